Source: an optimization exercise on an open RTL-to-GDS flow (aim: small area, a short achievable clock period and few clock cycles per item). Production flows keep margins and buffers that such runs may drop. RTL that was checked went through simulation tests only; none was proved equivalent to the original. Order is by start time. A run may have started before the one above it ended, and the first run may already hold edits. Not every run is shown, and edits may drop behaviour that the tests do not exercise. Function not checked in runs 2 and 3: the RTL went through the layout flow alone. Power is estimated from default activity; no workload was simulated.

## design/flow/config.mk

```make
export PLATFORM = sky130hd
export DESIGN_NAME = saturating_counter_array
export DESIGN_NICKNAME = saturating_counter_array
export VERILOG_FILES = /design/flow/design.v
export SDC_FILE = /design/flow/constraint.sdc
export NUM_CORES = 4
export LEC_CHECK = 0
export CAP_MARGIN = 20
export CORE_MARGIN = 2
export CORE_UTILIZATION = 30
export PLACE_DENSITY = 0.5
export SLEW_MARGIN = 20
```

## design/flow/constraint.sdc

```tcl
create_clock -name core_clock -period 9.0 [get_ports {clk}]
set_input_delay 1.8000 -clock core_clock [delete_from_list [all_inputs] [get_ports {clk}]]
set_output_delay 1.8000 -clock core_clock [all_outputs]
set_load 0.01 [all_outputs]
```

## design/flow/design.v

```verilog
module saturating_counter_array (
    input  wire        clk,
    input  wire        rst,             
    input  wire        cmd_valid,
    output wire        cmd_ready,
    input  wire [3:0]  cmd_op,
    input  wire [31:0] cmd_addr,
    output wire        rsp_valid,
    output wire [2:0]  rsp_status,
    output wire [11:0] rsp_data,
    output wire        fault_o,
    output wire [4:0]  peer_rd_idx,
    input  wire [31:0] peer_rd_data,
    input  wire [15:0] peer_size,
    input  wire [7:0]  peer_counter_width,
    input  wire [15:0] peer_threshold,
    input  wire [7:0]  peer_offset_bits,
    input  wire [3:0]  peer_num_masks,
    input  wire [23:0] peer_mask_lsbs,    
    input  wire [23:0] peer_mask_sizes    
);
    localparam [2:0] ST_OK       = 3'd0;
    localparam [2:0] ST_ILLEGAL  = 3'd1;
    localparam [2:0] ST_COMPAT   = 3'd3;
    localparam [2:0] ST_HALTED   = 3'd4;
    reg [1023:0] cnt;             
    reg          fault_q;
    reg          merging_q;       
    reg [7:0]    idx_q;           
    reg          set_q, unset_q, clr_q;      
    reg          get_q, isset_q, tot_q;      
    reg [11:0]   total_q;         
    reg [6:0]    dsum_q;          
    reg          rsp_valid_q;
    reg [2:0]    rsp_status_q;
    assign cmd_ready   = ~merging_q;
    assign rsp_valid   = rsp_valid_q;
    assign rsp_status  = rsp_status_q;
    assign fault_o     = fault_q;
    assign peer_rd_idx = idx_q[7:3];
    wire [7:0] idx = cmd_addr[13:6] ^ cmd_addr[21:14] ^ cmd_addr[29:22];
    wire is_set   = (cmd_op == 4'h1);
    wire is_unset = (cmd_op == 4'h2);
    wire is_get   = (cmd_op == 4'h3);
    wire is_isset = (cmd_op == 4'h4);
    wire is_total = (cmd_op == 4'h5);
    wire is_clear = (cmd_op == 4'h6);
    wire is_merge = (cmd_op == 4'h7);
    wire illegal  = (cmd_op == 4'h0) | cmd_op[3];
    wire compat = (peer_size          == 16'd256) &&
                  (peer_counter_width == 8'd4)    &&
                  (peer_threshold     == 16'd4)   &&
                  (peer_offset_bits   == 8'd6)    &&
                  (peer_num_masks     == 4'd3)    &&
                  (peer_mask_lsbs     == {8'd16, 8'd8, 8'd0}) &&
                  (peer_mask_sizes    == {8'd8, 8'd8, 8'd8});
    wire go     = cmd_valid & ~merging_q;     
    wire ex     = go & ~fault_q;              
    wire mstart = ex & is_merge & compat;
    reg [31:0] word;
    integer w;
    always @* begin
        word = 32'd0;
        for (w = 0; w < 32; w = w + 1)
            if (idx_q[7:3] == w) word = cnt[32*w +: 32];
    end
    wire [3:0] cur     = word[4*idx_q[2:0] +: 4];
    wire       cur_max = (cur == 4'd15);
    wire       cur_min = (cur == 4'd0);
    wire [3:0] newval  = set_q ? (cur_max ? 4'd15 : cur + 4'd1)
                               : (cur_min ? 4'd0  : cur - 4'd1);
    assign rsp_data = ({12{get_q}}   & {8'd0, cur}) |
                      ({12{isset_q}} & {11'd0, cur[3] | cur[2]}) |
                      ({12{tot_q}}   & total_q);
    reg [3:0] merged [0:7];
    reg [6:0] dsum;
    integer k;
    always @* begin : sat_add
        reg [4:0] s;
        dsum = 7'd0;
        for (k = 0; k < 8; k = k + 1) begin
            s = {1'b0, word[4*k +: 4]} + {1'b0, peer_rd_data[4*k +: 4]};
            merged[k] = s[4] ? 4'd15 : s[3:0];
            dsum = dsum + (s[4] ? {3'd0, ~word[4*k +: 4]} : {3'd0, peer_rd_data[4*k +: 4]});
        end
    end
    wire zero_all = rst | clr_q;
    wire write_sc = set_q | unset_q;
    genvar gw, gk;
    generate
        for (gk = 0; gk < 8; gk = gk + 1) begin : lane
            wire       lsel = merging_q | (write_sc & (idx_q[2:0] == gk));
            wire [3:0] wd   = zero_all ? 4'd0 : (merging_q ? merged[gk] : newval);
            for (gw = 0; gw < 32; gw = gw + 1) begin : wrd
                wire en = zero_all | (lsel & (idx_q[7:3] == gw));
                always @(posedge clk)
                    if (en) cnt[4*(8*gw+gk) +: 4] <= wd;
            end
        end
    endgenerate
    wire [11:0] tbase = total_q + {5'd0, dsum_q};
    always @(posedge clk) begin
        if (rst) begin
            fault_q     <= 1'b0;
            merging_q   <= 1'b0;
            set_q       <= 1'b0;
            unset_q     <= 1'b0;
            clr_q       <= 1'b0;
            get_q       <= 1'b0;
            isset_q     <= 1'b0;
            tot_q       <= 1'b0;
            total_q     <= 12'd0;
            dsum_q      <= 7'd0;
            rsp_valid_q <= 1'b0;
        end else begin
            if (clr_q)
                total_q <= 12'd0;
            else if (set_q & ~cur_max)
                total_q <= tbase + 12'd1;
            else if (unset_q & ~cur_min)
                total_q <= tbase - 12'd1;
            else
                total_q <= tbase;
            dsum_q <= merging_q ? dsum : 7'd0;
            set_q   <= 1'b0;
            unset_q <= 1'b0;
            clr_q   <= 1'b0;
            get_q   <= 1'b0;
            isset_q <= 1'b0;
            tot_q   <= 1'b0;
            rsp_valid_q  <= 1'b0;
            rsp_status_q <= ST_OK;
            if (merging_q) begin
                idx_q[7:3] <= idx_q[7:3] + 5'd1;
                if (idx_q[7:3] == 5'd31) begin
                    merging_q   <= 1'b0;
                    rsp_valid_q <= 1'b1;
                end
            end else if (go) begin
                idx_q <= mstart ? 8'd0 : idx;
                if (mstart) begin
                    merging_q <= 1'b1;
                end else begin
                    rsp_valid_q <= 1'b1;
                    if (fault_q) begin
                        rsp_status_q <= ST_HALTED;
                    end else if (illegal) begin
                        fault_q      <= 1'b1;
                        rsp_status_q <= ST_ILLEGAL;
                    end else if (is_merge) begin
                        fault_q      <= 1'b1;
                        rsp_status_q <= ST_COMPAT;
                    end else begin
                        set_q   <= is_set;
                        unset_q <= is_unset;
                        clr_q   <= is_clear;
                        get_q   <= is_get;
                        isset_q <= is_isset;
                        tot_q   <= is_total;
                    end
                end
            end
        end
    end
endmodule
```

## design/flow/run.sh

```bash
#!/bin/bash
# synth_recipe.tcl (not shown) runs the flow's synth.tcl, then flattens the netlist and writes it again
# the make line also repeats each setting of config.mk as NAME=value (left out here)
make -C /OpenROAD-flow-scripts/flow DESIGN_CONFIG=/design/flow/config.mk WORK_HOME=/design/flow/orfs CLKGATE_MAP_FILE= SYNTH_SCRIPT=/design/flow/synth_recipe.tcl finish
```

==> key figures, run 1 <==
Status
  – Status: finished clean

STA
  – Final hold violations: 0
  – Final min period: approximately 8.6 ns
  – RSZ-0062 raised after global routing: false
  – Final TNS setup: 0 ns
  – Max Clock Skew: 0.0582 ns
  – Measured slew at the worst slew-check pin: 1.17 ns
  – Max frequency: roughly 120 MHz
  – Final setup vio count: 0
  – Fin crit share: between 90 and 100%
  – Slew HR: around 22%
  – Pins Over Slew Limit: 0

GRT
  – Gr usage total: a little over a fifth
  – Global-route wire length before repair: 268000 µm
  – Vias in the first global route: about 36000
  – Largest net degree at the start of global routing: 173
  – Overflow after GRT: 0
  – Initial antenna violation count: 2

Pwr
  – VDD IR max: approximately 0.00025 V
  – Switching share of power: between 30 and 40%
  – Clock power share: about 31%
  – Combinational Power Share: a little under a quarter
  – Switch Pwr: about 4.6 mW
  – Power share of the sequential group: between 40% and 50%
  – P_int: approximately 10 mW
  – PD cells: between 200 and 300 nW/µm²
  – Overall power: 15.1 mW
  – Leakage: 20.3 nW

Floorplanning
  – Die Span X: 411 µm
  – Core Region: roughly 160000 µm²
  – Row count: ~150
  – Die area: between 150000 and 200000 µm²
  – Total I/O pin count: a little under 200
  – Chip height: roughly 410 µm
  – Initial core utilization: about 30%

Worst setup path
  – Max stage delay on crit path: ~0.6 ns
  – Worst Path Required: 9.63 ns
  – CP Class: reg2reg
  – CP max FO: 34
  – CP max-delay cell: ha_4
  – Endpoint class of the critical path: register
  – Crit path DAT: ~9 ns
  – Most used cell, CP: inv_1
  – Startpoint types: register

Route
  – DR vias: 37400
  – Via density: around 5.8
  – Routed WL: around 190000 µm
  – DRT Pass-1 Iters: 8
  – Wirelength per Cell: between 20 and 30 µm
  – Final ANT Viol Nets: 0
  – DRT iter0 DRCs: about 4400
  – DRC: 0

Logic synthesis
  – Synth area leader: edfxtp_1
  – Synth Flop Type: edfxtp_1
  – Synth area leaders: edfxtp_1 63%, o21ai_0 4.6%, a21oi_1 2.6%, nand2_1 1.8%, nor2_1 1.6%
  – Number of synthesized register bits: ~1100
  – Post-synthesis mux area share: less than 1%
  – Post-synthesis cell type count: approximately 120
  – Ys async rst share: 0%
  – Mapped Cells: 3959
  – Most frequent cells after synthesis: 1035 x edfxtp_1, 457 x o21ai_0, 257 x a21oi_1
  – Compound-Gate Fraction of Synth Area: between 10% and 20%
  – Simple-gate share of the synthesized area: under 10%
  – Syn Area/Cell: roughly 13 µm²
  – Xor and xnor fraction of the mapped netlist area: between 1 and 1.5%
  – Synth top area share: between 60% and 70%
  – Synthesized area: just under 50000 µm²
  – Post-synthesis adder-cell area fraction: approximately 2.7%
  – Yosys warnings: 2
  – Sequential fraction of the synthesis area: between 60% and 70%
  – Syn Nets: 4219
  – Post-synth EDFFs: 1035
  – Most common cell in the netlist: edfxtp_1
  – Largest family of logic cells by synthesized area: compound AO/OA/AOI/OAI gates

Placed design
  – Hpwl dp: 136000 µm
  – RePlAce Congestion: approximately 0.94
  – IO Port Bufs: 185

Layout
  – Share of layout cells above drive strength 1: approximately an eighth
  – Syn-to-layout area delta: 18.8%
  – Layout fillers: roughly 16000
  – Final #Nets: ~4500
  – Diode count: 0

Clocking
  – CTS max path bufs: 3
  – CTS-repair resized insts: 0
  – # hold bufs at CTS: 0
  – Post-CTS setup buffer count: 0
  – CTS Buf Count: ~110
  – Clock sinks: 1063
  – Root Buffer Master: clkbuf_16
  – Htree depth: 3
  – Clock transition at path regs: 0.07 ns
  – CTS tree: done
  – Clock Latency Late Sink: 0.74 ns

Run
  – Max-cap violations: 0

Hold path
  – Min-delay worst type: reg2reg
-- layer usage --
metal / global-route usage [%] / part of all wire [%] / vias up
li1: - / - / 16000
met3: 2.82 / 8.4 / 264
met5: 0 / 0 / -
met2: 35.1 / 46 / 1966
met4: 8.59 / 3.9 / 0
met1: 30.2 / 41 / 19100
-- final timing paths --
kind,startpoint,to,slack [ns],cells after the start
min reg2reg,fault_q,fault_q,0.55,2
max,idx_q[3],dsum_q[6],0.45,29
min,fault_q,fault_q,0.55,2
max reg2reg,idx_q[3],dsum_q[6],0.45,29
-- cell families after synthesis --
group / after synthesis
compound gates: 1390
xor+xnor: 63
fa+ha+maj: 89
buf+inv: 435
flops: 1063
mux: 13
simple gates: 906
-- state kept, by name (all words and copies together) (netlist names) --
signal and cells:
fault_q 1, total_q 12, set_q 1, rsp_valid_q 1, unset_q 1, dsum_q 7, clr_q 1, idx_q 8
tot_q 1, cnt 1024, merging_q 1, isset_q 1, rsp_status_q 3, get_q 1
-- power groups by stage --
stage / Clock [mW] / Sequential, mW / Combinational, mW
4_1_cts: 4.75 / 6.81 / 3.53
5_1_grt: 4.93 / 6.88 / 3.87
2_1_floorplan: 0 / 6.82 / 1.99
3_3_place_gp: 0 / 6.90 / 3.49
6_report: 4.71 / 6.81 / 3.54
3_5_place_dp: 0 / 6.90 / 3.52
-- worst max-delay path, delay by kind of cell, from the launching register on --
| kind | cells | cell delay (ns) |
|---|---|---|
| AND/OR/NAND/NOR | 4 | 1.31 |
| AO/OA/AOI/OAI | 8 | 1.71 |
| multiplexers | 1 | 0.18 |
| adder cells (fa/ha/maj) | 8 | 3.58 |
| flip-flops | 1 | 0.52 |
| buffers and inverters | 8 | 1.09 |
-- cells in the final DEF (no fill, tap or decap), drive strengths merged, types with 19 or more instances in the layout --
cell type	synthesis	layout
nor2	214	214
a221oi	49	49
o211ai	30	30
nor2b	35	35
dfxtp	28	28
edfxtp	1035	1035
xor2	30	30
nand2	239	239
a21o	30	30
inv	111	118
fa	32	32
nand3	73	73
xnor2	33	33
o221ai	43	43
nor4	39	39
ha	57	57
nand2b	39	39
a32oi	24	24
nand4	28	28
o22ai	93	93
o32ai	29	29
a31oi	35	35
a22oi	54	54
and2	19	19
clkinv	2	48
buf	151	261
a21oi	258	258
o21a	39	39
clkdlybuf4s50	0	185
nor3	67	67
a211oi	31	31
o21ai	460	460
clkbuf	171	129
-- through the flow --
stage	instances	cell area [µm²]	hold WS [ns]	utilization, %	setup slack [ns]
after floorplan	3959	49600	0.535	-	1.34
after global placement	6272	55200	0.538	33.6	0.332
after detailed placement	6272	55200	0.541	33.6	0.278
after CTS	6473	58900	0.556	35.8	0.229
after global routing	6473	58900	0.573	35.8	0.106
final	6473	58900	0.553	35.8	0.447
-- layout make-up --
| cell class | count | area [µm²] | share of cell area, % |
|---|---|---|---|
| multi-input cells | 2461 | 16500 | 27.9 |
| flip-flops and latches | 1063 | 31600 | 53.7 |
| inverters | 113 | 424 | 0.720 |
| repair buffers | 446 | 3970 | 6.75 |
| clock inverters | 72 | 838 | 1.42 |
| clock buffers | 129 | 2810 | 4.78 |
| well taps | 2189 | 2740 | 4.65 |
Testbench counts, summed over its fixed seeds: cycles 20,544, commands 12,000.
==> run 2, diff against run 1 <==
--- a/design/flow/design.v
+++ b/design/flow/design.v
@@ -27,6 +27,7 @@
     reg          fault_q;
     reg          merging_q;       
     reg [7:0]    idx_q;           
+    reg [31:0]   word_q;          
     reg          set_q, unset_q, clr_q;      
     reg          get_q, isset_q, tot_q;      
     reg [11:0]   total_q;         
@@ -57,40 +58,39 @@
     wire go     = cmd_valid & ~merging_q;     
     wire ex     = go & ~fault_q;              
     wire mstart = ex & is_merge & compat;
-    reg [31:0] word;
-    integer w;
-    always @* begin
-        word = 32'd0;
-        for (w = 0; w < 32; w = w + 1)
-            if (idx_q[7:3] == w) word = cnt[32*w +: 32];
-    end
-    wire [3:0] cur     = word[4*idx_q[2:0] +: 4];
+    wire [3:0] cur     = word_q[4*idx_q[2:0] +: 4];
     wire       cur_max = (cur == 4'd15);
     wire       cur_min = (cur == 4'd0);
     wire [3:0] newval  = set_q ? (cur_max ? 4'd15 : cur + 4'd1)
                                : (cur_min ? 4'd0  : cur - 4'd1);
+    wire       write_sc = set_q | unset_q;
     assign rsp_data = ({12{get_q}}   & {8'd0, cur}) |
                       ({12{isset_q}} & {11'd0, cur[3] | cur[2]}) |
                       ({12{tot_q}}   & total_q);
     reg [3:0] merged [0:7];
-    reg [6:0] dsum;
+    reg [3:0] delta  [0:7];
     integer k;
     always @* begin : sat_add
         reg [4:0] s;
-        dsum = 7'd0;
         for (k = 0; k < 8; k = k + 1) begin
-            s = {1'b0, word[4*k +: 4]} + {1'b0, peer_rd_data[4*k +: 4]};
+            s = {1'b0, word_q[4*k +: 4]} + {1'b0, peer_rd_data[4*k +: 4]};
             merged[k] = s[4] ? 4'd15 : s[3:0];
-            dsum = dsum + (s[4] ? {3'd0, ~word[4*k +: 4]} : {3'd0, peer_rd_data[4*k +: 4]});
+            delta[k]  = s[4] ? ~word_q[4*k +: 4] : peer_rd_data[4*k +: 4];
         end
     end
+    wire [4:0] ds01 = delta[0] + delta[1];
+    wire [4:0] ds23 = delta[2] + delta[3];
+    wire [4:0] ds45 = delta[4] + delta[5];
+    wire [4:0] ds67 = delta[6] + delta[7];
+    wire [5:0] ds03 = ds01 + ds23;
+    wire [5:0] ds47 = ds45 + ds67;
+    wire [6:0] dsum = ds03 + ds47;
     wire zero_all = rst | clr_q;
-    wire write_sc = set_q | unset_q;
     genvar gw, gk;
     generate
         for (gk = 0; gk < 8; gk = gk + 1) begin : lane
             wire       lsel = merging_q | (write_sc & (idx_q[2:0] == gk));
-            wire [3:0] wd   = zero_all ? 4'd0 : (merging_q ? merged[gk] : newval);
+            wire [3:0] wd   = {4{~zero_all}} & (merging_q ? merged[gk] : newval);
             for (gw = 0; gw < 32; gw = gw + 1) begin : wrd
                 wire en = zero_all | (lsel & (idx_q[7:3] == gw));
                 always @(posedge clk)
@@ -98,6 +98,30 @@
             end
         end
     endgenerate
+    wire [4:0] rsel = merging_q ? idx_q[7:3] + 5'd1 :
+                      is_merge  ? 5'd0 : idx[7:3];
+    wire [31:0] rs = 32'd1 << rsel;
+    reg [31:0] word;
+    integer w;
+    always @* begin
+        word = 32'd0;
+        for (w = 0; w < 32; w = w + 1)
+            word = word | (cnt[32*w +: 32] & {32{rs[w]}});
+    end
+    wire fwd = write_sc & (idx_q[7:3] == rsel);
+    reg [31:0] word_n;
+    integer j;
+    always @* begin
+        for (j = 0; j < 8; j = j + 1)
+            word_n[4*j +: 4] = (fwd & (idx_q[2:0] == j)) ? newval : word[4*j +: 4];
+        if (clr_q)
+            word_n = 32'd0;
+    end
+    always @(posedge clk) begin
+        word_q     <= word_n;
+        idx_q[7:3] <= rsel;
+        idx_q[2:0] <= idx[2:0];
+    end
     wire [11:0] tbase = total_q + {5'd0, dsum_q};
     always @(posedge clk) begin
         if (rst) begin
@@ -131,13 +155,11 @@
             rsp_valid_q  <= 1'b0;
             rsp_status_q <= ST_OK;
             if (merging_q) begin
-                idx_q[7:3] <= idx_q[7:3] + 5'd1;
                 if (idx_q[7:3] == 5'd31) begin
                     merging_q   <= 1'b0;
                     rsp_valid_q <= 1'b1;
                 end
             end else if (go) begin
-                idx_q <= mstart ? 8'd0 : idx;
                 if (mstart) begin
                     merging_q <= 1'b1;
                 end else begin
--- a/design/flow/config.mk
+++ b/design/flow/config.mk
@@ -7,6 +7,6 @@
 export LEC_CHECK = 0
 export CAP_MARGIN = 20
 export CORE_MARGIN = 2
-export CORE_UTILIZATION = 30
-export PLACE_DENSITY = 0.5
+export CORE_UTILIZATION = 50
+export PLACE_DENSITY = 0.6
 export SLEW_MARGIN = 20
==> run 2 against run 1 <==
  * Hold slack gained 0.031 ns
  * Clock-buffer cell count grew 13
  * Clock skew shrank 0.026 ns
  * Still clean
==> key figures, run 2 <==
Route
  – Routed WL: between 200000 and 250000 µm
  – DRC: 0
  – DRT iter0 DRCs: 6528
  – Via density: between 7 and 8
  – DR vias: approximately 36000
  – Wirelength per Cell: slightly above 40 µm
  – Final ANT Viol Nets: 0
  – DRT Pass-1 Iters: 9

Clocking
  – CTS tree: done
  – Htree depth: 3
  – CTS max path bufs: 3
  – CTS-repair resized insts: 0
  – Clock sinks: ~1100
  – Post-CTS setup buffer count: 0
  – Root Buffer Master: clkbuf_16
  – Clock transition at path regs: about 0.060 ns
  – # hold bufs at CTS: 0
  – Clock Latency Late Sink: ~0.74 ns
  – CTS Buf Count: between 100 and 150

Floorplanning
  – Die area: 96000 µm²
  – Row count: ~110
  – Total I/O pin count: between 150 and 200
  – Die Span X: a little over 300 µm
  – Chip height: about 310 µm
  – Core Region: just over 90000 µm²
  – Initial core utilization: 50.2%

GRT
  – Vias in the first global route: 33300
  – Overflow after GRT: 0
  – Largest net degree at the start of global routing: between 150 and 200
  – Global-route wire length before repair: around 270000 µm
  – Gr usage total: between 40% and 50%
  – Initial antenna violation count: 34

Logic synthesis
  – Mapped Cells: approximately 3300
  – Ys async rst share: 0%
  – Synth Flop Type: edfxtp_1
  – Syn Area/Cell: 14.2 µm²
  – Synthesized area: roughly 47000 µm²
  – Most frequent cells after synthesis: 1027 x edfxtp_1, 341 x o21ai_0, 244 x a22oi_1
  – Post-synthesis cell type count: between 100 and 150
  – Synth top area share: about 66%
  – Synth area leaders: edfxtp_1 66%, a22oi_1 3.9%, o21ai_0 3.7%, dfxtp_1 2.9%, ha_1 1.6%
  – Yosys warnings: 3
  – Synth area leader: edfxtp_1
  – Post-synth EDFFs: around 1000
  – Number of synthesized register bits: between 1000 and 1500
  – Most common cell in the netlist: edfxtp_1
  – Sequential fraction of the synthesis area: a little under 70%
  – Syn Nets: between 3000 and 4000

Status
  – Status: finished clean

STA
  – Final setup vio count: 0
  – RSZ-0062 raised after global routing: false
  – Hold WS: slightly below 0.6 ns
  – Measured slew at the worst slew-check pin: between 1 and 1.5 ns
  – Final TNS setup: 0 ns
  – Max Clock Skew: around 0.032 ns
  – Final min period: roughly 6.5 ns
  – Slew HR: between 10 and 15%
  – Pins Over Slew Limit: 0
  – Max frequency: about 150 MHz
  – Final hold violations: 0
  – Fin crit share: between 70% and 80%

Pwr
  – PD cells: 337 nW/µm²
  – Leakage: around 19 nW
  – Overall power: approximately 18 mW
  – VDD IR max: roughly 0.00033 V

Layout
  – Largest register by flop count: cnt
  – Syn-to-layout area delta: 16.5%
  – Most common cell after layout, fill and taps aside: edfxtp_1
  – Final #Nets: approximately 3800
  – Number of flip-flops in the largest register: roughly 1000
  – Layout fillers: roughly 7400
  – Share of layout cells above drive strength 1: 12.0%
  – Final instance area: between 50000 and 60000 µm²
  – Regs by FF count: cnt (1024), word_q (32), total_q (12)
  – Final core occ: around three fifths
  – Most frequent cells in the layout: 1027 x edfxtp_1, 333 x o21ai_0, 244 x a22oi_1, 185 x clkdlybuf4s50_1, 166 x nand2_1

Run
  – Max-cap violations: 0

Placed design
  – RePlAce Congestion: roughly 1.0
  – IO Port Bufs: 185
  – Hpwl dp: 134000 µm
  – Placed cell area: 50700 µm²

Worst setup path
  – CP max-delay cell: nor3_4
  – Endpoint class of the critical path: register
  – Worst Path Required: between 9 and 10 ns
  – Startpoint types: primary input
  – Critical-path cell list: clkdlybuf4s50_1 -> nand4b_2 -> a21o_1 -> nand2_2 -> inv_4 -> buf_4 -> nor3_4 -> a22o_1 -> a222oi_1 -> and4_1 -> a211oi_1
  – CP Class: in2reg
  – Max stage delay on crit path: around 1.1 ns
  – Crit path DAT: approximately 7.1 ns
  – CP max FO: 33

Hold path
  – Min-delay worst type: reg2reg
==> run 2: cell count changes in the layout (fill, tap and decap cells not counted), moves of 33 or more <==
cell / change
a22oi_1: +190
dfxtp_1: +40
o21ai_0: -124
diode_2: +43
nand2_1: -72
nor2_1: -115
buf_4: -106
o221ai_1: -36
nor3_1: -33
o22ai_1: -66
a21oi_1: -163
a22o_1: +45
inv_1: -45
==> run 2: layer usage <==
metal / wire length, µm / global-route usage (%)
met3: 32500 / 15.8
met1: 70200 / 53.6
met5: 85 / 0
met2: 85000 / 59.5
met4: 14300 / 26.0
==> run 2: path summary, 6_finish.rpt <==
path	startpoint	end	slack, ns	depth (start not counted)
setup / recovery	cmd_op[2]	word_q[21]	2.45	11
setup reg to reg	idx_q[4]	word_q[21]	2.84	13
hold / removal	total_q[11]	total_q[11]	0.58	3
hold reg to reg	total_q[11]	total_q[11]	0.58	3
==> run 2: cell type report <==
type	instances	area, µm²	area share, %
flip-flops and latches	1095	32200	59.1
multi-input cells	1914	13800	25.3
repair buffers	334	3070	5.63
clock buffers	142	2870	5.27
well taps	1254	1570	2.88
clock inverters	60	642	1.18
inverters	67	254	0.466
diodes	43	108	0.198
==> run 2: logic make-up after synthesis <==
kind of cell               Yosys count  synth area share [%]
AOI/OAI and AO/OA                 1100                  16.1
xor gates and xnor gates            51                  1.21
adders and majority gates           90                  2.92
buffers and inverters              275                  2.53
DFF                               1095                  68.9
muxes                               45                  1.25
and+or+nand+nor                    628                  7.11
==> run 2: worst max-delay path: cells and delay by family <==
family / cells / cell delay, ns
compound gates: 4 / 1.96
simple gates: 4 / 1.97
buf+inv: 3 / 1.23
==> run 2: report_power, final <==
| part | internal (mW) | switching (mW) | leakage (nW) | total, mW |
|---|---|---|---|---|
| Sequential | 8.01 | 0.626 | 11.1 | 8.63 |
| Combinational | 1.50 | 3.66 | 6.03 | 5.17 |
| Clock | 2.54 | 2.00 | 1.69 | 4.54 |
==> run 2: metrics by stage <==
| step | std cells | setup slack, ns |
|---|---|---|
| final | 4909 | 2.45 |
| after CTS | 4861 | 2.75 |
| after detailed placement | 4659 | 2.03 |
| after global routing | 4874 | 2.48 |
| after global placement | 4658 | 2.01 |
| after floorplan | 3284 | 3.01 |
==> run 3, diff against run 2 <==
--- a/design/flow/design.v
+++ b/design/flow/design.v
@@ -32,13 +32,14 @@
     reg          get_q, isset_q, tot_q;      
     reg [11:0]   total_q;         
     reg [6:0]    dsum_q;          
+    reg [31:0]   peer_q;          
     reg          rsp_valid_q;
     reg [2:0]    rsp_status_q;
     assign cmd_ready   = ~merging_q;
     assign rsp_valid   = rsp_valid_q;
     assign rsp_status  = rsp_status_q;
     assign fault_o     = fault_q;
-    assign peer_rd_idx = idx_q[7:3];
+    assign peer_rd_idx = merging_q ? idx_q[7:3] + 5'd1 : 5'd0;
     wire [7:0] idx = cmd_addr[13:6] ^ cmd_addr[21:14] ^ cmd_addr[29:22];
     wire is_set   = (cmd_op == 4'h1);
     wire is_unset = (cmd_op == 4'h2);
@@ -73,9 +74,9 @@
     always @* begin : sat_add
         reg [4:0] s;
         for (k = 0; k < 8; k = k + 1) begin
-            s = {1'b0, word_q[4*k +: 4]} + {1'b0, peer_rd_data[4*k +: 4]};
+            s = {1'b0, word_q[4*k +: 4]} + {1'b0, peer_q[4*k +: 4]};
             merged[k] = s[4] ? 4'd15 : s[3:0];
-            delta[k]  = s[4] ? ~word_q[4*k +: 4] : peer_rd_data[4*k +: 4];
+            delta[k]  = s[4] ? ~word_q[4*k +: 4] : peer_q[4*k +: 4];
         end
     end
     wire [4:0] ds01 = delta[0] + delta[1];
@@ -113,12 +114,12 @@
     integer j;
     always @* begin
         for (j = 0; j < 8; j = j + 1)
-            word_n[4*j +: 4] = (fwd & (idx_q[2:0] == j)) ? newval : word[4*j +: 4];
-        if (clr_q)
-            word_n = 32'd0;
+            word_n[4*j +: 4] = (clr_q | (fwd & (idx_q[2:0] == j))) ?
+                               (newval & {4{~clr_q}}) : word[4*j +: 4];
     end
     always @(posedge clk) begin
         word_q     <= word_n;
+        peer_q     <= peer_rd_data;
         idx_q[7:3] <= rsel;
         idx_q[2:0] <= idx[2:0];
     end
--- a/design/flow/config.mk
+++ b/design/flow/config.mk
@@ -9,4 +9,5 @@
 export CORE_MARGIN = 2
 export CORE_UTILIZATION = 50
 export PLACE_DENSITY = 0.6
+export SETUP_SLACK_MARGIN = 4
 export SLEW_MARGIN = 20
==> run 3 against run 2 <==
  * Still clean on timing, DRC and antenna
  * Die area increased by 0.55%
  * Non-clock buffer count decreased by 26
  * Sequential cell count increased by 32
  * Wire length decreased by 17%
  * Critical path type unchanged
  * Critical endpoint is now word_q[13]
==> key figures, run 3 <==
Hold path
  – Min-delay worst type: reg2reg
  – Hold depth: 3
  – Hold Path Sink: total_q[11]
  – Hold Startpoint: total_q[11]

Route
  – DRT iter0 DRCs: between 5000 and 6000
  – Wirelength per Cell: about 34 µm
  – Routed WL: ~170000 µm
  – DRC: 0
  – DRT Pass-1 Iters: 6
  – Final ANT Viol Nets: 0
  – Via density: between 6 and 7
  – DR vias: between 30000 and 40000

Pwr
  – Overall power: approximately 19 mW
  – PD cells: 343 nW/µm²
  – Leakage: between 15 and 20 nW
  – VDD IR max: 0.000345 V

STA
  – Final min period: roughly 5 ns
  – Measured slew at the worst slew-check pin: about 1.3 ns
  – Fin crit share: a little under three fifths
  – Pins Over Slew Limit: 0
  – Final hold violations: 0
  – Final setup margin: 3.92 ns
  – Max Clock Skew: around 0.06 ns
  – RSZ-0062 raised after global routing: true
  – Slew HR: between 10% and 20%
  – Max frequency: a little under 200 MHz
  – Final setup vio count: 0
  – Final TNS setup: 0 ns

Worst setup path
  – Startpoint types: primary input
  – Worst reg2reg setup slack: 4.14 ns
  – Worst flop-to-flop path endpoint: dsum_q[6]
  – Worst Path Required: between 9 and 10 ns
  – Crit path DAT: between 5 and 6 ns
  – Path depth of the worst reg2reg path: 21
  – Endpoint class of the critical path: register
  – CP Class: in2reg
  – CP max FO: 29
  – RR Startpoint: word_q[0]

GRT
  – Overflow after GRT: 0
  – Vias in the first global route: approximately 32000
  – Global-route wire length before repair: 233000 µm
  – Largest net degree at the start of global routing: 182
  – Initial antenna violation count: 12
  – Gr usage total: about a third

Layout
  – Syn-to-layout area delta: 17.2%
  – Largest register by flop count: cnt
  – Final core occ: about three fifths
  – Most frequent cells in the layout: 1027 x edfxtp_1, 312 x o21ai_0, 184 x clkdlybuf4s50_1, 168 x nand2_1, 158 x a22oi_1
  – Number of flip-flops in the largest register: between 1000 and 1500
  – Final #Nets: ~3800
  – Share of layout cells above drive strength 1: about an eighth
  – Fin cells: 4860
  – Most common cell after layout, fill and taps aside: edfxtp_1
  – Regs by FF count: cnt (1024), peer_q (32), word_q (32)

Logic synthesis
  – Synthesized area: 47000 µm²
  – Yosys warnings: 3
  – Ys async rst share: 0%
  – Most common cell in the netlist: edfxtp_1
  – Synth area leader: edfxtp_1
  – Synth Flop Type: edfxtp_1
  – Synth area leaders: edfxtp_1 66%, dfxtp_1 4.3%, o21ai_0 3.4%, a22oi_1 2.5%, mux2i_1 2.2%
  – Post-synth EDFFs: 1027
  – Mapped Cells: approximately 3300
  – Most frequent cells after synthesis: 1027 x edfxtp_1, 316 x o21ai_0, 171 x nand2_1
  – Number of synthesized register bits: between 1000 and 1500
  – Synth top area share: ~66%
  – Syn Area/Cell: approximately 14 µm²
  – Sequential fraction of the synthesis area: between 60% and 70%
  – Post-synthesis cell type count: ~80
  – Syn Nets: roughly 3500

Status
  – Status: finished clean

Floorplanning
  – Die Span X: 311 µm
  – Chip height: between 300 and 400 µm
  – Initial core utilization: 50.5%
  – Total I/O pin count: 194
  – Die area: between 90000 and 100000 µm²
  – Core Region: ~93000 µm²
  – Row count: about 110

Placed design
  – Place WS: 2.25 ns
  – IO Port Bufs: between 150 and 200
  – Hpwl dp: 104000 µm
  – DP Cell Count: ~4600
  – RePlAce Congestion: ~0.94

Clocking
  – # hold bufs at CTS: 0
  – CTS max path bufs: 3
  – Htree depth: 3
  – CTS Buf Count: 112
  – Clock sinks: ~1100
  – Clock Latency Late Sink: 0.71 ns
  – CTS tree: done
  – Clock transition at path regs: around 0.060 ns
  – Root Buffer Master: clkbuf_16

Run
  – Max-cap violations: 0
[run 3: cell types whose count changed after synthesis, moves of 18 or more]
cell       before  now
o22ai_1        26   61
nand3_1        86   47
inv_1          66   88
a22oi_1       244  158
a221o_1        12   30
o21ai_0       341  316
dfxtp_1        68  100
clkbuf_1      118  167
buf_2          63   31
mux2i_1        14  102
a2bb2oi_1       2   34
[run 3: worst max path at each step]
stage | from | endpoint | slack (ns) | depth (start not counted)
after floorplan | word_q[20] | dsum_q[6] | 4.56 | 19
after global placement | cmd_op[1] | word_q[27] | 2.38 | 11
after detailed placement | cmd_op[1] | word_q[27] | 2.25 | 11
after CTS | cmd_op[0] | word_q[31] | 4.00 | 11
after global routing | word_q[8] | dsum_q[6] | 3.92 | 20
final | cmd_addr[19] | word_q[13] | 3.92 | 10
[run 3: logic make-up (layout without fill, tap and decap cells)]
kind of cell	after synthesis	count (layout)	synth area share, %
flops	1127	1127	69.8
compound gates	1030	1030	14.7
buf+inv	303	611	2.51
other cells	0	21	0
xor+xnor	49	49	1.09
mux	117	117	2.79
fa+ha+maj	92	92	2.96
simple gates	557	559	6.06
[run 3: repair_timing]
action,4_1_cts,5_1_grt
endpoints found under the setup margin,37,31
cloned,3,1
setup buffers,17,4
pin swaps,9,8
gates resized for setup,61,38
[run 3: power by group]
group | switching (mW) | internal, mW | total (mW)
logic | 3.59 | 1.75 | 5.34
clock network | 2.01 | 2.64 | 4.65
registers | 0.647 | 8.24 | 8.89
[run 3: critical path, stage by stage]
cell	delay (ns)
clkdlybuf4s50_1	0.46
xnor3_1	0.50
mux2_2	0.40
nor4_4	0.34
buf_4	0.54
and2_4	0.51
a22oi_1	0.18
nand4_1	0.25
nor4b_1	0.10
a221oi_1	0.50
[run 3: per-stage QoR]
step | hold slack (ns) | instance area, µm²
finish | 0.609 | 55100
global route | 0.626 | 55000
CTS | 0.610 | 54800
detailed placement | 0.598 | 50800
global placement | 0.601 | 50800
floorplan | 0.551 | 47000
[run 3: area by class of cell]
type,count,area [µm²]
inverter,92,355
clock inverter,68,627
sequential,1127,32900
clock buffer,143,3000
multi-input combinational,1847,13700
antenna,21,52.6
fill,7161,38100
tap,1254,1570
timing repair buffer,308,2930
[run 3: routing by layer]
| layer | vias to the layer above | GRT usage [%] | part of all wire (%) |
|---|---|---|---|
| met1 | 16600 | 47.5 | 38 |
| met2 | 2475 | 49.5 | 43 |
| met5 | - | 0 | 0 |
| met4 | 0 | 15.4 | 4.9 |
| li1 | 13500 | - | - |
| met3 | 404 | 9.64 | 14 |
==> run 4, diff against run 3 <==
--- a/design/flow/design.v
+++ b/design/flow/design.v
@@ -35,7 +35,8 @@
     reg [31:0]   peer_q;          
     reg          rsp_valid_q;
     reg [2:0]    rsp_status_q;
-    assign cmd_ready   = ~merging_q;
+    wire   last        = merging_q & (idx_q[7:3] == 5'd31);    
+    assign cmd_ready   = ~merging_q | last;
     assign rsp_valid   = rsp_valid_q;
     assign rsp_status  = rsp_status_q;
     assign fault_o     = fault_q;
@@ -56,7 +57,7 @@
                   (peer_num_masks     == 4'd3)    &&
                   (peer_mask_lsbs     == {8'd16, 8'd8, 8'd0}) &&
                   (peer_mask_sizes    == {8'd8, 8'd8, 8'd8});
-    wire go     = cmd_valid & ~merging_q;     
+    wire go     = cmd_valid & cmd_ready;      
     wire ex     = go & ~fault_q;              
     wire mstart = ex & is_merge & compat;
     wire [3:0] cur     = word_q[4*idx_q[2:0] +: 4];
@@ -65,9 +66,10 @@
     wire [3:0] newval  = set_q ? (cur_max ? 4'd15 : cur + 4'd1)
                                : (cur_min ? 4'd0  : cur - 4'd1);
     wire       write_sc = set_q | unset_q;
+    wire [11:0] tbase = total_q + {5'd0, dsum_q};
     assign rsp_data = ({12{get_q}}   & {8'd0, cur}) |
                       ({12{isset_q}} & {11'd0, cur[3] | cur[2]}) |
-                      ({12{tot_q}}   & total_q);
+                      ({12{tot_q}}   & tbase);
     reg [3:0] merged [0:7];
     reg [3:0] delta  [0:7];
     integer k;
@@ -99,7 +101,7 @@
             end
         end
     endgenerate
-    wire [4:0] rsel = merging_q ? idx_q[7:3] + 5'd1 :
+    wire [4:0] rsel = (merging_q & ~last) ? idx_q[7:3] + 5'd1 :
                       is_merge  ? 5'd0 : idx[7:3];
     wire [31:0] rs = 32'd1 << rsel;
     reg [31:0] word;
@@ -109,13 +111,13 @@
         for (w = 0; w < 32; w = w + 1)
             word = word | (cnt[32*w +: 32] & {32{rs[w]}});
     end
-    wire fwd = write_sc & (idx_q[7:3] == rsel);
+    wire hit = idx_q[7:3] == rsel;
     reg [31:0] word_n;
     integer j;
     always @* begin
         for (j = 0; j < 8; j = j + 1)
-            word_n[4*j +: 4] = (clr_q | (fwd & (idx_q[2:0] == j))) ?
-                               (newval & {4{~clr_q}}) : word[4*j +: 4];
+            word_n[4*j +: 4] = (clr_q | (hit & (merging_q | (write_sc & (idx_q[2:0] == j))))) ?
+                               ({4{~clr_q}} & (merging_q ? merged[j] : newval)) : word[4*j +: 4];
     end
     always @(posedge clk) begin
         word_q     <= word_n;
@@ -123,7 +125,6 @@
         idx_q[7:3] <= rsel;
         idx_q[2:0] <= idx[2:0];
     end
-    wire [11:0] tbase = total_q + {5'd0, dsum_q};
     always @(posedge clk) begin
         if (rst) begin
             fault_q     <= 1'b0;
@@ -155,12 +156,11 @@
             tot_q   <= 1'b0;
             rsp_valid_q  <= 1'b0;
             rsp_status_q <= ST_OK;
-            if (merging_q) begin
-                if (idx_q[7:3] == 5'd31) begin
-                    merging_q   <= 1'b0;
-                    rsp_valid_q <= 1'b1;
-                end
-            end else if (go) begin
+            if (merging_q & (idx_q[7:3] == 5'd30))
+                rsp_valid_q <= 1'b1;
+            if (last)
+                merging_q <= 1'b0;
+            if (go) begin
                 if (mstart) begin
                     merging_q <= 1'b1;
                 end else begin
--- a/design/flow/config.mk
+++ b/design/flow/config.mk
@@ -7,7 +7,8 @@
 export LEC_CHECK = 0
 export CAP_MARGIN = 20
 export CORE_MARGIN = 2
-export CORE_UTILIZATION = 50
-export PLACE_DENSITY = 0.6
-export SETUP_SLACK_MARGIN = 4
+export CORE_UTILIZATION = 40
+export CTS_BUF_LIST = sky130_fd_sc_hd__clkbuf_4 sky130_fd_sc_hd__clkbuf_8
+export PLACE_DENSITY = 0.55
+export SETUP_SLACK_MARGIN = 4.5
 export SLEW_MARGIN = 20
==> run 4 against run 3 <==
  * Die area rose by 25%
  * Final cell count is 12% higher
  * Combinational power grew 9.7%
  * Largest power group unchanged
==> key figures, run 4 <==
Floorplanning
  – Row count: approximately 130
  – Die area: 120000 µm²
  – Die Span X: 347 µm
  – Initial core utilization: between 40% and 50%
  – Core Region: between 100000 and 150000 µm²
  – Chip height: ~350 µm
  – Total I/O pin count: approximately 190

Status
  – Status: finished clean

Pwr
  – Leakage: about 21 nW
  – Overall power: ~19 mW
  – VDD IR max: approximately 0.0011 V
  – PD cells: roughly 330 nW/µm²

Route
  – DRC: 0
  – Final ANT Viol Nets: 0
  – DR vias: about 35000
  – Via density: about 6.4
  – Wirelength per Cell: about 35 µm
  – Routed WL: approximately 190000 µm
  – DRT Pass-1 Iters: 9
  – DRT iter0 DRCs: about 5300

Clocking
  – Clock Latency Late Sink: 0.89 ns
  – CTS Buf Count: roughly 180
  – CTS tree: done
  – CTS max path bufs: 3
  – Clock transition at path regs: 0.06 ns
  – Htree depth: 4
  – Root Buffer Master: clkbuf_8
  – Clock sinks: 1127

GRT
  – Overflow after GRT: 0
  – Vias in the first global route: ~33000
  – Initial antenna violation count: 15
  – Gr usage total: between 30% and 40%
  – Global-route wire length before repair: around 260000 µm
  – Largest net degree at the start of global routing: 80

Layout
  – Syn-to-layout area delta: 23.0%
  – Share of layout cells above drive strength 1: around 23%
  – Final instance area: roughly 58000 µm²
  – Most frequent cells in the layout: 1027 x edfxtp_1, 286 x o21ai_0, 230 x buf_4, 214 x a22oi_1, 193 x clkbuf_8
  – Layout fillers: 10100
  – Regs by FF count: cnt (1024), peer_q (32), word_q (32)
  – Most common cell after layout, fill and taps aside: edfxtp_1
  – Final core occ: between 40 and 50%
  – Final #Nets: around 4000
  – Sequential Area: about 33000 µm²
  – Fin cells: 5422
  – Multi-input logic area: about 15000 µm²
  – Largest register by flop count: cnt
  – Number of flip-flops in the largest register: roughly 1000

Logic synthesis
  – Post-synthesis cell type count: 97
  – Yosys warnings: 3
  – Synthesized area: ~47000 µm²
  – Synth area leaders: edfxtp_1 66%, dfxtp_1 4.3%, a22oi_1 3.4%, o21ai_0 3.2%, ha_1 1.6%
  – Number of synthesized register bits: between 1000 and 1500
  – Synth Flop Type: edfxtp_1
  – Sequential fraction of the synthesis area: approximately 70%
  – Most frequent cells after synthesis: 1027 x edfxtp_1, 298 x o21ai_0, 216 x a22oi_1
  – Mapped Cells: about 3300
  – Syn Nets: between 3000 and 4000
  – Post-synth EDFFs: around 1000
  – Synth area leader: edfxtp_1
  – Ys async rst share: 0%
  – Syn Area/Cell: between 10 and 15 µm²
  – Synth top area share: 65.5%
  – Most common cell in the netlist: edfxtp_1

Worst setup path
  – Worst reg2reg setup slack: 4.51 ns
  – CP max FO: 3
  – Worst flop-to-flop path endpoint: dsum_q[6]
  – Path depth of the worst reg2reg path: 21
  – Crit path DAT: approximately 3.2 ns
  – Endpoint class of the critical path: output pin
  – Worst Path Required: 7.20 ns
  – RR Startpoint: word_q[12]
  – Startpoint types: register
  – CP Class: reg2out

STA
  – Max Clock Skew: about 0.043 ns
  – Measured slew at the worst slew-check pin: around 1.2 ns
  – RSZ-0062 raised after global routing: true
  – Final min period: approximately 5.0 ns
  – Final hold violations: 0
  – Final TNS setup: 0 ns
  – Max frequency: 199 MHz
  – Final setup vio count: 0
  – Fin crit share: between 50% and 60%
  – Pins Over Slew Limit: 0
  – Slew HR: between 15 and 20%

Placed design
  – IO Port Bufs: about 190
  – DP Cell Count: 4917
  – Hpwl dp: between 100000 and 150000 µm
  – RePlAce Congestion: 0.918
  – Placed cell area: between 50000 and 60000 µm²

Hold path
  – Hold Path Sink: fault_q
  – Hold depth: 2
  – Min-delay worst type: reg2reg
  – Hold Startpoint: fault_q

Run
  – Max-cap violations: 0
-- run 4: cell count changes after synthesis, moves of 33 or more --
cell	delta
and3_1	+40
a22oi_1	+58
a21oi_1	-64
nand3_1	+77
o22ai_1	-54
a2bb2oi_1	-33
mux2i_1	-86
-- run 4: per-stage QoR --
step | hold WS (ns) | worst slack (ns)
2_1_floorplan | 0.520 | 4.53
3_3_place_gp | 0.539 | 2.35
3_5_place_dp | 0.549 | 2.30
4_1_cts | 0.557 | 3.92
5_1_grt | 0.601 | 3.85
6_report | 0.549 | 3.97
-- run 4: cell families after synthesis --
kind of cell | share of synthesized area [%]
simple gates | 7.94
xor+xnor | 1.42
fa+ha+maj | 3.01
buf+inv | 2.66
flops | 69.8
mux | 0.890
compound gates | 14.3
-- run 4: how the worst max path moves through the flow --
stage | start | end | slack (ns) | cells past startpoint
after CTS | dsum_q[0] | rsp_data[10] | 3.92 | 10
after global placement | cmd_op[1] | word_q[17] | 2.35 | 10
after global routing | dsum_q[0] | rsp_data[10] | 3.85 | 10
final | dsum_q[0] | rsp_data[10] | 3.97 | 10
after floorplan | word_q[4] | dsum_q[6] | 4.53 | 22
after detailed placement | cmd_op[2] | word_q[9] | 2.30 | 12
-- run 4: routing by layer --
layer	share of wire (%)	wire, µm	up-vias	track usage, %
li1	-	-	14100	-
met1	36	68100	17500	38.5
met2	46	86000	2373	47.9
met3	11	21000	514	6.66
met4	6.5	12200	4	16.9
met5	0.017	31	-	0
-- run 4: power breakdown --
part / internal (mW) / switching [mW]
clock: 2.38 / 2.09
sequential: 7.96 / 0.574
combinational: 2.15 / 3.71
-- run 4: worst max-delay path, cell delays in order, from the launching register on --
cell and delay [ns]:
dfxtp_2 0.32, ha_4 0.16, fa_2 0.35, a21o_1 0.17, a21o_1 0.22, a211o_1 0.34, a21oi_2 0.18, nor2b_2 0.08
xor2_2 0.25, and2_1 0.15, buf_2 0.13
-- run 4: layout make-up --
type                       instances  share of cell area (%)
antenna                           12                  0.0519
clock buffer                     255                    5.38
clock inverter                    71                   0.840
inverter                          93                   0.639
multi-input combinational       1860                    25.0
sequential                      1127                    56.9
tap                             1524                    3.29
timing repair buffer             480                    7.91
-- run 4: repair_timing --
item / 4_1_cts / 5_1_grt
gates resized for setup: 332 / 123
endpoints found under the setup margin: 662 / 302
gates cloned: 2 / 5
hold buffers: 0 / 0
pin swaps: 88 / 78
setup buffers: 106 / 54
Testbench counts for the RTL of run 4, summed over its fixed seeds: cycles 20,277, commands 12,000.
==> run 5, diff against run 4 <==
--- a/design/flow/design.v
+++ b/design/flow/design.v
@@ -31,12 +31,15 @@
     reg          set_q, unset_q, clr_q;      
     reg          get_q, isset_q, tot_q;      
     reg [11:0]   total_q;         
+    reg [19:0]   pair_q;          
+    reg          pv_q;            
     reg [6:0]    dsum_q;          
+    reg          totw_q;          
     reg [31:0]   peer_q;          
     reg          rsp_valid_q;
     reg [2:0]    rsp_status_q;
     wire   last        = merging_q & (idx_q[7:3] == 5'd31);    
-    assign cmd_ready   = ~merging_q | last;
+    assign cmd_ready   = (~merging_q | last) & ~totw_q;
     assign rsp_valid   = rsp_valid_q;
     assign rsp_status  = rsp_status_q;
     assign fault_o     = fault_q;
@@ -66,10 +69,9 @@
     wire [3:0] newval  = set_q ? (cur_max ? 4'd15 : cur + 4'd1)
                                : (cur_min ? 4'd0  : cur - 4'd1);
     wire       write_sc = set_q | unset_q;
-    wire [11:0] tbase = total_q + {5'd0, dsum_q};
     assign rsp_data = ({12{get_q}}   & {8'd0, cur}) |
                       ({12{isset_q}} & {11'd0, cur[3] | cur[2]}) |
-                      ({12{tot_q}}   & tbase);
+                      ({12{tot_q}}   & total_q);
     reg [3:0] merged [0:7];
     reg [3:0] delta  [0:7];
     integer k;
@@ -85,9 +87,9 @@
     wire [4:0] ds23 = delta[2] + delta[3];
     wire [4:0] ds45 = delta[4] + delta[5];
     wire [4:0] ds67 = delta[6] + delta[7];
-    wire [5:0] ds03 = ds01 + ds23;
-    wire [5:0] ds47 = ds45 + ds67;
-    wire [6:0] dsum = ds03 + ds47;
+    wire [6:0] dsum = ({2'd0, pair_q[4:0]}   + {2'd0, pair_q[9:5]}) +
+                      ({2'd0, pair_q[14:10]} + {2'd0, pair_q[19:15]});
+    wire tot_ready = ~merging_q & ~pv_q;
     wire zero_all = rst | clr_q;
     genvar gw, gk;
     generate
@@ -125,6 +127,7 @@
         idx_q[7:3] <= rsel;
         idx_q[2:0] <= idx[2:0];
     end
+    wire [11:0] tbase = total_q + {5'd0, dsum_q};
     always @(posedge clk) begin
         if (rst) begin
             fault_q     <= 1'b0;
@@ -136,7 +139,10 @@
             isset_q     <= 1'b0;
             tot_q       <= 1'b0;
             total_q     <= 12'd0;
+            pair_q      <= 20'd0;
+            pv_q        <= 1'b0;
             dsum_q      <= 7'd0;
+            totw_q      <= 1'b0;
             rsp_valid_q <= 1'b0;
         end else begin
             if (clr_q)
@@ -147,7 +153,9 @@
                 total_q <= tbase - 12'd1;
             else
                 total_q <= tbase;
-            dsum_q <= merging_q ? dsum : 7'd0;
+            pair_q <= merging_q ? {ds67, ds45, ds23, ds01} : 20'd0;
+            pv_q   <= merging_q;
+            dsum_q <= clr_q ? 7'd0 : dsum;
             set_q   <= 1'b0;
             unset_q <= 1'b0;
             clr_q   <= 1'b0;
@@ -160,9 +168,16 @@
                 rsp_valid_q <= 1'b1;
             if (last)
                 merging_q <= 1'b0;
+            if (totw_q & tot_ready) begin
+                totw_q      <= 1'b0;
+                rsp_valid_q <= 1'b1;
+                tot_q       <= 1'b1;
+            end
             if (go) begin
                 if (mstart) begin
                     merging_q <= 1'b1;
+                end else if (ex & is_total & ~tot_ready) begin
+                    totw_q <= 1'b1;
                 end else begin
                     rsp_valid_q <= 1'b1;
                     if (fault_q) begin
==> design/flow/flow/run.sh (new file) <==
#!/bin/bash
# The standard layout, with one change: the port buffers that placement
# inserts on every input and output use buf_2 instead of the default cell.
set -euo pipefail
export BUFFER_PORTS_ARGS="-buffer_cell sky130_fd_sc_hd__buf_2"
bash standard.sh > standard_flow.log 2>&1
==> design/flow/standard.sh (new file) <==
#!/bin/bash
# synth_recipe.tcl (not shown) runs the flow's synth.tcl, then flattens the netlist and writes it again
# the make line also repeats each setting of config.mk as NAME=value (left out here)
make -C /OpenROAD-flow-scripts/flow DESIGN_CONFIG=/design/flow/config.mk WORK_HOME=/design/flow/orfs CLKGATE_MAP_FILE= SYNTH_SCRIPT=/design/flow/synth_recipe.tcl "${@:-finish}"
removed: design/flow/run.sh
==> run 5 against run 4 <==
  * Final cell count grew 2.8%
  * Global-route usage rose by 1.9 points
  * Clock power is 5.1% higher
  * Synthesized cell count up 4.3%
  * Highest routed layer unchanged
==> key figures, run 5 <==
Status
  – Status: finished clean

Floorplanning
  – Die Span X: 351 µm
  – Die area: ~120000 µm²
  – Initial core utilization: about two fifths
  – Total I/O pin count: just under 200
  – Core Region: roughly 120000 µm²
  – Row count: about 130
  – Chip height: 351 µm

GRT
  – Largest net degree at the start of global routing: ~190
  – Overflow after GRT: 0
  – Initial antenna violation count: 19
  – Global-route wire length before repair: 271000 µm
  – Vias in the first global route: 33800
  – Gr usage total: 32.1%

Pwr
  – PD cells: around 320 nW/µm²
  – VDD IR max: 0.000157 V
  – Leakage: ~20 nW

STA
  – Pins Over Slew Limit: 0
  – Fin crit share: roughly 50%
  – Final setup margin: between 4 and 5 ns
  – Max frequency: roughly 220 MHz
  – Final TNS setup: 0 ns
  – Final hold violations: 0
  – Measured slew at the worst slew-check pin: roughly 1.3 ns
  – RSZ-0062 raised after global routing: true
  – Slew HR: a little under an eighth
  – Max Clock Skew: ~0.08 ns
  – Final setup vio count: 0
  – Final min period: roughly 4.6 ns

Worst setup path
  – Critical path endpoint: word_q[19]
  – Worst reg2reg setup slack: 4.44 ns
  – CP max-delay cell: nor4_1
  – Path depth of the worst reg2reg path: 13
  – Worst setup path start: cmd_op[3]
  – Critical-path cell list: buf_2 -> and4b_2 -> or3_4 -> a2bb2oi_4 -> buf_4 -> nor2_4 -> buf_4 -> a22oi_1 -> nand4_1 -> nor4_1 -> a221oi_1
  – Worst Path Required: 9.71 ns
  – CP delay by family, top: simple AND/OR/NAND/NOR gates
  – Crit path buf inv count: 3
  – RR Startpoint: idx_q[3]
  – Worst flop-to-flop path endpoint: word_q[19]
  – Crit path DAT: roughly 5.3 ns
  – Max stage delay on crit path: around 0.70 ns
  – Endpoint class of the critical path: register
  – Most used cell, CP: buf_4
  – CP Class: in2reg
  – CP max FO: 21
  – Startpoint types: primary input
  – CP Depth: 11

Route
  – Routed WL: ~200000 µm
  – DRT Pass-1 Iters: 9
  – DR vias: about 36000
  – Via density: about 6.5
  – DRC: 0
  – Wirelength per Cell: approximately 36 µm
  – Final ANT Viol Nets: 0
  – DRT iter0 DRCs: a little under 6000

Layout
  – Final #Nets: roughly 4000
  – Number of flip-flops in the largest register: just over 1000
  – Share of layout cells above drive strength 1: a little over a fifth
  – Regs by FF count: cnt (1024), peer_q (32), word_q (32)
  – Syn-to-layout area delta: 16.9%
  – Layout fillers: about 11000
  – Largest register by flop count: cnt
  – Most frequent cells in the layout: 1027 x edfxtp_1, 313 x o21ai_0, 271 x a22oi_1, 207 x clkbuf_8, 185 x buf_2
  – Most common cell after layout, fill and taps aside: edfxtp_1

Logic synthesis
  – Synth area leader: edfxtp_1
  – Syn Area/Cell: around 14 µm²
  – Number of synthesized register bits: 1149
  – Yosys warnings: 3
  – Mapped Cells: around 3400
  – Syn Nets: 3705
  – Sequential fraction of the synthesis area: 69.2%
  – Ys async rst share: 0%
  – Most frequent cells after synthesis: 1027 x edfxtp_1, 320 x o21ai_0, 271 x a22oi_1
  – Synth Flop Type: edfxtp_1
  – Synthesized area: between 40000 and 50000 µm²
  – Synth area leaders: edfxtp_1 64%, dfxtp_1 5.1%, a22oi_1 4.2%, o21ai_0 3.3%, ha_1 2.0%
  – Post-synthesis cell type count: 94
  – Most common cell in the netlist: edfxtp_1
  – Post-synth EDFFs: between 1000 and 1500
  – Synth top area share: between 60 and 70%

Placed design
  – RePlAce Congestion: 0.949
  – Place WS: about 2.6 ns
  – Hpwl dp: between 100000 and 150000 µm
  – IO Port Bufs: 185

Clocking
  – Htree depth: 4
  – CTS Buf Count: 189
  – CTS max path bufs: 3
  – Root Buffer Master: clkbuf_8
  – # hold bufs at CTS: 0
  – Clock transition at path regs: approximately 0.06 ns
  – Clock Latency Late Sink: a little over 0.9 ns
  – CTS tree: done
  – Clock sinks: roughly 1100

Hold path
  – Min-delay worst type: reg2reg

Run
  – Max-cap violations: 0
-- run 5: cell count changes in the layout (fill, tap and decap cells not counted), sizes merged, moves of 30 or more --
cell | previous run | this run
a22o | 75 | 30
a32o | 33 | 2
a22oi | 216 | 272
buf | 294 | 367
clkdlybuf4s50 | 160 | 0
a21oi | 77 | 107
-- run 5: timing repair --
| action | in CTS | in global routing |
|---|---|---|
| endpoints found under the setup margin | 263 | 45 |
| pin swaps | 15 | 5 |
| resized for setup | 55 | 25 |
| hold endpoints to repair | 0 | 0 |
| setup buffers | 43 | 8 |
-- run 5: cell type report --
type / instances / area, µm² / area share [%]
flip-flops and latches: 1149 / 33300 / 59.2
multi-input cells: 1994 / 14200 / 25.3
clock buffers: 281 / 3400 / 6.06
repair buffers: 367 / 2430 / 4.33
well taps: 1612 / 2020 / 3.59
clock inverters: 64 / 443 / 0.788
inverters: 78 / 319 / 0.568
diodes: 27 / 67.6 / 0.120
-- run 5: kinds of logic (layout without fill, tap and decap cells) --
family                     count (synthesis)  count (layout)  share of synthesized area [%]
DFF                                     1149            1149                           69.2
AOI/OAI and AO/OA                        985             985                           13.8
buffers and inverters                    292             790                           2.67
xor gates and xnor gates                  54              54                           1.22
and+or+nand+nor                          801             801                           8.71
adders and majority gates                 99              99                           2.93
other                                      0              27                              0
muxes                                     55              55                           1.46
-- run 5: tightest hold or removal path: stages (launching register included) --
cell and delay, ns:
dfxtp_1 0.35, inv_1 0.08, a21oi_1 0.06
-- run 5: per-stage QoR --
stage	power [mW]	std cells	utilization [%]	hold slack [ns]	area (µm²)
2_1_floorplan	10.8	3435	-	0.468	48100
3_5_place_dp	12.9	5149	43.0	0.521	51500
6_report	17.9	5572	47.0	0.533	56200
5_1_grt	18.4	5546	46.9	0.578	56100
4_1_cts	17.7	5537	46.8	0.531	56000
3_3_place_gp	12.9	5149	43.0	0.519	51500
-- run 5: worst min-delay path by stage --
| stage | depth (start not counted) | endpoint | slack [ns] | from |
|---|---|---|---|---|
| 2_1_floorplan | 2 | tot_q | 0.47 | totw_q |
| 3_3_place_gp | 2 | totw_q | 0.52 | pv_q |
| 3_5_place_dp | 2 | tot_q | 0.52 | totw_q |
| 4_1_cts | 2 | tot_q | 0.53 | totw_q |
| 5_1_grt | 2 | totw_q | 0.58 | pv_q |
| 6_report | 2 | fault_q | 0.53 | fault_q |
-- run 5: routing by layer --
metal | share of wire, % | GRT usage (%)
met2 | 42 | 45.9
met3 | 14 | 10.7
met5 | 0.086 | 0
met4 | 6.8 | 20.4
met1 | 37 | 41.8
-- run 5: power by group --
part           total (mW)  internal (mW)  switching, mW
Clock                4.70           2.52           2.19
Sequential           9.09           8.41          0.679
Combinational        4.08           1.04           3.04
Testbench counts for the RTL of run 5, summed over its fixed seeds: cycles 20,328, commands 12,000.
==> run 6, diff against run 5 <==
==> design/flow/config.mk (replaced) <==
export PLATFORM = sky130hd
export DESIGN_NAME = saturating_counter_array
export DESIGN_NICKNAME = saturating_counter_array
export VERILOG_FILES = /design/flow/design.v
export SDC_FILE = /design/flow/constraint.sdc
export NUM_CORES = 4
export LEC_CHECK = 0
export CAP_MARGIN = 20
export CORE_MARGIN = 2
export CORE_UTILIZATION = 45
export PLACE_DENSITY = 0.6
export SETUP_SLACK_MARGIN = 5
export SLEW_MARGIN = 20
==> run 6 against run 5 <==
  * Still clean on timing, DRC and antenna
  * Clock skew down 0.047 ns
  * Sequential share of layout area down 2.6 points
  * Via count up 1.9%
  * Synthesized area unchanged
  * Final cell count down 3.6%
  * Non-clock buffer count up 156
  * Wire length up 0.38%
  * Maximum frequency up 7.9%
  * Synthesized cell count unchanged
  * Register-to-register slack better by 0.54 ns
  * Clock-buffer cell count down 114
  * Setup slack better by 0.34 ns
  * Critical endpoint is now rsp_data[0]
  * Largest cell class unchanged
==> key figures, run 6 <==
Pwr
  – Leakage: 21.5 nW
  – VDD IR max: 0.000183 V
  – PD cells: 312 nW/µm²

Logic synthesis
  – Yosys warnings: 3
  – Ys async rst share: 0%
  – Mapped Cells: ~3400
  – Syn Nets: 3705
  – Most frequent cells after synthesis: 1027 x edfxtp_1, 320 x o21ai_0, 271 x a22oi_1
  – Post-synth EDFFs: 1027
  – Synth area leaders: edfxtp_1 64%, dfxtp_1 5.1%, a22oi_1 4.2%, o21ai_0 3.3%, ha_1 2.0%
  – Number of synthesized register bits: ~1100
  – Post-synthesis cell type count: 94
  – Sequential fraction of the synthesis area: between 60% and 70%
  – Synth top area share: roughly 64%
  – Synth area leader: edfxtp_1
  – Synth Flop Type: edfxtp_1
  – Synthesized area: roughly 48000 µm²
  – Syn Area/Cell: around 14 µm²
  – Most common cell in the netlist: edfxtp_1

Route
  – DRT Pass-1 Iters: 6
  – Final ANT Viol Nets: 0
  – DRC: 0
  – Wirelength per Cell: ~37 µm
  – DR vias: 36700
  – DRT iter0 DRCs: 6567
  – Routed WL: around 200000 µm
  – Via density: slightly below 7

Worst setup path
  – Worst Path Required: a little over 7 ns
  – CP Class: reg2out
  – CP delay by family, top: multiplexers
  – Critical-path cell list: buf_12 -> mux4_2 -> mux2i_4 -> nand2_1 -> a221o_1 -> buf_2
  – Crit path DAT: about 2.5 ns
  – Startpoint types: register
  – Crit path buf inv count: 2
  – Max stage delay on crit path: 0.54 ns
  – CP max-delay cell: mux4_2
  – Endpoint class of the critical path: output pin
  – CP max FO: 5

STA
  – Max frequency: around 230 MHz
  – Fin crit share: a little under half
  – Measured slew at the worst slew-check pin: 1.36 ns
  – Pins Over Slew Limit: 0
  – Final hold violations: 0
  – Final setup margin: 4.72 ns
  – Slew HR: around 8.5%
  – Final min period: ~4.3 ns
  – Max Clock Skew: slightly above 0.03 ns
  – RSZ-0062 raised after global routing: true
  – Final setup vio count: 0
  – Final TNS setup: 0 ns

Placed design
  – RePlAce Congestion: ~0.95
  – IO Port Bufs: ~190
  – Place WS: 2.65 ns
  – Hpwl dp: between 100000 and 150000 µm

Floorplanning
  – Die Span X: between 300 and 400 µm
  – Initial core utilization: 45.5%
  – Core Region: 106000 µm²
  – Die area: 109000 µm²
  – Total I/O pin count: 194
  – Chip height: around 330 µm
  – Row count: 119

Layout
  – Layout fillers: 8427
  – Most frequent cells in the layout: 1027 x edfxtp_1, 312 x o21ai_0, 253 x a22oi_1, 213 x buf_4, 182 x buf_2
  – Share of layout cells above drive strength 1: 24.0%
  – Final core occ: 55.6%
  – Most common cell after layout, fill and taps aside: edfxtp_1
  – Regs by FF count: cnt (1024), peer_q (32), word_q (32)
  – Number of flip-flops in the largest register: ~1000
  – Final #Nets: about 4100
  – Syn-to-layout area delta: 22.3%
  – Largest register by flop count: cnt

Clocking
  – CTS Buf Count: between 100 and 150
  – Clock transition at path regs: roughly 0.070 ns
  – Clock Latency Late Sink: a little over 0.7 ns
  – # hold bufs at CTS: 0
  – Clock sinks: between 1000 and 1500
  – Root Buffer Master: clkbuf_16
  – Htree depth: 3
  – CTS tree: done
  – CTS max path bufs: 3

GRT
  – Overflow after GRT: 0
  – Initial antenna violation count: 23
  – Global-route wire length before repair: roughly 270000 µm
  – Gr usage total: 36.0%
  – Largest net degree at the start of global routing: 68
  – Vias in the first global route: 34400

Status
  – Status: finished clean

Hold path
  – Min-delay worst type: reg2reg

Run
  – Max-cap violations: 0
==> run 6: logic make-up (layout without fill, tap and decap cells) <==
| kind of cell | after synthesis | count (layout) | share of synthesized area, % |
|---|---|---|---|
| AND/OR/NAND/NOR | 801 | 804 | 8.71 |
| other | 0 | 16 | 0 |
| flip-flops | 1149 | 1149 | 69.2 |
| buffers and inverters | 292 | 821 | 2.67 |
| adder cells (fa/ha/maj) | 99 | 99 | 2.93 |
| AO/OA/AOI/OAI | 985 | 985 | 13.8 |
| multiplexers | 55 | 55 | 1.46 |
| XOR/XNOR | 54 | 54 | 1.22 |
==> run 6: power breakdown <==
part | switching [mW] | internal (mW)
sequential | 0.695 | 8.42
combinational | 3.20 | 1.35
clock | 2.08 | 2.60
==> run 6: worst paths after layout <==
| check | cells past startpoint | slack [ns] | from | end |
|---|---|---|---|---|
| worst max-delay path | 6 | 4.72 | idx_q[0] | rsp_data[0] |
| worst min-delay path | 2 | 0.54 | totw_q | tot_q |
| worst max register to register | 14 | 4.98 | idx_q[7] | word_q[11] |
| worst min register to register | 2 | 0.54 | totw_q | tot_q |
==> run 6: stage by stage <==
stage,std cells,instance area [µm²],hold WS [ns],power (mW)
after floorplan,3435,48300,0.468,10.8
after global routing,5361,58800,0.585,18.8
after global placement,4921,51100,0.511,12.8
final,5374,58800,0.540,18.3
after CTS,5310,57900,0.527,17.9
after detailed placement,4922,51200,0.520,12.8
==> run 6: worst register-to-register path: cells and delay by family (launching register included) <==
kind,cells,cell delay (ns)
compound gates,3,0.57
fa+ha+maj,1,0.35
buf+inv,5,0.87
flops,1,0.62
simple gates,5,1.41
==> run 6: area by class of cell <==
class | instances | area, µm² | share of cell area, %
Antenna cell | 16 | 40.0 | 0.0681
Clock inverter | 49 | 405 | 0.690
Timing Repair inverter | 4 | 57.6 | 0.0979
Clock buffer | 167 | 3220 | 5.48
Inverter | 78 | 323 | 0.549
Timing Repair Buffer | 523 | 4680 | 7.97
Multi-Input combinational cell | 1997 | 15000 | 25.5
Sequential cell | 1149 | 33300 | 56.7
Tap cell | 1391 | 1740 | 2.96
==> run 6: timing repair <==
item	4_1_cts	5_1_grt
setup endpoints to repair	929	416
resized for setup	278	94
setup buffers	161	45
pin swaps	82	45
cloned	11	3
==> run 6: metal layers <==
| layer | routed length (µm) | GRT usage, % |
|---|---|---|
| met5 | 435 | 0.739 |
| met4 | 16700 | 25.5 |
| met2 | 83400 | 50.9 |
| met3 | 32900 | 13.8 |
| met1 | 67500 | 45.4 |
==> run 7, diff against run 6 <==
--- a/design/flow/design.v
+++ b/design/flow/design.v
@@ -27,6 +27,8 @@
     reg          fault_q;
     reg          merging_q;       
     reg [7:0]    idx_q;           
+    reg [4:0]    nb_q;            
+    reg          ready_q;         
     reg [31:0]   word_q;          
     reg          set_q, unset_q, clr_q;      
     reg          get_q, isset_q, tot_q;      
@@ -39,11 +41,12 @@
     reg          rsp_valid_q;
     reg [2:0]    rsp_status_q;
     wire   last        = merging_q & (idx_q[7:3] == 5'd31);    
-    assign cmd_ready   = (~merging_q | last) & ~totw_q;
+    wire   cont        = merging_q & ~last;                   
+    assign cmd_ready   = ready_q;      
     assign rsp_valid   = rsp_valid_q;
     assign rsp_status  = rsp_status_q;
     assign fault_o     = fault_q;
-    assign peer_rd_idx = merging_q ? idx_q[7:3] + 5'd1 : 5'd0;
+    assign peer_rd_idx = merging_q ? nb_q : 5'd0;
     wire [7:0] idx = cmd_addr[13:6] ^ cmd_addr[21:14] ^ cmd_addr[29:22];
     wire is_set   = (cmd_op == 4'h1);
     wire is_unset = (cmd_op == 4'h2);
@@ -103,7 +106,7 @@
             end
         end
     endgenerate
-    wire [4:0] rsel = (merging_q & ~last) ? idx_q[7:3] + 5'd1 :
+    wire [4:0] rsel = cont      ? nb_q :
                       is_merge  ? 5'd0 : idx[7:3];
     wire [31:0] rs = 32'd1 << rsel;
     reg [31:0] word;
@@ -125,9 +128,13 @@
         word_q     <= word_n;
         peer_q     <= peer_rd_data;
         idx_q[7:3] <= rsel;
+        nb_q       <= rsel + 5'd1;
         idx_q[2:0] <= idx[2:0];
     end
     wire [11:0] tbase = total_q + {5'd0, dsum_q};
+    wire merging_n = cont | mstart;
+    wire totw_n    = (totw_q | (ex & is_total & ~mstart)) & ~tot_ready;
+    wire ready_n   = ~totw_n & (~merging_n | (cont & (idx_q[7:3] == 5'd30)));
     always @(posedge clk) begin
         if (rst) begin
             fault_q     <= 1'b0;
@@ -144,7 +151,9 @@
             dsum_q      <= 7'd0;
             totw_q      <= 1'b0;
             rsp_valid_q <= 1'b0;
+            ready_q     <= 1'b1;
         end else begin
+            ready_q <= ready_n;
             if (clr_q)
                 total_q <= 12'd0;
             else if (set_q & ~cur_max)
--- a/design/flow/config.mk
+++ b/design/flow/config.mk
@@ -8,6 +8,8 @@
 export CAP_MARGIN = 20
 export CORE_MARGIN = 2
 export CORE_UTILIZATION = 45
+export CTS_CLUSTER_DIAMETER = 100
+export CTS_CLUSTER_SIZE = 30
 export PLACE_DENSITY = 0.6
 export SETUP_SLACK_MARGIN = 5
 export SLEW_MARGIN = 20
==> run 7 against run 6 <==
  * Still clean on timing, DRC and antenna
  * Setup slack got worse by 0.19 ns
  * Hold slack got worse by 0.083 ns
  * Final cell count decreased by 1.1%
  * Via count decreased by 0.65%
  * Wire length decreased by 1.1%
  * Clock-buffer cell count decreased by 100
  * Critical path type is now in2reg
  * Largest power group unchanged
==> key figures, run 7 <==
Placed design
  – Hpwl dp: roughly 120000 µm
  – RePlAce Congestion: roughly 0.97
  – IO Port Bufs: around 190

Worst setup path
  – Startpoint types: primary input
  – Endpoint class of the critical path: register
  – Path depth of the worst reg2reg path: 15
  – Crit path DAT: about 5.0 ns
  – CP max FO: 4
  – Worst flop-to-flop path endpoint: word_q[28]
  – CP Class: in2reg
  – Worst reg2reg setup slack: 4.66 ns
  – RR Startpoint: merging_q
  – Worst Path Required: approximately 9.5 ns

STA
  – Slew HR: approximately an eighth
  – Final hold violations: 0
  – Final setup vio count: 0
  – RSZ-0062 raised after global routing: true
  – Final min period: 4.46 ns
  – Hold WS: 0.457 ns
  – Measured slew at the worst slew-check pin: approximately 1.3 ns
  – Max frequency: between 200 and 250 MHz
  – Max Clock Skew: 0.0313 ns
  – Pins Over Slew Limit: 0
  – Final TNS setup: 0 ns
  – Fin crit share: about half

Clocking
  – CTS tree: done
  – Clock transition at path regs: 0.11 ns
  – CTS max path bufs: 3
  – Root Buffer Master: clkbuf_16
  – Clock sinks: 1155
  – Htree depth: 2
  – CTS Buf Count: 46
  – # hold bufs at CTS: 0
  – Clock Latency Late Sink: between 0.6 and 0.7 ns

Hold path
  – Hold depth: 1
  – Hold Path Sink: tot_q
  – Min-delay worst type: reg2reg
  – Hold Startpoint: pv_q

Pwr
  – PD cells: roughly 270 nW/µm²
  – VDD IR max: approximately 0.00016 V
  – Leakage: about 21 nW

Route
  – DRC: 0
  – Routed WL: 199000 µm
  – Via density: ~6.9
  – DRT iter0 DRCs: between 6000 and 7000
  – DR vias: 36500
  – DRT Pass-1 Iters: 6
  – Wirelength per Cell: between 30 and 40 µm
  – Final ANT Viol Nets: 0

Logic synthesis
  – Post-synth EDFFs: between 1000 and 1500
  – Most frequent cells after synthesis: 1027 x edfxtp_1, 317 x o21ai_0, 226 x a22oi_1
  – Synthesized area: roughly 48000 µm²
  – Synth top area share: 64.0%
  – Yosys warnings: 3
  – Syn Nets: 3684
  – Ys async rst share: 0%
  – Mapped Cells: roughly 3400
  – Synth area leader: edfxtp_1
  – Sequential fraction of the synthesis area: ~70%
  – Synth Flop Type: edfxtp_1
  – Most common cell in the netlist: edfxtp_1
  – Synth area leaders: edfxtp_1 64%, dfxtp_1 5.3%, a22oi_1 3.5%, o21ai_0 3.3%, ha_1 2.0%
  – Syn Area/Cell: about 14 µm²
  – Post-synthesis cell type count: between 90 and 100
  – Number of synthesized register bits: 1155

GRT
  – Grt met2 use: between 40% and 50%
  – Gr usage total: between 30 and 40%
  – Top Usage Layer GRT: met2
  – Overflow after GRT: 0
  – Global-route wire length before repair: 265000 µm
  – Initial antenna violation count: 14
  – Vias in the first global route: 33200
  – GR Util met1: between 40 and 50%
  – Grt met3 use: between 10% and 20%
  – Largest net degree at the start of global routing: ~140

Floorplanning
  – Row count: 120
  – Total I/O pin count: slightly below 200
  – Die Span X: 331 µm
  – Core Region: about 110000 µm²
  – Initial core utilization: between 40 and 50%
  – Chip height: ~330 µm
  – Die area: around 110000 µm²

Layout
  – Multi-input logic area: roughly 16000 µm²
  – Most common cell after layout, fill and taps aside: edfxtp_1
  – Number of flip-flops in the largest register: between 1000 and 1500
  – Regs by FF count: cnt (1024), peer_q (32), word_q (32)
  – Largest register by flop count: cnt
  – Final #Nets: 4129
  – Layout fillers: about 8700
  – Syn-to-layout area delta: 20.3%
  – Sequential Area: between 30000 and 40000 µm²
  – Most frequent cells in the layout: 1027 x edfxtp_1, 313 x o21ai_0, 267 x buf_4, 181 x nand2_1, 181 x buf_2
  – Share of layout cells above drive strength 1: about a quarter

Status
  – Status: finished clean

Run
  – Max-cap violations: 0
==> run 7: changes by cell type in the layout (fill, tap and decap cells not counted), moves of 27 or more <==
cell	previous run	this run
nand4_1	71	44
nand3_1	112	79
nand2_1	152	181
buf_4	213	267
a22oi_2	19	52
clkbuf_16	120	53
a22oi_1	253	175
mux2_2	0	50
==> run 7: cells by family (layout without fill, tap and decap cells) <==
kind of cell / Yosys count / in the layout / synth area share [%]
multiplexers: 113 / 113 / 2.54
XOR/XNOR: 53 / 53 / 1.05
AO/OA/AOI/OAI: 1000 / 1000 / 14.3
flip-flops: 1155 / 1155 / 69.3
buffers and inverters: 288 / 763 / 2.48
AND/OR/NAND/NOR: 702 / 702 / 7.28
other: 0 / 27 / 0
adder cells (fa/ha/maj): 101 / 101 / 2.98
==> run 7: final cells by class <==
cell class | count | area share [%]
diodes | 27 | 0.117
clock buffers | 67 | 2.16
clock inverters | 11 | 0.261
inverters | 89 | 0.734
multi-input cells | 1969 | 26.9
flip-flops and latches | 1155 | 57.7
well taps | 1403 | 3.03
repair buffers | 594 | 9.10
repair inverters | 2 | 0.0302
==> run 7: power breakdown <==
group | switching (mW) | leakage (nW) | internal (mW)
sequential | 0.619 | 11.5 | 7.93
combinational | 2.94 | 8.68 | 1.41
clock | 1.68 | 0.672 | 1.06
==> run 7: worst max-delay path by stage <==
stage                            start          to  slack, ns  depth (start not counted)
after global placement       cmd_op[3]  word_q[10]       2.36                         13
after detailed placement     cmd_op[3]  word_q[10]       2.38                         13
after floorplan              cmd_op[0]   word_q[4]       4.43                         15
after CTS                 cmd_addr[26]  word_q[27]       4.74                         15
after global routing         cmd_op[3]  word_q[14]       4.52                         18
final                     cmd_addr[18]  word_q[28]       4.54                         15
==> run 7: through the flow <==
step | util (%) | std cells | worst slack [ns] | power (mW) | cell area, µm²
after detailed placement | 48.5 | 4937 | 2.38 | 12.1 | 51700
after CTS | 52.9 | 5207 | 4.74 | 15.2 | 56400
after floorplan | - | 3412 | 4.43 | 10.3 | 48600
after global placement | 48.5 | 4937 | 2.36 | 12.0 | 51700
after global routing | 54.3 | 5295 | 4.52 | 16.0 | 57900
final | 54.4 | 5317 | 4.54 | 15.6 | 58000
==> run 7: metal layers <==
layer | share of wire (%) | routed length [µm]
met1 | 35 | 68700
met2 | 42 | 83900
met3 | 16 | 31100
met4 | 7.3 | 14600
met5 | 0.11 | 213
==> run 7: repair_timing <==
action,CTS,global route
resized for setup,333,141
cloned,5,8
setup buffers,187,74
endpoints found under the setup margin,738,505
pin swaps,127,105
==> run 7: worst max-delay path, stage by stage <==
cell	delay (ns)
buf_6	0.09
xnor3_1	0.42
nor2_4	0.08
mux2i_4	0.23
inv_2	0.12
ha_4	0.23
o211ai_1	0.12
buf_4	0.21
nor2_4	0.06
buf_8	0.16
buf_8	0.13
a222oi_1	0.50
nand4_1	0.29
nor4_4	0.40
a211oi_2	0.15
Testbench counts for the RTL of run 7, summed over its fixed seeds: cycles 20,328, commands 12,000.
==> run 8, diff against run 7 <==
--- a/design/flow/design.v
+++ b/design/flow/design.v
@@ -26,7 +26,8 @@
     reg [1023:0] cnt;             
     reg          fault_q;
     reg          merging_q;       
-    reg [7:0]    idx_q;           
+    reg [7:3]    idx_q;           
+    reg [7:0]    lane_q;          
     reg [4:0]    nb_q;            
     reg          ready_q;         
     reg [31:0]   word_q;          
@@ -66,7 +67,13 @@
     wire go     = cmd_valid & cmd_ready;      
     wire ex     = go & ~fault_q;              
     wire mstart = ex & is_merge & compat;
-    wire [3:0] cur     = word_q[4*idx_q[2:0] +: 4];
+    reg  [3:0] cur;
+    integer m;
+    always @* begin
+        cur = 4'd0;
+        for (m = 0; m < 8; m = m + 1)
+            cur = cur | (word_q[4*m +: 4] & {4{lane_q[m]}});
+    end
     wire       cur_max = (cur == 4'd15);
     wire       cur_min = (cur == 4'd0);
     wire [3:0] newval  = set_q ? (cur_max ? 4'd15 : cur + 4'd1)
@@ -97,7 +104,7 @@
     genvar gw, gk;
     generate
         for (gk = 0; gk < 8; gk = gk + 1) begin : lane
-            wire       lsel = merging_q | (write_sc & (idx_q[2:0] == gk));
+            wire       lsel = merging_q | (write_sc & lane_q[gk]);
             wire [3:0] wd   = {4{~zero_all}} & (merging_q ? merged[gk] : newval);
             for (gw = 0; gw < 32; gw = gw + 1) begin : wrd
                 wire en = zero_all | (lsel & (idx_q[7:3] == gw));
@@ -121,7 +128,7 @@
     integer j;
     always @* begin
         for (j = 0; j < 8; j = j + 1)
-            word_n[4*j +: 4] = (clr_q | (hit & (merging_q | (write_sc & (idx_q[2:0] == j))))) ?
+            word_n[4*j +: 4] = (clr_q | (hit & (merging_q | (write_sc & lane_q[j])))) ?
                                ({4{~clr_q}} & (merging_q ? merged[j] : newval)) : word[4*j +: 4];
     end
     always @(posedge clk) begin
@@ -129,7 +136,7 @@
         peer_q     <= peer_rd_data;
         idx_q[7:3] <= rsel;
         nb_q       <= rsel + 5'd1;
-        idx_q[2:0] <= idx[2:0];
+        lane_q     <= 8'd1 << idx[2:0];
     end
     wire [11:0] tbase = total_q + {5'd0, dsum_q};
     wire merging_n = cont | mstart;
==> run 8 against run 7 <==
  * Still clean on timing, DRC and antenna
  * Synthesized area rose by 0.27%
  * Sequential share of layout area rose by 1.0 points
  * Power rose by 1.6%
  * Die area rose by 0.27%
  * Critical endpoint unchanged
==> key figures, run 8 <==
Layout
  – Most frequent cells in the layout: 1027 x edfxtp_1, 301 x o21ai_0, 240 x a22oi_1, 208 x buf_4, 182 x buf_2
  – Final core occ: a little over half
  – Number of flip-flops in the largest register: a little over 1000
  – Most common cell after layout, fill and taps aside: edfxtp_1
  – Regs by FF count: cnt (1024), peer_q (32), word_q (32)
  – Syn-to-layout area delta: 18.3%
  – Layout fillers: around 9000
  – Share of layout cells above drive strength 1: 23.0%
  – Largest register by flop count: cnt
  – Final #Nets: between 4000 and 5000
  – Fin cells: between 5000 and 6000

Logic synthesis
  – Number of synthesized register bits: 1160
  – Ys async rst share: 0%
  – Syn Nets: 3752
  – Yosys warnings: 3
  – Synth area leader: edfxtp_1
  – Synth Flop Type: edfxtp_1
  – Synth area leaders: edfxtp_1 64%, dfxtp_1 5.5%, a22oi_1 4.1%, o21ai_0 3.2%, ha_1 1.9%
  – Most common cell in the netlist: edfxtp_1
  – Post-synth EDFFs: between 1000 and 1500
  – Most frequent cells after synthesis: 1027 x edfxtp_1, 310 x o21ai_0, 265 x a22oi_1
  – Sequential fraction of the synthesis area: a little over two thirds
  – Synth top area share: 63.8%
  – Mapped Cells: ~3500
  – Post-synthesis cell type count: 86
  – Synthesized area: between 40000 and 50000 µm²
  – Syn Area/Cell: approximately 14 µm²

Worst setup path
  – CP max FO: 17
  – Crit path buf inv count: 5
  – Worst Path Required: 9.56 ns
  – Endpoint class of the critical path: register
  – Path depth of the worst reg2reg path: 10
  – RR Startpoint: idx_q[7]
  – CP max-delay cell: nand4_1
  – CP Class: in2reg
  – Worst reg2reg setup slack: approximately 4.7 ns
  – Worst flop-to-flop path endpoint: word_q[28]
  – Most used cell, CP: buf_12
  – Worst setup path start: cmd_op[3]
  – Crit path DAT: 5.07 ns
  – Max stage delay on crit path: around 0.46 ns
  – Startpoint types: primary input
  – CP delay by family, top: compound AO/OA/AOI/OAI gates
  – Critical-path cell list: buf_6 -> nand4b_1 -> o211a_4 -> buf_12 -> a21oi_4 -> buf_12 -> buf_4 -> inv_6 -> and4_1 -> a2111oi_4 -> o2111a_1 -> nand4_1 -> a31o_1

Clocking
  – Clock sinks: between 1000 and 1500
  – CTS tree: done
  – Clock Latency Late Sink: about 0.7 ns
  – Clock transition at path regs: around 0.11 ns
  – CTS max path bufs: 3
  – Root Buffer Master: clkbuf_16
  – Htree depth: 2
  – CTS Buf Count: 46

GRT
  – Vias in the first global route: ~33000
  – Gr usage total: between 30% and 40%
  – Initial antenna violation count: 14
  – Largest net degree at the start of global routing: 153
  – Overflow after GRT: 0
  – Global-route wire length before repair: about 270000 µm

Route
  – Routed WL: 197000 µm
  – DR vias: roughly 36000
  – Via density: 6.85
  – Final ANT Viol Nets: 0
  – DRT Pass-1 Iters: 6
  – DRC: 0
  – DRT iter0 DRCs: about 6400
  – Wirelength per Cell: about 37 µm

Pwr
  – Leakage: 20.6 nW
  – Combinational Power Share: ~28%
  – Power share of the sequential group: between 50% and 60%
  – Clock power share: roughly 17%
  – VDD IR max: roughly 0.00017 V
  – PD cells: 278 nW/µm²
  – Switch Pwr: roughly 5.4 mW
  – Switching share of power: between 30% and 40%
  – P_int: 10.5 mW

STA
  – RSZ-0062 raised after global routing: true
  – Slew HR: between 10% and 20%
  – Measured slew at the worst slew-check pin: approximately 1.3 ns
  – Final setup margin: between 4 and 5 ns
  – Final TNS setup: 0 ns
  – Fin crit share: about 50%
  – Max Clock Skew: 0.0437 ns
  – Final min period: roughly 4.5 ns
  – Pins Over Slew Limit: 0
  – Final hold violations: 0
  – Max frequency: between 200 and 250 MHz
  – Final setup vio count: 0

Floorplanning
  – Row count: 120
  – Die Span X: ~330 µm
  – Core Region: 107000 µm²
  – Chip height: 332 µm
  – Total I/O pin count: 194
  – Die area: between 100000 and 150000 µm²
  – Initial core utilization: a little under half

Placed design
  – Hpwl dp: ~120000 µm
  – Place WS: around 2.2 ns
  – DP Cell Count: between 4000 and 5000
  – RePlAce Congestion: between 0.9 and 1
  – IO Port Bufs: between 150 and 200

Run
  – Max-cap violations: 0

Hold path
  – Min-delay worst type: reg2reg
  – Hold depth: 1
  – Hold Startpoint: pv_q
  – Hold Path Sink: tot_q

Status
  – Status: finished clean
==> run 8: stage by stage <==
step | instance area, µm² | total power [mW] | hold slack (ns)
after floorplan | 48600 | 10.4 | 0.415
after global placement | 51800 | 12.3 | 0.440
after detailed placement | 51800 | 12.4 | 0.444
after CTS | 56200 | 15.5 | 0.458
after global routing | 57100 | 16.3 | 0.482
final | 57200 | 15.9 | 0.463
==> run 8: kinds of logic (layout without fill, tap and decap cells) <==
| group | after synthesis | after routing | share of synthesized area (%) |
|---|---|---|---|
| compound gates | 1059 | 1059 | 15.0 |
| xor+xnor | 60 | 60 | 1.21 |
| fa+ha+maj | 98 | 98 | 2.90 |
| buf+inv | 303 | 662 | 2.47 |
| flops | 1160 | 1160 | 69.3 |
| mux | 61 | 61 | 1.35 |
| other cells | 0 | 11 | 0 |
| simple gates | 742 | 746 | 7.73 |
==> run 8: worst register-to-register path, stage by stage, from the launching register on <==
cell	delay, ns
dfxtp_1	0.67
nand3_1	0.26
o21ai_1	0.85
a21boi_1	0.34
buf_4	0.30
nor3_2	0.12
buf_6	0.17
a2111oi_4	0.38
o2111a_1	0.29
nand4_1	0.46
a31o_1	0.39
==> run 8: final cells by class <==
class	count	area [µm²]	area share, %
antenna	11	27.5	0.0482
timing repair inverter	1	8.76	0.0153
tap	1403	1760	3.07
inverter	85	384	0.672
clock buffer	66	1250	2.18
multi-input combinational	2024	15600	27.4
timing repair buffer	500	4400	7.70
clock inverter	10	163	0.285
sequential	1160	33500	58.7
==> run 8: timing repair <==
action,CTS,global route
setup buffers,134,44
hold buffers,0,0
endpoints found under the setup margin,280,295
pin swaps,101,99
resized for setup,307,89
gates cloned,11,4
==> run 8: power by group through the flow <==
stage	Combinational, mW	Sequential, mW	Clock (mW)
3_5_place_dp	3.64	8.74	0
4_1_cts	4.12	8.63	2.75
6_report	4.46	8.67	2.77
3_3_place_gp	3.60	8.70	0
5_1_grt	4.60	8.79	2.90
2_1_floorplan	1.93	8.51	0
==> run 8: worst max-delay path by stage <==
stage / end / slack [ns] / depth (start not counted)
4_1_cts: word_q[19] / 4.70 / 15
5_1_grt: word_q[28] / 4.50 / 14
2_1_floorplan: word_q[19] / 4.33 / 13
3_3_place_gp: word_q[12] / 2.24 / 16
3_5_place_dp: word_q[12] / 2.24 / 16
6_report: word_q[28] / 4.49 / 13
==> run 8: metal layers <==
metal,track usage [%],wire length (µm)
met5,0,243
met4,21.1,15000
met3,9.34,28500
met2,51.3,84600
met1,45.7,68100
Testbench counts for the RTL of run 8, summed over its fixed seeds: cycles 20,328, commands 12,000.
==> run 9, diff against run 8 <==
--- a/design/flow/config.mk
+++ b/design/flow/config.mk
@@ -13,3 +13,4 @@
 export PLACE_DENSITY = 0.6
 export SETUP_SLACK_MARGIN = 5
 export SLEW_MARGIN = 20
+export TNS_END_PERCENT = 0
==> run 9 against run 8 <==
  * Register-to-register slack lost 0.09 ns
  * Setup slack gained 0.036 ns
  * Hold slack gained 0.029 ns
  * First-iteration DRC count shrank 5.0%
  * Sequential share of layout area grew 1.4 points
  * Via count grew 0.46%
  * Die area is the same
  * Synthesized cell count is the same
  * Non-clock buffer count shrank 50
  * Critical path type unchanged
  * Wire length shrank 0.44%
==> key figures, run 9 <==
Clocking
  – CTS tree: done
  – CTS max path bufs: 3
  – Clock sinks: roughly 1200
  – Htree depth: 2
  – Root Buffer Master: clkbuf_16
  – Clock Latency Late Sink: 0.68 ns
  – CTS Buf Count: 46
  – Clock transition at path regs: roughly 0.11 ns

Logic synthesis
  – Synth Flop Type: edfxtp_1
  – Synth area leaders: edfxtp_1 64%, dfxtp_1 5.5%, a22oi_1 4.1%, o21ai_0 3.2%, ha_1 1.9%
  – Post-synthesis cell type count: between 80 and 90
  – Syn Area/Cell: approximately 14 µm²
  – Synth area leader: edfxtp_1
  – Synth top area share: 63.8%
  – Number of synthesized register bits: around 1200
  – Most frequent cells after synthesis: 1027 x edfxtp_1, 310 x o21ai_0, 265 x a22oi_1
  – Synthesized area: roughly 48000 µm²
  – Most common cell in the netlist: edfxtp_1
  – Mapped Cells: 3483
  – Yosys warnings: 3
  – Post-synth EDFFs: a little over 1000
  – Sequential fraction of the synthesis area: between 60% and 70%
  – Syn Nets: ~3800
  – Ys async rst share: 0%

GRT
  – Overflow after GRT: 0
  – Top Usage Layer GRT: met2
  – Grt met2 use: just over 50%
  – Largest net degree at the start of global routing: around 180
  – GR Util met1: between 40% and 50%
  – Initial antenna violation count: 18
  – Gr usage total: around a third
  – Grt met3 use: 11.9%
  – Global-route wire length before repair: between 200000 and 300000 µm
  – Vias in the first global route: around 34000

Layout
  – Share of layout cells above drive strength 1: 19.8%
  – Most frequent cells in the layout: 1027 x edfxtp_1, 307 x o21ai_0, 256 x a22oi_1, 193 x buf_4
  – Final instance area: 55800 µm²
  – Regs by FF count: cnt (1024), peer_q (32), word_q (32)
  – Largest register by flop count: cnt
  – Syn-to-layout area delta: 15.4%
  – Layout fillers: around 8900
  – Final core occ: a little over half
  – Most common cell after layout, fill and taps aside: edfxtp_1
  – Final #Nets: 4035
  – Number of flip-flops in the largest register: between 1000 and 1500

Worst setup path
  – Crit path DAT: approximately 5.1 ns
  – CP delay by family, top: compound AO/OA/AOI/OAI gates
  – Max stage delay on crit path: about 0.42 ns
  – Crit path buf inv count: 5
  – Worst Path Required: around 9.6 ns
  – CP Class: in2reg
  – Endpoint class of the critical path: register
  – CP max FO: 7
  – Startpoint types: primary input
  – CP max-delay cell: nand4_1
  – Critical-path cell list: buf_6 -> nand4b_1 -> buf_4 -> o211a_4 -> a32oi_4 -> inv_2 -> ha_4 -> clkinv_8 -> a211oi_4 -> buf_16 -> and3_4 -> a2111oi_4 -> o2111a_2 -> nand4_1 -> a31o_1

Floorplanning
  – Initial core utilization: 45.3%
  – Die Span X: ~330 µm
  – Core Region: approximately 110000 µm²
  – Chip height: 332 µm
  – Die area: 110000 µm²
  – Total I/O pin count: a little under 200
  – Row count: 120

Placed design
  – IO Port Bufs: 185
  – Placed cell area: 51600 µm²
  – RePlAce Congestion: 0.949
  – Place WS: between 1.5 and 2 ns
  – Hpwl dp: between 100000 and 150000 µm

Pwr
  – Leakage: 20.1 nW
  – Clock power share: approximately 17%
  – Power share of the sequential group: 55.6%
  – Overall power: between 15 and 20 mW
  – Switch Pwr: around 5.2 mW
  – Combinational Power Share: approximately 27%
  – P_int: between 10 and 15 mW
  – PD cells: 279 nW/µm²
  – VDD IR max: 0.000155 V
  – Switching share of power: about 34%

STA
  – Final setup vio count: 0
  – RSZ-0062 raised after global routing: true
  – Max Clock Skew: roughly 0.033 ns
  – Final setup margin: roughly 4.5 ns
  – Final TNS setup: 0 ns
  – Pins Over Slew Limit: 0
  – Measured slew at the worst slew-check pin: 1.28 ns
  – Final min period: about 4.5 ns
  – Final hold violations: 0
  – Fin crit share: 49.7%
  – Max frequency: ~220 MHz
  – Slew HR: between 10 and 15%

Run
  – Max-cap violations: 0

Route
  – DR vias: ~36000
  – Routed WL: between 150000 and 200000 µm
  – DRC: 0
  – DRT iter0 DRCs: a little over 6000
  – Final ANT Viol Nets: 0
  – Wirelength per Cell: 37.5 µm
  – DRT Pass-1 Iters: 9
  – Via density: 6.93

Hold path
  – Min-delay worst type: reg2reg

Status
  – Status: finished clean
==> run 9: cell counts after synthesis <==
Identical to the previous run, type by type.
==> run 9: area by class of cell <==
class / instances / area (µm²) / share of cell area (%)
timing repair inverter: 2 / 17.5 / 0.0314
timing repair buffer: 450 / 3760 / 6.75
antenna: 29 / 72.6 / 0.130
inverter: 85 / 392 / 0.702
multi-input combinational: 2021 / 14900 / 26.7
clock buffer: 61 / 1230 / 2.21
sequential: 1160 / 33500 / 60.1
tap: 1403 / 1760 / 3.15
clock inverter: 10 / 120 / 0.215
==> run 9: per-layer routing <==
metal	up-vias	part of all wire [%]
li1	14400	-
met1	18100	35
met2	3069	43
met3	652	15
met4	12	7.4
met5	-	0.045
==> run 9: worst reg2reg max path, stage by stage (launching register included) <==
cell and delay (ns):
dfxtp_1 0.52, and2_1 0.44, nand2_2 0.53, a32oi_4 0.49
inv_2 0.13, ha_4 0.24, clkinv_8 0.10, a211oi_4 0.07
buf_16 0.21, and3_4 0.20, a2111oi_4 0.34, o2111a_2 0.30
nand4_1 0.42, a31o_1 0.38
==> run 9: power groups by stage <==
stage,registers [mW],clock network [mW],logic [mW]
floorplan,8.51,0,1.91
global placement,8.71,0,3.57
detailed placement,8.74,0,3.61
CTS,8.63,2.69,3.98
global route,8.78,2.84,4.34
finish,8.66,2.69,4.22
==> run 9: stage by stage <==
stage / hold WS [ns] / instances
after global routing: 0.506 / 5199
after floorplan: 0.415 / 3483
after CTS: 0.482 / 5168
after detailed placement: 0.454 / 4970
after global placement: 0.456 / 4970
final: 0.492 / 5221
==> run 9: logic make-up (layout without fill, tap and decap cells) <==
family	count (synthesis)	count (layout)	synth area share [%]
adders and majority gates	98	98	2.90
DFF	1160	1160	69.3
buffers and inverters	303	608	2.47
muxes	61	61	1.35
and+or+nand+nor	742	743	7.73
xor gates and xnor gates	60	60	1.21
AOI/OAI and AO/OA	1059	1059	15.0
other	0	29	0
==> run 9: worst paths after layout <==
kind / start / to / slack [ns] / cells after the start
setup / recovery: cmd_op[3] / word_q[28] / 4.53 / 15
hold / removal: pv_q / tot_q / 0.49 / 1
setup reg to reg: idx_q[4] / word_q[28] / 4.56 / 13
hold reg to reg: pv_q / tot_q / 0.49 / 1
==> run 9: timing repair <==
| action | in CTS | in global routing |
|---|---|---|
| hold buffers | 0 | 0 |
| setup buffers | 114 | 23 |
| endpoints found under the setup margin | 121 | 357 |
| gates cloned | 13 | 1 |
| resized for setup | 187 | 43 |
| pin swaps | 61 | 28 |
| hold endpoints to repair | 0 | 0 |
==> run 10, diff against run 9 <==
--- a/design/flow/design.v
+++ b/design/flow/design.v
@@ -26,8 +26,7 @@
     reg [1023:0] cnt;             
     reg          fault_q;
     reg          merging_q;       
-    reg [7:3]    idx_q;           
-    reg [7:0]    lane_q;          
+    reg [7:0]    idx_q;           
     reg [4:0]    nb_q;            
     reg          ready_q;         
     reg [31:0]   word_q;          
@@ -67,13 +66,7 @@
     wire go     = cmd_valid & cmd_ready;      
     wire ex     = go & ~fault_q;              
     wire mstart = ex & is_merge & compat;
-    reg  [3:0] cur;
-    integer m;
-    always @* begin
-        cur = 4'd0;
-        for (m = 0; m < 8; m = m + 1)
-            cur = cur | (word_q[4*m +: 4] & {4{lane_q[m]}});
-    end
+    wire [3:0] cur     = word_q[4*idx_q[2:0] +: 4];
     wire       cur_max = (cur == 4'd15);
     wire       cur_min = (cur == 4'd0);
     wire [3:0] newval  = set_q ? (cur_max ? 4'd15 : cur + 4'd1)
@@ -104,7 +97,7 @@
     genvar gw, gk;
     generate
         for (gk = 0; gk < 8; gk = gk + 1) begin : lane
-            wire       lsel = merging_q | (write_sc & lane_q[gk]);
+            wire       lsel = merging_q | (write_sc & (idx_q[2:0] == gk));
             wire [3:0] wd   = {4{~zero_all}} & (merging_q ? merged[gk] : newval);
             for (gw = 0; gw < 32; gw = gw + 1) begin : wrd
                 wire en = zero_all | (lsel & (idx_q[7:3] == gw));
@@ -128,7 +121,7 @@
     integer j;
     always @* begin
         for (j = 0; j < 8; j = j + 1)
-            word_n[4*j +: 4] = (clr_q | (hit & (merging_q | (write_sc & lane_q[j])))) ?
+            word_n[4*j +: 4] = (clr_q | (hit & (merging_q | (write_sc & (idx_q[2:0] == j))))) ?
                                ({4{~clr_q}} & (merging_q ? merged[j] : newval)) : word[4*j +: 4];
     end
     always @(posedge clk) begin
@@ -136,7 +129,7 @@
         peer_q     <= peer_rd_data;
         idx_q[7:3] <= rsel;
         nb_q       <= rsel + 5'd1;
-        lane_q     <= 8'd1 << idx[2:0];
+        idx_q[2:0] <= idx[2:0];
     end
     wire [11:0] tbase = total_q + {5'd0, dsum_q};
     wire merging_n = cont | mstart;
==> run 10 against run 9 <==
  * Still clean on timing, DRC and antenna
  * Synthesized cell count fell by 2.0%
  * First-iteration DRC count down 3.0%
  * Sequential power down 1%
  * Sequential cell count fell by 5
  * Sequential share of layout area grew 0.99 points
  * Maximum frequency fell by 1.7%
  * Power down 2.9%
  * Global-route usage shrank 0.90 points
  * Critical endpoint is now word_q[10]
  * Largest power group unchanged
  * Highest routed layer unchanged
==> key figures, run 10 <==
STA
  – Final TNS setup: 0 ns
  – Final min period: 4.55 ns
  – Final hold violations: 0
  – Max Clock Skew: about 0.046 ns
  – RSZ-0062 raised after global routing: true
  – Final setup vio count: 0
  – Measured slew at the worst slew-check pin: around 1.2 ns
  – Pins Over Slew Limit: 0
  – Fin crit share: between 50% and 60%
  – Max frequency: 220 MHz
  – Slew HR: between 10% and 20%

Floorplanning
  – Initial core utilization: between 40% and 50%
  – Row count: 120
  – Total I/O pin count: between 150 and 200
  – Core Region: roughly 110000 µm²
  – Die Span X: approximately 330 µm
  – Chip height: ~330 µm
  – Die area: roughly 110000 µm²

Logic synthesis
  – Most common cell in the netlist: edfxtp_1
  – Synth area leaders: edfxtp_1 64%, dfxtp_1 5.3%, a22oi_1 3.5%, o21ai_0 3.3%, ha_1 2.0%
  – Synth area leader: edfxtp_1
  – Synth top area share: between 60% and 70%
  – Most frequent cells after synthesis: 1027 x edfxtp_1, 317 x o21ai_0, 226 x a22oi_1
  – Synthesized area: just under 50000 µm²
  – Number of synthesized register bits: 1155
  – Yosys warnings: 3
  – Post-synthesis cell type count: slightly above 90
  – Ys async rst share: 0%
  – Post-synth EDFFs: 1027
  – Sequential fraction of the synthesis area: between 60% and 70%
  – Syn Area/Cell: 14.1 µm²
  – Mapped Cells: about 3400
  – Synth Flop Type: edfxtp_1
  – Syn Nets: 3684

Layout
  – Regs by FF count: cnt (1024), peer_q (32), word_q (32)
  – Share of layout cells above drive strength 1: between 10% and 20%
  – Largest register by flop count: cnt
  – Most common cell after layout, fill and taps aside: edfxtp_1
  – Most frequent cells in the layout: 1027 x edfxtp_1, 316 x o21ai_0, 224 x a22oi_1, 191 x buf_4, 189 x nand2_1
  – Syn-to-layout area delta: 13.5%
  – Layout fillers: between 8000 and 9000
  – Number of flip-flops in the largest register: approximately 1000
  – Final #Nets: 3953

Pwr
  – PD cells: 276 nW/µm²
  – VDD IR max: roughly 0.00016 V
  – Leakage: roughly 19 nW
  – Overall power: roughly 15 mW

Route
  – DRC: 0
  – DR vias: between 30000 and 40000
  – Final ANT Viol Nets: 0
  – Routed WL: about 190000 µm
  – Wirelength per Cell: 36.9 µm
  – DRT iter0 DRCs: around 5900
  – DRT Pass-1 Iters: 9
  – Via density: roughly 6.8

Placed design
  – IO Port Bufs: about 190
  – Hpwl dp: about 120000 µm
  – RePlAce Congestion: just under 1

Worst setup path
  – Startpoint types: primary input
  – Max stage delay on crit path: ~0.55 ns
  – Critical-path cell list: buf_2 -> xor3_2 -> nand2_1 -> o31ai_4 -> buf_6 -> nand2_1 -> o22ai_1 -> a2111oi_1 -> and3_1 -> a221oi_1
  – Path depth of the worst reg2reg path: 14
  – Worst Path Required: between 9 and 10 ns
  – CP max-delay cell: o31ai_4
  – CP max FO: 24
  – Crit path DAT: 5.11 ns
  – Worst flop-to-flop path endpoint: word_q[18]
  – Most used cell, CP: nand2_1
  – RR Startpoint: idx_q[6]
  – Worst reg2reg setup slack: 4.60 ns
  – CP Class: in2reg
  – Endpoint class of the critical path: register

Clocking
  – Clock transition at path regs: about 0.12 ns
  – Clock sinks: roughly 1200
  – CTS max path bufs: 3
  – CTS Buf Count: 46
  – # hold bufs at CTS: 0
  – CTS tree: done
  – Clock Latency Late Sink: approximately 0.7 ns
  – Root Buffer Master: clkbuf_16
  – Htree depth: 2

GRT
  – Vias in the first global route: about 33000
  – Largest net degree at the start of global routing: between 80 and 90
  – Gr usage total: approximately 34%
  – Initial antenna violation count: 20
  – Global-route wire length before repair: roughly 260000 µm
  – Overflow after GRT: 0

Hold path
  – Hold depth: 1
  – Hold Startpoint: pv_q
  – Min-delay worst type: reg2reg
  – Hold Path Sink: tot_q

Run
  – Max-cap violations: 0

Status
  – Status: finished clean
==> run 10: cells by family (layout without fill, tap and decap cells) <==
family                   Yosys count  after routing  share of synthesized area, %
AND/OR/NAND/NOR                  702            702                          7.28
multiplexers                     113            113                          2.54
XOR/XNOR                          53             53                          1.05
flip-flops                      1155           1155                          69.3
AO/OA/AOI/OAI                   1000           1001                          14.3
adder cells (fa/ha/maj)          101            101                          2.98
other                              0             32                             0
buffers and inverters            288            592                          2.48
==> run 10: critical path, delay by kind of cell <==
kind | cells | cell delay [ns]
AO/OA/AOI/OAI | 4 | 1.42
AND/OR/NAND/NOR | 3 | 0.77
buffers and inverters | 2 | 0.57
XOR/XNOR | 1 | 0.54
==> run 10: through the flow <==
step | util, % | setup slack [ns] | cells | area [µm²] | hold slack (ns)
floorplan | - | 4.43 | 3412 | 48300 | 0.417
finish | 51.3 | 4.45 | 5152 | 54700 | 0.456
CTS | 51.0 | 4.60 | 5106 | 54400 | 0.451
detailed placement | 48.4 | 2.10 | 4934 | 51600 | 0.434
global placement | 48.4 | 2.14 | 4934 | 51600 | 0.433
global route | 51.3 | 4.55 | 5128 | 54600 | 0.472
==> run 10: metal layers <==
metal  up-vias  part of all wire (%)  track usage (%)
met2      2983                    43             49.4
met4        12                   7.3             21.0
met3       633                    14             11.1
met5         -                 0.073                0
met1     17400                    35             43.5
li1      14100                     -                -
==> run 10: power by group <==
part / switching, mW / leakage (nW) / internal, mW
Sequential: 0.614 / 11.5 / 7.92
Clock: 1.69 / 0.652 / 1.02
Combinational: 2.74 / 7.30 / 1.13
==> run 10: how the worst max path moves through the flow <==
stage | from | endpoint | slack (ns) | cells after the start
final | cmd_addr[20] | word_q[10] | 4.45 | 10
after global routing | cmd_addr[18] | word_q[18] | 4.55 | 15
after CTS | cmd_op[3] | word_q[7] | 4.60 | 17
after detailed placement | cmd_op[1] | word_q[18] | 2.10 | 14
after global placement | cmd_op[1] | word_q[18] | 2.14 | 14
after floorplan | cmd_op[0] | word_q[4] | 4.43 | 15
==> run 10: area by class of cell <==
type | count | area [µm²] | share of cell area [%]
Clock buffer | 75 | 1280 | 2.34
Inverter | 89 | 388 | 0.709
Tap cell | 1403 | 1760 | 3.21
Sequential cell | 1155 | 33400 | 61.1
Timing Repair Buffer | 419 | 3090 | 5.65
Clock inverter | 9 | 98.8 | 0.181
Multi-Input combinational cell | 1970 | 14600 | 26.7
Antenna cell | 32 | 80.1 | 0.146
==> run 10: repair_timing <==
action,4_1_cts,5_1_grt
gates cloned,2,1
setup buffers,86,11
resized for setup,115,32
pin swaps,43,18
setup endpoints to repair,812,629
Testbench counts for the RTL of run 10, summed over its fixed seeds: cycles 20,328, commands 12,000.
==> run 11, diff against run 10 <==
--- a/design/flow/config.mk
+++ b/design/flow/config.mk
@@ -8,8 +8,6 @@
 export CAP_MARGIN = 20
 export CORE_MARGIN = 2
 export CORE_UTILIZATION = 45
-export CTS_CLUSTER_DIAMETER = 100
-export CTS_CLUSTER_SIZE = 30
 export PLACE_DENSITY = 0.6
 export SETUP_SLACK_MARGIN = 5
 export SLEW_MARGIN = 20
==> run 11 against run 10 <==
  * Global-route usage is 0.46 points higher
  * Still clean on timing, DRC and antenna
  * Setup slack better by 0.031 ns
  * Register-to-register slack better by 0.05 ns
  * Non-clock buffer count increased by 3
  * Clock power rose by 74%
  * Synthesized cell count did not move
  * Power grew 13%
  * Via count is 1.4% higher
  * Critical path depth up 1
  * Largest cell class unchanged
==> key figures, run 11 <==
Clocking
  – Clock sinks: about 1200
  – CTS max path bufs: 3
  – CTS Buf Count: about 120
  – Htree depth: 3
  – # hold bufs at CTS: 0
  – Clock Latency Late Sink: between 0.7 and 0.8 ns
  – CTS tree: done
  – Root Buffer Master: clkbuf_16
  – Clock transition at path regs: ~0.06 ns

Layout
  – Share of layout cells above drive strength 1: ~21%
  – Fin cells: roughly 5300
  – Regs by FF count: cnt (1024), peer_q (32), word_q (32)
  – Largest register by flop count: cnt
  – Number of flip-flops in the largest register: roughly 1000
  – Most frequent cells in the layout: 1027 x edfxtp_1, 315 x o21ai_0, 225 x a22oi_1, 193 x buf_4, 188 x nand2_1
  – Most common cell after layout, fill and taps aside: edfxtp_1
  – Final instance area: 56900 µm²
  – Layout fillers: 8817
  – Final #Nets: a little over 4000
  – Syn-to-layout area delta: 18.2%
  – Final core occ: between 50% and 60%

Pwr
  – VDD IR max: between 0.00015 and 0.0002 V
  – Leakage: ~21 nW
  – PD cells: 301 nW/µm²

Floorplanning
  – Initial core utilization: between 40% and 50%
  – Total I/O pin count: between 150 and 200
  – Die area: roughly 110000 µm²
  – Chip height: 331 µm
  – Die Span X: approximately 330 µm
  – Core Region: 107000 µm²
  – Row count: 120

Placed design
  – IO Port Bufs: around 190
  – RePlAce Congestion: about 0.98
  – Hpwl dp: 125000 µm
  – DP Cell Count: between 4000 and 5000
  – Placed cell area: between 50000 and 60000 µm²

STA
  – RSZ-0062 raised after global routing: true
  – Final TNS setup: 0 ns
  – Measured slew at the worst slew-check pin: 1.36 ns
  – Fin crit share: between 50% and 60%
  – Hold WS: 0.453 ns
  – Final min period: between 4 and 5 ns
  – Final setup vio count: 0
  – Max Clock Skew: about 0.036 ns
  – Final hold violations: 0
  – Max frequency: roughly 220 MHz
  – Pins Over Slew Limit: 0
  – Slew HR: under 10%

Logic synthesis
  – Compound-Gate Fraction of Synth Area: ~14%
  – Most frequent cells after synthesis: 1027 x edfxtp_1, 317 x o21ai_0, 226 x a22oi_1
  – Synthesized area: roughly 48000 µm²
  – Post-synthesis mux area share: 2.54%
  – Synth top area share: roughly 64%
  – Ys async rst share: 0%
  – Post-synth EDFFs: between 1000 and 1500
  – Mapped Cells: approximately 3400
  – Synth Flop Type: edfxtp_1
  – Largest family of logic cells by synthesized area: compound AO/OA/AOI/OAI gates
  – Syn Nets: roughly 3700
  – Post-synthesis adder-cell area fraction: around 3.0%
  – Synth area leaders: edfxtp_1 64%, dfxtp_1 5.3%, a22oi_1 3.5%, o21ai_0 3.3%, ha_1 2.0%
  – Number of synthesized register bits: between 1000 and 1500
  – Sequential fraction of the synthesis area: roughly 70%
  – Synth area leader: edfxtp_1
  – Xor and xnor fraction of the mapped netlist area: approximately 1.1%
  – Post-synthesis cell type count: about 90
  – Simple-gate share of the synthesized area: under 10%
  – Yosys warnings: 3
  – Syn Area/Cell: ~14 µm²
  – Most common cell in the netlist: edfxtp_1

GRT
  – Overflow after GRT: 0
  – Vias in the first global route: between 30000 and 40000
  – Initial antenna violation count: 19
  – Largest net degree at the start of global routing: 85
  – Global-route wire length before repair: about 260000 µm
  – Gr usage total: 34.2%

Worst setup path
  – Startpoint types: primary input
  – Critical path endpoint: word_q[2]
  – RR Startpoint: idx_q[6]
  – Crit path DAT: just over 5 ns
  – CP max FO: 13
  – Worst reg2reg setup slack: 4.65 ns
  – Worst setup path start: cmd_addr[19]
  – Worst flop-to-flop path endpoint: word_q[28]
  – Worst Path Required: approximately 9.6 ns
  – Endpoint class of the critical path: register
  – Path depth of the worst reg2reg path: 15
  – CP Class: in2reg

Route
  – Final ANT Viol Nets: 0
  – DR vias: ~36000
  – Via density: roughly 6.7
  – DRC: 0
  – Routed WL: 192000 µm
  – DRT Pass-1 Iters: 8
  – Wirelength per Cell: ~36 µm
  – DRT iter0 DRCs: 6047

Status
  – Status: finished clean

Hold path
  – Min-delay worst type: reg2reg

Run
  – Max-cap violations: 0
==> run 11: layout make-up <==
class	instances	area, µm²	area share, %
multi-input combinational	1969	14600	25.6
clock buffer	163	3170	5.57
tap	1403	1760	3.08
clock inverter	54	464	0.815
antenna	18	45.0	0.0791
sequential	1155	33400	58.7
inverter	89	384	0.675
timing repair buffer	422	3110	5.47
==> run 11: layer usage <==
layer / part of all wire, % / wire length [µm] / global-route usage [%]
met1: 34 / 65800 / 43.1
met2: 43 / 81500 / 49.8
met3: 15 / 29400 / 12.4
met4: 7.7 / 14700 / 22.3
met5: 0.15 / 280 / 0
==> run 11: worst max-delay path, stage by stage <==
cell     delay (ns)
buf_2          0.08
xor3_2         0.56
nand3_1        0.22
mux2_4         0.41
buf_8          0.32
nor3_4         0.06
buf_4          0.25
a22oi_1        0.34
nand3_2        0.19
o41ai_4        0.68
mux2i_1        0.17
==> run 11: worst min path at each step <==
| stage | startpoint | end | slack, ns | depth (start not counted) |
|---|---|---|---|---|
| 4_1_cts | pv_q | tot_q | 0.45 | 1 |
| 5_1_grt | pv_q | tot_q | 0.48 | 1 |
| 3_3_place_gp | pv_q | tot_q | 0.43 | 1 |
| 6_report | pv_q | tot_q | 0.45 | 1 |
| 2_1_floorplan | pv_q | tot_q | 0.42 | 1 |
| 3_5_place_dp | pv_q | tot_q | 0.43 | 1 |
==> run 11: timing repair <==
action                     4_1_cts  5_1_grt
pin swaps                       51       18
gates cloned                     2        0
setup buffers                   95        7
gates resized for setup        138       18
setup endpoints to repair      801      598
==> run 11: through the flow <==
step,power (mW),setup slack [ns]
finish,17.2,4.48
global route,17.6,4.53
CTS,16.9,4.75
detailed placement,12.1,2.10
global placement,12.0,2.14
floorplan,10.2,4.43
==> run 11: logic make-up (layout without fill, tap and decap cells) <==
logic type,after synthesis,count (layout)
xor+xnor,53,53
compound gates,1000,1000
flops,1155,1155
mux,113,113
buf+inv,288,728
fa+ha+maj,101,101
other cells,0,18
simple gates,702,702
==> run 11: report_power, final <==
group | internal [mW] | total, mW | switching, mW
Sequential | 7.95 | 8.56 | 0.615
Combinational | 1.13 | 3.87 | 2.74
Clock | 2.61 | 4.72 | 2.12
Total | 11.7 | 17.2 | 5.47
==> run 12, diff against run 11 <==
--- a/design/flow/design.v
+++ b/design/flow/design.v
@@ -26,7 +26,8 @@
     reg [1023:0] cnt;             
     reg          fault_q;
     reg          merging_q;       
-    reg [7:0]    idx_q;           
+    reg [7:3]    idx_q;           
+    reg [7:0]    lane_q;          
     reg [4:0]    nb_q;            
     reg          ready_q;         
     reg [31:0]   word_q;          
@@ -66,7 +67,13 @@
     wire go     = cmd_valid & cmd_ready;      
     wire ex     = go & ~fault_q;              
     wire mstart = ex & is_merge & compat;
-    wire [3:0] cur     = word_q[4*idx_q[2:0] +: 4];
+    reg  [3:0] cur;
+    integer m;
+    always @* begin
+        cur = 4'd0;
+        for (m = 0; m < 8; m = m + 1)
+            cur = cur | (word_q[4*m +: 4] & {4{lane_q[m]}});
+    end
     wire       cur_max = (cur == 4'd15);
     wire       cur_min = (cur == 4'd0);
     wire [3:0] newval  = set_q ? (cur_max ? 4'd15 : cur + 4'd1)
@@ -97,7 +104,7 @@
     genvar gw, gk;
     generate
         for (gk = 0; gk < 8; gk = gk + 1) begin : lane
-            wire       lsel = merging_q | (write_sc & (idx_q[2:0] == gk));
+            wire       lsel = merging_q | (write_sc & lane_q[gk]);
             wire [3:0] wd   = {4{~zero_all}} & (merging_q ? merged[gk] : newval);
             for (gw = 0; gw < 32; gw = gw + 1) begin : wrd
                 wire en = zero_all | (lsel & (idx_q[7:3] == gw));
@@ -121,7 +128,7 @@
     integer j;
     always @* begin
         for (j = 0; j < 8; j = j + 1)
-            word_n[4*j +: 4] = (clr_q | (hit & (merging_q | (write_sc & (idx_q[2:0] == j))))) ?
+            word_n[4*j +: 4] = (clr_q | (hit & (merging_q | (write_sc & lane_q[j])))) ?
                                ({4{~clr_q}} & (merging_q ? merged[j] : newval)) : word[4*j +: 4];
     end
     always @(posedge clk) begin
@@ -129,7 +136,7 @@
         peer_q     <= peer_rd_data;
         idx_q[7:3] <= rsel;
         nb_q       <= rsel + 5'd1;
-        idx_q[2:0] <= idx[2:0];
+        lane_q     <= 8'd1 << idx[2:0];
     end
     wire [11:0] tbase = total_q + {5'd0, dsum_q};
     wire merging_n = cont | mstart;
==> run 12 against run 11 <==
  * Still clean
  * Setup slack got worse by 0.097 ns
  * Critical path depth increased by 1
  * Wire length increased by 2.5%
  * Power increased by 2.2%
  * Synthesized cell count increased by 2.1%
  * Sequential power increased by 1%
  * Clock-buffer cell count decreased by 16
  * Clock skew increased by 0.0061 ns
  * Die area increased by 0.27%
  * Critical endpoint is now word_q[20]
  * Largest power group unchanged
==> key figures, run 12 <==
Worst setup path
  – CP max FO: 11
  – Endpoint class of the critical path: register
  – Startpoint types: register
  – Path depth of the worst reg2reg path: 12
  – CP max-delay cell: nor2_2
  – CP delay by family, top: simple AND/OR/NAND/NOR gates
  – Worst Path Required: ~9.6 ns
  – Crit path DAT: approximately 5.2 ns
  – Max stage delay on crit path: 0.97 ns
  – CP Class: reg2reg
  – CP Depth: 12
  – Crit path buf inv count: 3
  – Critical-path cell list: and3_4 -> nand2_2 -> a32oi_4 -> buf_4 -> ha_4 -> clkinv_8 -> buf_4 -> nor2_2 -> a22oi_1 -> o211ai_1 -> nor4_2 -> o32ai_1
  – Most used cell, CP: buf_4

Layout
  – Final #Nets: 4067
  – Most frequent cells in the layout: 1027 x edfxtp_1, 307 x o21ai_0, 265 x a22oi_1, 183 x nand2_1, 182 x buf_2
  – Final instance area: roughly 57000 µm²
  – Layout fillers: 8672
  – Share of layout cells above drive strength 1: around a fifth
  – Syn-to-layout area delta: 18.8%
  – Most common cell after layout, fill and taps aside: edfxtp_1
  – Largest register by flop count: cnt
  – Fin cells: between 5000 and 6000
  – Number of flip-flops in the largest register: ~1000
  – Regs by FF count: cnt (1024), peer_q (32), word_q (32)

Route
  – DRT iter0 DRCs: between 6000 and 7000
  – DRT Pass-1 Iters: 7
  – Routed WL: between 150000 and 200000 µm
  – DRC: 0
  – Via density: between 6 and 7
  – Final ANT Viol Nets: 0
  – Wirelength per Cell: around 37 µm
  – DR vias: ~37000

GRT
  – Overflow after GRT: 0
  – Global-route wire length before repair: approximately 270000 µm
  – Largest net degree at the start of global routing: between 150 and 200
  – Initial antenna violation count: 23
  – Vias in the first global route: roughly 34000
  – Gr usage total: 34.9%

STA
  – Slew HR: about 12%
  – Final hold violations: 0
  – Final setup vio count: 0
  – Max Clock Skew: about 0.042 ns
  – Fin crit share: 51.3%
  – Final TNS setup: 0 ns
  – Max frequency: between 200 and 250 MHz
  – Measured slew at the worst slew-check pin: around 1.3 ns
  – RSZ-0062 raised after global routing: true
  – Final min period: 4.61 ns
  – Pins Over Slew Limit: 0

Floorplanning
  – Total I/O pin count: 194
  – Core Region: around 110000 µm²
  – Chip height: between 300 and 400 µm
  – Initial core utilization: 45.3%
  – Row count: between 100 and 150
  – Die Span X: about 330 µm
  – Die area: 110000 µm²

Clocking
  – CTS Buf Count: between 100 and 150
  – CTS tree: done
  – Htree depth: 3
  – Clock transition at path regs: 0.07 ns
  – CTS max path bufs: 3
  – Clock Latency Late Sink: approximately 0.74 ns
  – Clock sinks: 1160
  – Root Buffer Master: clkbuf_16

Placed design
  – IO Port Bufs: between 150 and 200
  – DP Cell Count: a little under 5000
  – Placed cell area: 51600 µm²
  – Hpwl dp: ~120000 µm
  – RePlAce Congestion: 0.949

Pwr
  – Overall power: about 18 mW
  – VDD IR max: just over 0.0002 V
  – PD cells: 306 nW/µm²
  – Leakage: approximately 21 nW

Logic synthesis
  – Most common cell in the netlist: edfxtp_1
  – Post-synthesis cell type count: 86
  – Number of synthesized register bits: around 1200
  – Synth top area share: a little under two thirds
  – Ys async rst share: 0%
  – Mapped Cells: between 3000 and 4000
  – Sequential fraction of the synthesis area: between 60% and 70%
  – Syn Area/Cell: between 10 and 15 µm²
  – Most frequent cells after synthesis: 1027 x edfxtp_1, 310 x o21ai_0, 265 x a22oi_1
  – Post-synth EDFFs: approximately 1000
  – Yosys warnings: 3
  – Syn Nets: roughly 3800
  – Synthesized area: slightly below 50000 µm²
  – Synth Flop Type: edfxtp_1
  – Synth area leader: edfxtp_1
  – Synth area leaders: edfxtp_1 64%, dfxtp_1 5.5%, a22oi_1 4.1%, o21ai_0 3.2%, ha_1 1.9%

Run
  – Max-cap violations: 0

Hold path
  – Hold depth: 1
  – Min-delay worst type: reg2reg

Status
  – Status: finished clean
-- run 12: cell types whose count changed in the layout (fill, tap and decap cells not counted), sizes merged, moves of 11 or more --
cell    before  now
a22oi      228  265
and3        45   79
mux2i       55   27
mux2        56   34
a31oi       30   51
a222oi      30   15
clkbuf     163  148
a21oi       83   95
a32oi       17   29
buf        420  408
a211oi      29   18
-- run 12: per-layer routing --
metal | vias to the layer above | GRT usage (%) | wire length [µm]
met4 | 22 | 23.3 | 15200
li1 | 14500 | - | -
met1 | 18100 | 44.0 | 67800
met5 | - | 0.782 | 227
met3 | 715 | 12.9 | 30100
met2 | 3132 | 50.4 | 83300
-- run 12: path summary, 6_finish.rpt --
path / slack, ns / end / from
min reg2reg: 0.48 / tot_q / pv_q
max: 4.39 / word_q[20] / idx_q[5]
min: 0.48 / tot_q / pv_q
max reg2reg: 4.39 / word_q[20] / idx_q[5]
-- run 12: timing repair --
item / 4_1_cts / 5_1_grt
cloned: 11 / 1
hold buffers: 0 / 0
resized for setup: 164 / 16
pin swaps: 49 / 10
setup endpoints to repair: 68 / 357
setup buffers: 96 / 6
-- run 12: area by class of cell --
| cell class | instances | area [µm²] | area share (%) |
|---|---|---|---|
| flip-flops and latches | 1160 | 33500 | 58.4 |
| multi-input cells | 2021 | 14700 | 25.6 |
| repair buffers | 413 | 3320 | 5.78 |
| clock buffers | 147 | 3050 | 5.32 |
| well taps | 1403 | 1760 | 3.06 |
| clock inverters | 66 | 572 | 0.996 |
| inverters | 85 | 394 | 0.687 |
| diodes | 26 | 65.1 | 0.113 |
| repair inverters | 2 | 17.5 | 0.0305 |
-- run 12: worst reg2reg max path, cell delays in order (launching register included) --
cell and delay, ns:
dfxtp_1 0.65, and3_4 0.39, nand2_2 0.45, a32oi_4 0.45, buf_4 0.19, ha_4 0.23, clkinv_8 0.11, buf_4 0.17
nor2_2 0.97, a22oi_1 0.37, o211ai_1 0.29, nor4_2 0.11, o32ai_1 0.13
-- run 12: logic make-up (layout without fill, tap and decap cells) --
family          after synthesis  count (layout)  synth area share, %
compound gates             1059            1059                 15.0
fa+ha+maj                    98              98                 2.90
flops                      1160            1160                 69.3
buf+inv                     303             713                 2.47
simple gates                742             743                 7.73
mux                          61              61                 1.35
other cells                   0              26                    0
xor+xnor                     60              60                 1.21
-- run 12: metrics by stage --
| stage | setup slack, ns | utilization [%] | hold WS [ns] |
|---|---|---|---|
| floorplan | 4.33 | - | 0.415 |
| global placement | 1.92 | 48.4 | 0.456 |
| detailed placement | 1.85 | 48.4 | 0.454 |
| CTS | 4.75 | 53.6 | 0.475 |
| global route | 4.51 | 53.7 | 0.500 |
| finish | 4.39 | 53.8 | 0.483 |
-- run 12: report_power, final --
group,leakage (nW),switching [mW],internal (mW),total (mW)
logic,7.45,2.96,1.17,4.13
clock network,1.77,2.11,2.62,4.73
registers,11.6,0.572,8.10,8.67
Testbench counts for the RTL of run 12, summed over its fixed seeds: cycles 20,328, commands 12,000.

-- static timing again, ports no longer ideal --
Ports are ideal in the flow. The routed layouts listed here were re-timed in OpenROAD.
Step 1 (the two cells are an assumption about what drives the block):
set clk [get_ports {clk}]
set_driving_cell -lib_cell sky130_fd_sc_hd__clkbuf_16 $clk
set_driving_cell -lib_cell sky130_fd_sc_hd__buf_2 [delete_from_list [all_inputs] $clk]
Step 2 also shifts input and output timing later by t, the mid clock arrival at the registers, as if the neighbouring blocks saw the same clock.
Three values: ideal ports, drivers, drivers and shift; two values: the first two.
run | t, ns | setup slack, ns | latest minus earliest clock arrival (ns)
run 1 | 0.786 | 0.447 / 0.447 / 0.447 | 0.058 / 0.058
run 2 | 0.787 | 2.454 / 2.493 / 1.706 | 0.035 / 0.036
run 3 | 0.749 | 3.915 / 3.942 / 3.193 | 0.060 / 0.060
run 4 | 0.940 | 3.975 / 3.905 / 3.536 | 0.043 / 0.044
run 5 | 0.941 | 4.383 / 4.419 / 3.478 | 0.080 / 0.081
run 6 | 0.774 | 4.722 / 4.653 / 4.086 | 0.032 / 0.032
run 7 | 0.746 | 4.536 / 4.572 / 3.826 | 0.034 / 0.033
run 8 | 0.752 | 4.494 / 4.518 / 3.766 | 0.044 / 0.043
run 9 | 0.736 | 4.531 / 4.547 / 3.811 | 0.036 / 0.036
run 10 | 0.744 | 4.451 / 4.500 / 3.756 | 0.050 / 0.050
run 11 | 0.797 | 4.483 / 4.526 / 3.729 | 0.037 / 0.036
run 12 | 0.786 | 4.386 / 4.386 / 3.661 | 0.042 / 0.043
After both steps every run listed still meets setup and hold. The setup slack of run 5, which loses most, moves by +0.036 ns with the drivers and by -0.905 ns with both steps.
